This is an optimization exercise on Yosys and OpenROAD, whose aim is small area, a short achievable clock period and few clock cycles, not a production implementation.
The RTL was checked by simulation tests, not by an equivalence proof against the original design.
Order is by start time. A run may have started before the one above it ended, and the first run may already hold edits.
The series may have gaps, and a smaller design here may also do less where the tests do not look.

==> constraint.sdc <==
create_clock -name core_clock -period 10.0 [get_ports {clk}]
set_input_delay 2.0000 -clock core_clock [delete_from_list [all_inputs] [get_ports {clk}]]
set_output_delay 2.0000 -clock core_clock [all_outputs]
set_load 0.01 [all_outputs]
==> design.v <==
module pwm_codec (
    input  wire        clk,
    input  wire        rst,           
    input  wire        cmd_valid,
    output wire        cmd_ready,
    input  wire [31:0] cmd,
    input  wire [63:0] op_a,
    input  wire [63:0] op_b,
    input  wire [63:0] op_c,
    output reg         rsp_valid,
    output reg  [3:0]  rsp_status,
    output reg  [63:0] rsp_r0,
    output reg  [63:0] rsp_r1
);
    localparam [3:0] OP_WIDTH         = 4'h1;
    localparam [3:0] OP_FROM_WIDTH    = 4'h2;
    localparam [3:0] OP_WIDTH_TO_MS   = 4'h3;
    localparam [3:0] OP_FROM_WIDTH_MS = 4'h4;
    localparam [3:0] OP_FREQ_FROM_PS  = 4'h5;
    localparam [3:0] OP_PS_FROM_FREQ  = 4'h6;
    localparam [3:0] ST_OK            = 4'd0;
    localparam [3:0] ST_ILLEGAL_OP    = 4'd1;
    localparam [3:0] ST_ARG_RANGE     = 4'd2;
    localparam [3:0] ST_FREQ_NONPOS   = 4'd3;
    localparam [3:0] ST_CLOCK_NONPOS  = 4'd4;
    localparam [3:0] ST_PRESCALE_RANGE= 4'd5;
    localparam [3:0] ST_OVERFLOW      = 4'd6;
    localparam [69:0] TEN_E9  = 70'd1000000000;
    localparam [69:0] TEN_E21 = 70'd1000000000000000000000;
    localparam MX = 64;               
    localparam MY = 70;               
    localparam PW = MX + MY;          
    localparam NW = 140;              
    localparam DW = 76;               
    localparam [2:0] S_IDLE  = 3'd0;
    localparam [2:0] S_CHECK = 3'd1;
    localparam [2:0] S_MUL   = 3'd2;
    localparam [2:0] S_DIV   = 3'd3;
    localparam [2:0] S_ROUND = 3'd4;
    reg [2:0]  state;
    reg [3:0]  op;
    reg        illegal;
    reg [63:0] a, b, c;
    reg        second;                
    reg [MX-1:0] mul_x;
    reg [MY-1:0] mul_y;
    reg [PW-1:0] mul_p;
    reg [6:0]    mul_cnt;
    reg [NW-1:0] div_nq;              
    reg [DW:0]   div_r;               
    reg [DW-1:0] div_d;
    reg [7:0]    div_cnt;
    reg [12:0]   wt;
    assign cmd_ready = (state == S_IDLE);
    function [11:0] width_of;
        input [12:0] on_t;
        input [12:0] off_t;
        reg   [13:0] t;
        begin
            if (off_t > 13'd4095)
                width_of = 12'd0;
            else if (on_t > 13'd4095)
                width_of = 12'd4095;
            else if (on_t <= off_t)
                width_of = off_t[11:0] - on_t[11:0];
            else begin
                t = 14'd4096 + {1'b0, off_t} - {1'b0, on_t};
                width_of = t[11:0];
            end
        end
    endfunction
    function [25:0] from_width;
        input [12:0] w;
        input [12:0] d;
        reg   [13:0] off_t;
        begin
            if (w >= 13'd4095)
                from_width = {13'd4096, 13'd0};
            else if (w == 13'd0)
                from_width = {13'd0, 13'd4096};
            else begin
                off_t = {1'b0, d} + {1'b0, w};
                if (off_t > 14'd4095)
                    off_t = off_t - 14'd4096;
                from_width = {d, off_t[12:0]};
            end
        end
    endfunction
    wire [DW:0]   div_shift = {div_r[DW-1:0], div_nq[NW-1]};
    wire [DW+1:0] div_diff  = {1'b0, div_shift} - {2'b00, div_d};
    wire          div_ge    = ~div_diff[DW+1];
    wire [NW-1:0] quo      = div_nq;
    wire [DW+1:0] rem2     = {div_r, 1'b0};
    wire          round_up = (rem2 > {2'b00, div_d}) ||
                             ((rem2 == {2'b00, div_d}) && quo[0]);
    wire [NW:0]   qr       = {1'b0, quo} + {{NW{1'b0}}, round_up};
    wire          qr_big64 = |qr[NW:64];      
    wire [25:0]   fw_imm   = from_width(a[12:0], b[12:0]);
    wire [25:0]   fw_ms    = from_width(wt, qr[12:0]);
    task respond;
        input [3:0]  st;
        input [63:0] r0;
        input [63:0] r1;
        begin
            rsp_valid  <= 1'b1;
            rsp_status <= st;
            rsp_r0     <= (st == ST_OK) ? r0 : 64'd0;
            rsp_r1     <= (st == ST_OK) ? r1 : 64'd0;
            state      <= S_IDLE;
        end
    endtask
    task start_mul;
        input [MX-1:0] x;
        input [MY-1:0] y;
        begin
            mul_x   <= x;
            mul_y   <= y;
            mul_p   <= {PW{1'b0}};
            mul_cnt <= 7'd0;
            state   <= S_MUL;
        end
    endtask
    always @(posedge clk) begin
        if (rst) begin
            state      <= S_IDLE;
            rsp_valid  <= 1'b0;
            rsp_status <= 4'd0;
            rsp_r0     <= 64'd0;
            rsp_r1     <= 64'd0;
        end else begin
            rsp_valid <= 1'b0;
            case (state)
            S_IDLE: begin
                if (cmd_valid) begin
                    op      <= cmd[3:0];
                    illegal <= (cmd[31:4] != 28'd0) ||
                               (cmd[3:0] < OP_WIDTH) || (cmd[3:0] > OP_PS_FROM_FREQ);
                    a       <= op_a;
                    b       <= op_b;
                    c       <= op_c;
                    second  <= 1'b0;
                    state   <= S_CHECK;
                end
            end
            S_CHECK: begin
                if (illegal)
                    respond(ST_ILLEGAL_OP, 64'd0, 64'd0);
                else case (op)
                OP_WIDTH:
                    if (a > 64'd4096 || b > 64'd4096)
                        respond(ST_ARG_RANGE, 64'd0, 64'd0);
                    else
                        respond(ST_OK, {52'd0, width_of(a[12:0], b[12:0])}, 64'd0);
                OP_FROM_WIDTH:
                    if (a > 64'd4096 || b > 64'd4095)
                        respond(ST_ARG_RANGE, 64'd0, 64'd0);
                    else
                        respond(ST_OK, {51'd0, fw_imm[25:13]}, {51'd0, fw_imm[12:0]});
                OP_WIDTH_TO_MS:
                    if (a == 64'd0)
                        respond(ST_FREQ_NONPOS, 64'd0, 64'd0);
                    else if (b > 64'd4096)
                        respond(ST_ARG_RANGE, 64'd0, 64'd0);
                    else
                        start_mul(b, TEN_E21);               
                OP_FROM_WIDTH_MS:
                    if (b == 64'd0)
                        respond(ST_FREQ_NONPOS, 64'd0, 64'd0);
                    else
                        start_mul(a, {6'd0, b});             
                OP_FREQ_FROM_PS:
                    if (a > 64'd255)
                        respond(ST_PRESCALE_RANGE, 64'd0, 64'd0);
                    else if (b == 64'd0)
                        respond(ST_CLOCK_NONPOS, 64'd0, 64'd0);
                    else
                        start_mul(b, TEN_E9);                
                default:  
                    if (a == 64'd0)
                        respond(ST_FREQ_NONPOS, 64'd0, 64'd0);
                    else if (b == 64'd0)
                        respond(ST_CLOCK_NONPOS, 64'd0, 64'd0);
                    else
                        start_mul(b, TEN_E9);                
                endcase
            end
            S_MUL: begin
                if (mul_x[0])
                    mul_p <= {{1'b0, mul_p[PW-1:MX]} + {1'b0, mul_y}, mul_p[MX-1:1]};
                else
                    mul_p <= {1'b0, mul_p[PW-1:1]};
                mul_x   <= mul_x >> 1;
                mul_cnt <= mul_cnt + 7'd1;
                if (mul_cnt == MX - 1) begin
                    state   <= S_DIV;
                    div_r   <= {(DW+1){1'b0}};
                    div_cnt <= 8'd0;
                end
            end
            S_DIV: begin
                if (div_cnt == 8'd0) begin
                    case (op)
                    OP_WIDTH_TO_MS: begin
                        div_nq <= {{(NW-PW){1'b0}}, mul_p};           
                        div_d  <= {a, 12'd0};                         
                    end
                    OP_FROM_WIDTH_MS: begin
                        div_nq <= {mul_p[PW-7:0], 12'd0};             
                        div_d  <= {6'd0, TEN_E21};                    
                    end
                    OP_FREQ_FROM_PS: begin
                        div_nq <= {{(NW-PW){1'b0}}, mul_p};           
                        div_d  <= {a + 64'd1, 12'd0};                 
                    end
                    default: begin
                        div_nq <= {{(NW-PW){1'b0}}, mul_p};           
                        div_d  <= {a, 12'd0};                         
                    end
                    endcase
                    div_r   <= {(DW+1){1'b0}};
                    div_cnt <= 8'd1;
                end else begin
                    if (div_ge)
                        div_r <= div_diff[DW:0];
                    else
                        div_r <= div_shift;
                    div_nq  <= {div_nq[NW-2:0], div_ge};
                    div_cnt <= div_cnt + 8'd1;
                    if (div_cnt == NW)
                        state <= S_ROUND;
                end
            end
            S_ROUND: begin
                case (op)
                OP_WIDTH_TO_MS:
                    if (qr_big64)
                        respond(ST_OVERFLOW, 64'd0, 64'd0);
                    else
                        respond(ST_OK, qr[63:0], 64'd0);
                OP_FREQ_FROM_PS:
                    if (qr_big64)
                        respond(ST_OVERFLOW, 64'd0, 64'd0);
                    else
                        respond(ST_OK, qr[63:0], 64'd0);
                OP_PS_FROM_FREQ:
                    if (qr == {(NW+1){1'b0}} || qr > 257'd256)
                        respond(ST_PRESCALE_RANGE, 64'd0, 64'd0);
                    else
                        respond(ST_OK, qr[63:0] - 64'd1, 64'd0);
                default: begin  
                    if (!second) begin
                        if (qr > 257'd4096)
                            respond(ST_ARG_RANGE, 64'd0, 64'd0);
                        else begin
                            wt     <= qr[12:0];
                            second <= 1'b1;
                            start_mul(c, {6'd0, b});         
                        end
                    end else begin
                        if (qr > 257'd4095)
                            respond(ST_ARG_RANGE, 64'd0, 64'd0);
                        else
                            respond(ST_OK, {51'd0, fw_ms[25:13]}, {51'd0, fw_ms[12:0]});
                    end
                end
                endcase
            end
            default: state <= S_IDLE;
            endcase
        end
    end
endmodule
==> config.mk <==
export PLATFORM = sky130hd
export DESIGN_NAME = pwm_codec
export DESIGN_NICKNAME = pwm_codec
export VERILOG_FILES = /design/flow/design.v
export SDC_FILE = /design/flow/constraint.sdc
export NUM_CORES = 4
export LEC_CHECK = 0
export CAP_MARGIN = 20
export CORE_MARGIN = 2
export CORE_UTILIZATION = 40
export SLEW_MARGIN = 20
==> run.sh <==
#!/bin/bash
# synth_recipe.tcl (not shown) runs the flow's synth.tcl, then flattens the netlist and writes it again
# the make line also repeats each setting of config.mk as NAME=value (left out here)
make -C /OpenROAD-flow-scripts/flow DESIGN_CONFIG=/design/flow/config.mk WORK_HOME=/design/flow/orfs CLKGATE_MAP_FILE= SYNTH_SCRIPT=/design/flow/synth_recipe.tcl finish
==> results.sh, run 1 <==
export IMPL_worstSetupEndpointType="flip-flop"
export IMPL_final_nets=5969
export IMPL_place_gp_congestion=0.929
export IMPL_avgViaCountPerCell=5.86
export IMPL_core_um2=130000
export IMPL_clockBufferDepth=3
export IMPL_status="finished clean"
export IMPL_multi_input_area_um2=24900
export IMPL_fillCellCount=12200
export IMPL_async_flop_share=0
export IMPL_hpwl_um=132000
export IMPL_finalSetupTns_ns=0
export IMPL_synthCells=5286
export IMPL_groute_layer_met1_usage=0.360
export IMPL_cp_slowest_cell="or4b_4"
export IMPL_synth_top_area_share=0.443
export IMPL_rr_worst_depth=34
export IMPL_antenna_cells=0
export IMPL_die_area_um2=134000
export IMPL_routed_wl_um=178000
export IMPL_drtIter0Drc=4419
export IMPL_h_tree_depth=3
export IMPL_final_cell_area_um2=61700
export IMPL_cp_slowest_stage_delay_ns=0.72
export IMPL_firstDrtPassIters=6
export IMPL_clock_sinks=911
export IMPL_slew_viol_final=0
export IMPL_seqCellArea_um2=26000
export IMPL_cts_buffers=102
export IMPL_synth_common_cells="775 x edfxtp_1, 616 x nand2_1, 431 x nor2_1, 310 x o21ai_0, 302 x a21oi_1"
export IMPL_io_buffers=360
export IMPL_setup_ws_ns=0.633
export IMPL_max_slew_margin_rel=0.264
export IMPL_met2_usage=0.410
export IMPL_worstHoldPathType="reg -> reg"
export IMPL_dpl_cell_area_um2=58200
export IMPL_synth_area_um2=52500
export IMPL_hold_viol_final=0
export IMPL_worst_slew_pin_slew_ns=1.10
export IMPL_die_y_um=366
export IMPL_yosys_warnings=1
export IMPL_routedWlPerCell_um=24.0
export IMPL_yosys_cell_types_count=91
export IMPL_setup_viol=0
export IMPL_cp_required_ns=10.41
export IMPL_synth_edf_count=775
export IMPL_cp_arrival_ns=9.78
export IMPL_initial_core_util=0.404
export IMPL_synth_flop_cell="edfxtp_1"
export IMPL_grtUsageMet3=0.0407
export IMPL_syn2layout_area_growth_pct=17.5
export IMPL_path_clk_slew_ns=0.06
export IMPL_drive_gt1_frac=0.0613
export IMPL_grt_max_degree=153
export IMPL_antenna_found_initial=1
export IMPL_synth_most_common_cell="edfxtp_1"
export IMPL_yosysSeqAreaShare=0.495
export IMPL_syn_area_per_cell_um2=9.94
export IMPL_crit_fanout=22
export IMPL_post_place_ws_ns=0.799
export IMPL_grt_overflow=0
export IMPL_num_vias=43300
export IMPL_grt_setup_unrepaired="false"
export IMPL_yosysTopAreaCell="edfxtp_1"
export IMPL_dp_cells=7195
export IMPL_ys_ff_latch=911
export IMPL_post_cts_buffers=0
export IMPL_pin_count=361
export IMPL_route_detailed_drc=0
export IMPL_tritoncts="done"
export IMPL_fmax_mhz=107
export IMPL_grt_pass1_vias=41300
export IMPL_synthTopCellsByArea="edfxtp_1 44%, dfxtp_1 5.2%, nand2_1 4.4%"
export IMPL_drv_cap=0
export IMPL_root_buffer="clkbuf_16"
export IMPL_path_class="reg -> reg"
export IMPL_worstSetupStartpointType="flip-flop"
export IMPL_track_usage=0.257
export IMPL_die_w_um=366
export IMPL_layout_min_cycle_time_ns=9.37
export IMPL_num_rows=132
export IMPL_post_route_period_util=0.937
export IMPL_crit_top_cell="ha_1"
export IMPL_layout_cells_non_filler=7386
export IMPL_finClkSkew_ns=0.0815
export IMPL_clock_latency_ns=0.76
export IMPL_min_path_cells=2
export IMPL_ant_nets=0
export IMPL_grt_pass1_wl_um=266000
export IMPL_grt_busiest_layer="met2"
==> layout by cell type (no fill, tap or decap), drive strengths merged, types with 23 or more instances in the layout <==
| master | n |
|---|---|
| nor4 | 107 |
| o21a | 25 |
| nand3 | 170 |
| clkbuf | 128 |
| a31oi | 25 |
| buf | 98 |
| clkinv | 41 |
| xor2 | 124 |
| nor2 | 432 |
| clkdlybuf4s50 | 359 |
| or3 | 35 |
| ha | 180 |
| mux2i | 222 |
| or2 | 26 |
| nor2b | 41 |
| o21bai | 33 |
| xnor2 | 184 |
| edfxtp | 775 |
| nand2 | 616 |
| o22ai | 23 |
| dfxtp | 136 |
| a22oi | 25 |
| nand2b | 34 |
| and4 | 28 |
| a221o | 65 |
| o31ai | 23 |
| nand4 | 145 |
| a211oi | 45 |
| and3 | 130 |
| inv | 177 |
| a21oi | 302 |
| o21ai | 315 |
| nor3 | 138 |
| a21o | 114 |
| and2 | 118 |
==> layout make-up <==
cell class                 count  area share
clock inverter                63      0.0114
timing repair buffer         457      0.0732
tap                         1742      0.0353
sequential                   911       0.421
multi-input combinational   3916       0.403
clock buffer                 128      0.0451
inverter                     169      0.0103
==> routing by layer <==
layer	vias to the layer above	share of wire
met1	21100	0.44
li1	20100	-
met4	0	0.028
met2	1783	0.45
met3	277	0.074
met5	-	0
==> what timing repair did <==
item / CTS / global route
resized for setup: 0 / 1
endpoints found under the setup margin: 0 / 150
hold buffers: 0 / 0
==> critical path, delay by kind of cell (launching register included) <==
family	cells	cell delay [ns]
flip-flops	1	0.32
multiplexers	1	0.21
AND/OR/NAND/NOR	10	3.53
AO/OA/AOI/OAI	13	2.92
adder cells (fa/ha/maj)	4	1.13
XOR/XNOR	1	0.12
buffers and inverters	5	0.79
==> state kept, by name, summed over array words and instances, names as in the netlist, 3 cells and up <==
register	flops
mul_p	134
mul_y	70
mul_x	64
rsp_r1	64
div_nq	140
b	64
div_cnt	8
div_d	64
mul_cnt	7
c	64
wt	13
div_r	77
rsp_r0	64
op	4
rsp_status	4
a	64
state	3
==> path summary, 6_finish.rpt <==
kind                                  from         end  slack (ns)
worst max-delay path             div_r[11]   mul_y[34]        0.63
worst min-delay path            rsp_r0[59]  rsp_r0[59]        0.44
worst max register to register   div_r[11]   mul_y[34]        0.63
worst min register to register  rsp_r0[59]  rsp_r0[59]        0.44
==> per-stage QoR <==
step	util	hold WS, ns
finish	0.475	0.438
global route	0.475	0.469
CTS	0.475	0.440
detailed placement	0.448	0.432
global placement	0.448	0.430
floorplan	-	0.463
==> kinds of logic (layout without fill, tap and decap cells) <==
group,after synthesis,in the layout,share of synthesized area
mux,227,227,0.0434
flops,911,911,0.495
fa+ha+maj,185,185,0.0448
buf+inv,459,817,0.0338
compound gates,1126,1126,0.138
simple gates,2070,2070,0.194
xor+xnor,308,308,0.0514
Testbench counts, summed over its fixed seeds: cycles 538,874.
Power of run 1 is not shown: the default activity estimate is doubtful for this run.
==> inputs of run 2 (changes only) <==
==> design.v (replaced) <==
module pwm_codec (
    input  wire        clk,
    input  wire        rst,           
    input  wire        cmd_valid,
    output wire        cmd_ready,
    input  wire [31:0] cmd,
    input  wire [63:0] op_a,
    input  wire [63:0] op_b,
    input  wire [63:0] op_c,
    output reg         rsp_valid,
    output reg  [3:0]  rsp_status,
    output reg  [63:0] rsp_r0,
    output wire [63:0] rsp_r1
);
    localparam W = 78;
    localparam [3:0] ST_OK             = 4'd0;
    localparam [3:0] ST_ILLEGAL_OP     = 4'd1;
    localparam [3:0] ST_ARG_RANGE      = 4'd2;
    localparam [3:0] ST_FREQ_NONPOS    = 4'd3;
    localparam [3:0] ST_CLOCK_NONPOS   = 4'd4;
    localparam [3:0] ST_PRESCALE_RANGE = 4'd5;
    localparam [3:0] ST_OVERFLOW       = 4'd6;
    localparam [W-1:0] P21   = 78'd476837158203125;
    localparam [W-1:0] K3    = P21 << 10;     
    localparam [W-1:0] HALF4 = P21 << 8;      
    localparam [W-1:0] DIV4  = P21 << 22;     
    localparam [63:0]  P9    = 64'd1953125;
    localparam [2:0] S_IDLE  = 3'd0;
    localparam [2:0] S_SETUP = 3'd1;
    localparam [2:0] S_MUL   = 3'd2;
    localparam [2:0] S_NORM  = 3'd3;
    localparam [2:0] S_DIV   = 3'd4;
    localparam [2:0] S_MID   = 3'd5;
    localparam [2:0] S_FIN   = 3'd6;
    reg [2:0]   state, ns;
    reg         rdy;
    reg [2:0]   op;                   
    reg         ill;                  
    reg         ph2;                  
    reg [3:0]   err;                  
    reg [W-1:0] r;                    
    reg [W-1:0] y;                    
    reg         yovf;                 
    reg         qovf;                 
    reg [6:0]   cnt;                  
    reg [12:0]  r1;                   
    wire [63:0] x = rsp_r0;           
    assign cmd_ready = rdy;
    assign rsp_r1    = {51'd0, r1};
    function [11:0] width_of;
        input [12:0] on_t;
        input [12:0] off_t;
        reg   [13:0] t;
        begin
            if (off_t > 13'd4095)
                width_of = 12'd0;
            else if (on_t > 13'd4095)
                width_of = 12'd4095;
            else if (on_t <= off_t)
                width_of = off_t[11:0] - on_t[11:0];
            else begin
                t = 14'd4096 + {1'b0, off_t} - {1'b0, on_t};
                width_of = t[11:0];
            end
        end
    endfunction
    function [25:0] from_width;
        input [12:0] w;
        input [12:0] d;
        reg   [13:0] off_t;
        begin
            if (w >= 13'd4095)
                from_width = {13'd4096, 13'd0};
            else if (w == 13'd0)
                from_width = {13'd0, 13'd4096};
            else begin
                off_t = {1'b0, d} + {1'b0, w};
                if (off_t > 14'd4095)
                    off_t = off_t - 14'd4096;
                from_width = {d, off_t[12:0]};
            end
        end
    endfunction
    wire         sub  = (state != S_MUL);
    wire [W:0]   sum  = {1'b0, r} + {1'b0, sub ? ~y : y} + {{W{1'b0}}, sub};
    wire         ge   = sum[W];       
    wire         r_z  = ~|r;
    wire         y_z  = ~|y;
    wire         x_hz = ~|x[63:1];
    wire [63:0]  q    = {x[63:1], x[0] & ~r_z};
    wire         a_gt4096 = (|r[W-1:13]) | (r[12] & |r[11:0]);
    wire         b_gt4096 = (|y[W-1:13]) | (y[12] & |y[11:0]);
    wire         b_gt4095 = |y[W-1:12];
    wire [11:0]  w_res  = width_of(r[12:0], y[12:0]);
    wire [25:0]  fw_imm = from_width(r[12:0], y[12:0]);
    wire [25:0]  fw_ms  = from_width(r1, q[12:0]);
    wire [8:0]   ps1    = {1'b0, r[7:0]} + 9'd1;
    wire [63:0]  pm1    = q - 64'd1;
    wire [31:0]  c_hi = cmd;
    wire         cmd_long = (c_hi[31:4] == 28'd0) &&
                            (cmd[3:0] >= 4'd3) && (cmd[3:0] <= 4'd6);
    wire         cmd_ill  = (c_hi[31:4] != 28'd0) ||
                            (cmd[3:0] == 4'd0) || (cmd[3:0] > 4'd6);
    always @(*) begin
        ns = state;
        case (state)
        S_IDLE:  if (cmd_valid) ns = cmd_long ? S_SETUP : S_FIN;
        S_SETUP: begin
            ns = S_MUL;
            case (op)
            3'd3:    if (r_z || b_gt4096) ns = S_FIN;
            3'd4:    if (y_z) ns = S_FIN;
            3'd5:    if ((|r[W-1:8]) || y_z) ns = S_FIN;
            default: if (r_z || y_z) ns = S_FIN;
            endcase
        end
        S_MUL: begin
            if (x_hz && !x[0])
                ns = (op == 3'd4 && !ph2) ? S_MID : S_FIN;
            else if (x[0] && (sum[W] || yovf))
                ns = S_FIN;
            else if (x_hz)
                ns = (op == 3'd3 || op == 3'd5) ? S_NORM : S_DIV;
        end
        S_NORM: begin
            if (!ge)
                ns = (cnt == 7'd0) ? S_FIN : S_DIV;
            else if (op == 3'd5 && cnt == 7'd64)
                ns = S_FIN;
            else if (|y[W-1:70])
                ns = S_DIV;
        end
        S_DIV:   if (cnt == 7'd0) ns = (op == 3'd4 && !ph2) ? S_MID : S_FIN;
        S_MID: begin
            if ((|x[63:13]) || (q[12] && |q[11:0]))
                ns = S_FIN;
            else
                ns = S_MUL;
        end
        S_FIN:   ns = S_IDLE;
        default: ns = S_IDLE;
        endcase
    end
    always @(posedge clk) begin
        if (rst) begin
            state     <= S_IDLE;
            rdy       <= 1'b0;
            rsp_valid <= 1'b0;
        end else begin
            state     <= ns;
            rdy       <= (ns == S_FIN);
            rsp_valid <= 1'b0;
        end
        case (state)
        S_IDLE: begin
            op     <= cmd[2:0];
            ill    <= cmd_ill;
            ph2    <= 1'b0;
            err    <= 4'd0;
            yovf   <= 1'b0;
            qovf   <= 1'b0;
            r      <= {{(W-64){1'b0}}, op_a};
            y      <= {{(W-64){1'b0}}, op_b};
            rsp_r0 <= op_a;
        end
        S_SETUP: begin
            case (op)
            3'd3: begin
                if (r_z)           err <= ST_FREQ_NONPOS;
                else if (b_gt4096) err <= ST_ARG_RANGE;
                rsp_r0 <= y[63:0];                     
                y      <= K3;
            end
            3'd4: begin
                if (y_z) err <= ST_FREQ_NONPOS;
                r <= HALF4;                           
            end
            3'd5: begin
                if (|r[W-1:8]) err <= ST_PRESCALE_RANGE;
                else if (y_z)  err <= ST_CLOCK_NONPOS;
                r      <= {{(W-11){1'b0}}, ps1, 2'b00};   
                r1     <= {4'd0, ps1};
                rsp_r0 <= P9;                         
            end
            default: begin
                if (r_z)      err <= ST_FREQ_NONPOS;
                else if (y_z) err <= ST_CLOCK_NONPOS;
                r      <= {r[W-3:0], 2'b00};          
                rsp_r0 <= P9;                         
            end
            endcase
        end
        S_MUL: begin
            if (x[0]) begin
                r <= sum[W-1:0];
                if (sum[W] || yovf)
                    err <= (op == 3'd4) ? ST_ARG_RANGE :
                           (op == 3'd5) ? ST_OVERFLOW : ST_PRESCALE_RANGE;
            end
            rsp_r0 <= {1'b0, x[63:1]};
            yovf   <= yovf | y[W-1];
            cnt    <= 7'd0;
            if (x_hz) begin
                case (op)
                3'd3:    y <= {{(W-65){1'b0}}, op_a, 1'b0};           
                3'd4:    begin y <= DIV4; cnt <= 7'd13; end
                3'd5:    y <= {{(W-12){1'b0}}, r1[8:0], 3'b000};      
                default: begin y <= {{(W-76){1'b0}}, op_a, 12'd0}; cnt <= 7'd9; end
                endcase
            end else
                y <= {y[W-2:0], 1'b0};
        end
        S_NORM: begin
            if (!ge) begin
                y   <= {1'b0, y[W-1:1]};
                cnt <= cnt - 7'd1;
            end else if (op == 3'd5 && cnt == 7'd64)
                err <= ST_OVERFLOW;
            else if (!(|y[W-1:70])) begin
                y   <= {y[W-9:0], 8'd0};
                cnt <= cnt + 7'd8;
            end
        end
        S_DIV: begin
            if (ge)
                r <= sum[W-1:0];
            rsp_r0 <= {x[62:0], ge};
            qovf   <= qovf | x[63];
            y      <= {1'b0, y[W-1:1]};
            cnt    <= cnt - 7'd1;
        end
        S_MID: begin
            if ((|x[63:13]) || (q[12] && |q[11:0]))
                err <= ST_ARG_RANGE;
            r1     <= q[12:0];                        
            r      <= HALF4;
            y      <= {{(W-64){1'b0}}, op_b};         
            rsp_r0 <= op_c;                           
            yovf   <= 1'b0;
            ph2    <= 1'b1;
        end
        S_FIN: begin
            rsp_valid <= cmd_valid & ~rst;
            rsp_r0    <= 64'd0;
            r1        <= 13'd0;
            if (ill)
                rsp_status <= ST_ILLEGAL_OP;
            else if (err != 4'd0)
                rsp_status <= err;
            else case (op)
            3'd1: begin
                if (a_gt4096 || b_gt4096)
                    rsp_status <= ST_ARG_RANGE;
                else begin
                    rsp_status <= ST_OK;
                    rsp_r0     <= {52'd0, w_res};
                end
            end
            3'd2: begin
                if (a_gt4096 || b_gt4095)
                    rsp_status <= ST_ARG_RANGE;
                else begin
                    rsp_status <= ST_OK;
                    rsp_r0     <= {51'd0, fw_imm[25:13]};
                    r1         <= fw_imm[12:0];
                end
            end
            3'd4: begin
                if ((|x[63:13]) || q[12])
                    rsp_status <= ST_ARG_RANGE;
                else begin
                    rsp_status <= ST_OK;
                    rsp_r0     <= {51'd0, fw_ms[25:13]};
                    r1         <= fw_ms[12:0];
                end
            end
            3'd6: begin
                if ((|x[63:9]) || (q[8] && |q[7:0]) || (q[8:0] == 9'd0))
                    rsp_status <= ST_PRESCALE_RANGE;
                else begin
                    rsp_status <= ST_OK;
                    rsp_r0     <= {56'd0, pm1[7:0]};
                end
            end
            default: begin  
                if (qovf)
                    rsp_status <= ST_OVERFLOW;
                else begin
                    rsp_status <= ST_OK;
                    rsp_r0     <= q;
                end
            end
            endcase
        end
        default: ;
        endcase
    end
endmodule
==> run 2 against run 1 <==
Still clean on timing, DRC and antenna. First-iteration DRC count is 4.4% lower. Wire length decreased by 28%. Clock-buffer cell count fell by 89. Register-to-register slack better by 2.6 ns.
==> results.sh, run 2 <==
export IMPL_status="finished clean"
export IMPL_routed_wl_um=129000
export IMPL_synth_fa_ha_area_frac=0.0667
export IMPL_routedWlPerCell_um=29.4
export IMPL_yosys_cell_types_count=101
export IMPL_grt_max_degree=73
export IMPL_dp_cells=4303
export IMPL_slew_viol_final=0
export IMPL_finalSetupTns_ns=0
export IMPL_synthTopCellsByArea="edfxtp_1 29%, a21oi_1 7.5%, ha_1 6.1%"
export IMPL_drv_cap=0
export IMPL_post_place_ws_ns=3.53
export IMPL_final_common_cell="a21oi_1"
export IMPL_path_clk_slew_ns=0.06
export IMPL_clockBufferDepth=3
export IMPL_synthXorXnorAreaFrac=0.0615
export IMPL_initial_core_util=0.404
export IMPL_place_gp_congestion=1.03
export IMPL_yosys_area_share_simple=0.176
export IMPL_drive_gt1_frac=0.0497
export IMPL_fmax_mhz=148
export IMPL_setup_ws_ns=3.26
export IMPL_avgViaCountPerCell=6.67
export IMPL_h_tree_depth=2
export IMPL_yosysSeqAreaShare=0.291
export IMPL_mostFrequentLayoutCells="398 x a21oi_1, 309 x clkdlybuf4s50_1, 306 x o21ai_0, 301 x nand2_1"
export IMPL_tritoncts="done"
export IMPL_muxShareOfSynthArea=0.0338
export IMPL_worstSetupEndpointType="flip-flop"
export IMPL_route_detailed_drc=0
export IMPL_max_slew_margin_rel=0.184
export IMPL_hold_viol_final=0
export IMPL_die_y_um=262
export IMPL_num_rows=94
export IMPL_synth_most_common_cell="a21oi_1"
export IMPL_grt_overflow=0
export IMPL_post_cts_buffers=0
export IMPL_path_class="reg -> reg"
export IMPL_holdBufCountCts=0
export IMPL_core_um2=65900
export IMPL_final_nets=3837
export IMPL_synth_edf_count=255
export IMPL_syn_area_per_cell_um2=7.93
export IMPL_crit_fanout=71
export IMPL_die_area_um2=68600
export IMPL_worstSetupStartpointType="flip-flop"
export IMPL_grt_setup_unrepaired="false"
export IMPL_layout_cells_non_filler=4368
export IMPL_yosys_warnings=1
export IMPL_grt_pass1_vias=27500
export IMPL_grt_pass1_wl_um=185000
export IMPL_synth_comb_area_leader="compound AO/OA/AOI/OAI gates"
export IMPL_io_buffers=309
export IMPL_ant_nets=0
export IMPL_root_buffer="clkbuf_16"
export IMPL_cp_required_ns=10.18
export IMPL_num_vias=29100
export IMPL_layout_min_cycle_time_ns=6.74
export IMPL_setup_viol=0
export IMPL_yosysTopAreaCell="edfxtp_1"
export IMPL_post_cts_resize_count=0
export IMPL_clock_sinks=260
export IMPL_worstHoldPathType="reg -> reg"
export IMPL_track_usage=0.362
export IMPL_synth_common_cells="400 x a21oi_1, 307 x o21ai_0, 302 x nand2_1, 263 x nor2_1, 255 x edfxtp_1"
export IMPL_whs_ns=0.624
export IMPL_antenna_found_initial=6
export IMPL_firstDrtPassIters=12
export IMPL_ys_ff_latch=260
export IMPL_synthCells=3358
export IMPL_cp_arrival_ns=6.92
export IMPL_post_route_period_util=0.674
export IMPL_synth_flop_cell="edfxtp_1"
export IMPL_syn2layout_area_growth_pct=17.5
export IMPL_rrSetupSlack_ns=3.26
export IMPL_reg_top3="r (78), y (78), rsp_r0 (64)"
export IMPL_fillCellCount=6540
export IMPL_finClkSkew_ns=0.0246
export IMPL_cts_buffers=35
export IMPL_async_flop_share=0
export IMPL_drtIter0Drc=4224
export IMPL_synth_top_area_share=0.288
export IMPL_worst_slew_pin_slew_ns=1.22
export IMPL_synth_compound_area_frac=0.301
export IMPL_synth_area_um2=26600
export IMPL_hpwl_um=94000
export IMPL_pin_count=361
export IMPL_clock_latency_ns=0.57
export IMPL_die_w_um=262
==> run 2: changes by cell type in the layout (fill, tap and decap cells not counted), moves of 83 or more <==
cell	change
nor3_1	-83
mux2i_1	-132
xor2_1	-88
and2_1	-109
edfxtp_1	-520
and3_1	-117
a22oi_1	+89
dfxtp_1	-133
nand2_1	-312
nor2_1	-168
nand4_1	-90
inv_1	-88
a21oi_1	+98
==> run 2: cell type report <==
| cell class | instances | area (µm²) | area share |
|---|---|---|---|
| multi-input combinational | 2726 | 17400 | 0.555 |
| sequential | 260 | 7770 | 0.248 |
| timing repair buffer | 368 | 3550 | 0.113 |
| tap | 864 | 1080 | 0.0346 |
| clock buffer | 39 | 891 | 0.0285 |
| inverter | 85 | 320 | 0.0102 |
| clock inverter | 23 | 295 | 0.00944 |
| antenna | 3 | 7.51 | 0.000240 |
==> run 2: routing by layer <==
layer | global-route usage | vias to the layer above | wire (µm)
met1 | 0.461 | 13900 | 48600
met5 | 0 | - | 35
met2 | 0.556 | 1911 | 56600
met3 | 0.0774 | 464 | 13700
li1 | - | 12800 | -
met4 | 0.232 | 6 | 9540
==> run 2: kinds of logic after synthesis <==
logic type	Yosys count
xor gates and xnor gates	187
DFF	260
and+or+nand+nor	995
other	1
muxes	90
adders and majority gates	141
AOI/OAI and AO/OA	1262
buffers and inverters	422
==> run 2: through the flow <==
| step | util | area, µm² |
|---|---|---|
| 2_1_floorplan | - | 26800 |
| 3_3_place_gp | 0.457 | 30100 |
| 3_5_place_dp | 0.457 | 30100 |
| 4_1_cts | 0.475 | 31300 |
| 5_1_grt | 0.475 | 31300 |
| 6_report | 0.475 | 31300 |
==> run 2: critical path, cell delays in order, from the launching register on <==
cell and delay [ns]:
dfxtp_4 0.62, nor3b_4 0.93, buf_12 0.48, xnor2_1 0.13, ha_1 0.39, a21oi_1 0.17, o21ai_0 0.20, a21oi_1 0.22
nor3_1 0.09, o311ai_0 0.53, nand2_1 0.30, nor2_4 0.48, nor2_1 0.14, a22o_1 0.24, a21oi_4 0.14, buf_4 0.52
buf_4 0.61
==> run 2: worst paths after layout <==
| path | startpoint | to | depth (start not counted) |
|---|---|---|---|
| min reg2reg | r[72] | r[74] | 2 |
| max reg2reg | state[2] | y[73] | 16 |
| min | r[72] | r[74] | 2 |
| max | state[2] | y[73] | 16 |
Testbench counts for the RTL of run 2, summed over its fixed seeds: cycles 106,544.
Power of run 2 is not shown: the default activity estimate is doubtful for this run.
==> inputs of run 3 (changes only) <==
--- a/config.mk
+++ b/config.mk
@@ -7,2 +7,3 @@
 export LEC_CHECK = 0
+export ABC_CLOCK_PERIOD_IN_PS = 2500
 export CAP_MARGIN = 20
@@ -10,2 +11,3 @@
 export CORE_UTILIZATION = 40
+export SETUP_SLACK_MARGIN = 5
 export SLEW_MARGIN = 20
==> run 3 against run 2 <==
Critical path depth is 3 higher. Sequential share of layout area is 0.34 points lower. Register-to-register slack gained 1.9 ns. Critical path type unchanged. Global-route usage grew 0.89 points.
==> results.sh, run 3 <==
export IMPL_seqCellArea_um2=7770
export IMPL_die_w_um=262
export IMPL_finalSetupTns_ns=0
export IMPL_grt_overflow=0
export IMPL_h_tree_depth=2
export IMPL_route_detailed_drc=0
export IMPL_antenna_found_initial=7
export IMPL_yosys_warnings=1
export IMPL_fmax_mhz=205
export IMPL_yosysTopAreaCell="edfxtp_1"
export IMPL_core_um2=65900
export IMPL_multi_input_area_um2=17500
export IMPL_synth_top_area_share=0.288
export IMPL_syn_area_per_cell_um2=7.93
export IMPL_hold_viol_final=0
export IMPL_num_rows=94
export IMPL_path_class="reg -> reg"
export IMPL_post_route_period_util=0.488
export IMPL_cp_required_ns=10.25
export IMPL_synthXorXnorAreaFrac=0.0615
export IMPL_synthCells=3358
export IMPL_die_y_um=262
export IMPL_yosys_area_share_simple=0.176
export IMPL_synth_common_cells="400 x a21oi_1, 307 x o21ai_0, 302 x nand2_1, 263 x nor2_1, 255 x edfxtp_1"
export IMPL_track_usage=0.370
export IMPL_routed_wl_um=132000
export IMPL_finClkSkew_ns=0.0280
export IMPL_synth_most_common_cell="a21oi_1"
export IMPL_hpwl_um=94900
export IMPL_place_gp_congestion=0.998
export IMPL_grt_setup_unrepaired="false"
export IMPL_cts_buffers=36
export IMPL_root_buffer="clkbuf_16"
export IMPL_max_slew_margin_rel=0.215
export IMPL_pin_count=361
export IMPL_avgViaCountPerCell=6.70
export IMPL_synthTopCellsByArea="edfxtp_1 29%, a21oi_1 7.5%, ha_1 6.1%"
export IMPL_worst_slew_pin_slew_ns=1.18
export IMPL_drtIter0Drc=4422
export IMPL_worstSetupStartpointType="flip-flop"
export IMPL_muxShareOfSynthArea=0.0338
export IMPL_synth_area_um2=26600
export IMPL_num_vias=29500
export IMPL_fillCellCount=6528
export IMPL_layout_min_cycle_time_ns=4.88
export IMPL_die_area_um2=68600
export IMPL_status="finished clean"
export IMPL_clock_sinks=260
export IMPL_reg_top3="r (78), y (78), rsp_r0 (64)"
export IMPL_yosysSeqAreaShare=0.291
export IMPL_drive_gt1_frac=0.0576
export IMPL_ys_ff_latch=260
export IMPL_path_clk_slew_ns=0.06
export IMPL_final_common_cell="a21oi_1"
export IMPL_syn2layout_area_growth_pct=19.1
export IMPL_async_flop_share=0
export IMPL_synth_fa_ha_area_frac=0.0667
export IMPL_synth_compound_area_frac=0.301
export IMPL_grt_max_degree=86
export IMPL_tritoncts="done"
export IMPL_yosys_cell_types_count=101
export IMPL_io_buffers=309
export IMPL_grt_pass1_vias=27400
export IMPL_clock_latency_ns=0.57
export IMPL_worstHoldPathType="reg -> reg"
export IMPL_mostFrequentLayoutCells="397 x a21oi_1, 309 x clkdlybuf4s50_1, 303 x o21ai_0, 298 x nand2_1, 257 x nor2_1"
export IMPL_initial_core_util=0.404
export IMPL_synth_comb_area_leader="compound AO/OA/AOI/OAI gates"
export IMPL_clockBufferDepth=3
export IMPL_worstSetupEndpointType="flip-flop"
export IMPL_grt_pass1_wl_um=189000
export IMPL_firstDrtPassIters=10
export IMPL_setup_viol=0
export IMPL_cp_arrival_ns=5.13
export IMPL_final_nets=3860
export IMPL_crit_fanout=20
export IMPL_routedWlPerCell_um=30.1
export IMPL_synth_flop_cell="edfxtp_1"
export IMPL_synth_edf_count=255
export IMPL_slew_viol_final=0
export IMPL_drv_cap=0
export IMPL_ant_nets=0
export IMPL_holdBufCountCts=0
## run 3: cell counts after synthesis
Identical to the previous run, type by type.
## run 3: worst paths after layout
kind                         to      from  cells after the start  slack [ns]
hold reg to reg   rsp_status[0]    err[0]                      1        0.62
setup / recovery          y[71]  state[1]                     19        5.12
hold / removal    rsp_status[0]    err[0]                      1        0.62
setup reg to reg          y[71]  state[1]                     19        5.12
## run 3: logic make-up (layout without fill, tap and decap cells)
logic type / after synthesis / count (layout)
AOI/OAI and AO/OA: 1262 / 1262
muxes: 90 / 90
xor gates and xnor gates: 187 / 187
buffers and inverters: 422 / 538
DFF: 260 / 260
other: 1 / 56
adders and majority gates: 141 / 141
and+or+nand+nor: 995 / 995
## run 3: cell type report
type	count	share of cell area
Multi-Input combinational cell	2726	0.551
Clock buffer	43	0.0306
Timing Repair Buffer	390	0.124
Inverter	85	0.0101
Clock inverter	20	0.00466
Tap cell	864	0.0341
Sequential cell	260	0.245
Antenna cell	5	0.000395
## run 3: worst max-delay path, stage by stage, from the launching register on
cell      delay (ns)
dfxtp_4         0.51
nor3b_4         0.23
buf_4           0.18
buf_12          0.18
xnor2_1         0.13
fa_1            0.49
a21o_1          0.23
a221oi_4        0.40
a31oi_4         0.20
and3b_1         0.25
o21ai_2         0.26
a21oi_4         0.14
nor2_4          0.14
buf_12          0.22
nor2_1          0.09
a22o_1          0.22
a21oi_4         0.14
buf_12          0.14
buf_4           0.13
buf_16          0.17
## run 3: routing by layer
metal | GRT usage | up-vias | part of all wire
met5 | 0 | - | 0.00042
met4 | 0.229 | 8 | 0.072
li1 | - | 12900 | -
met1 | 0.480 | 14000 | 0.38
met2 | 0.555 | 2063 | 0.43
met3 | 0.0906 | 489 | 0.11
## run 3: repair_timing
item                       in CTS  in global routing
cloned                          3                  2
setup endpoints to repair     258                225
hold endpoints to repair        0                  0
resized for setup              19                 15
pin swaps                       2                  5
setup buffers                   5                  8
## run 3: per-stage QoR
| stage | worst slack (ns) | util | hold WS (ns) | cells | area, µm² |
|---|---|---|---|---|---|
| detailed placement | 3.58 | 0.458 | 0.597 | 4307 | 30200 |
| finish | 5.12 | 0.481 | 0.624 | 4393 | 31700 |
| global placement | 3.71 | 0.458 | 0.607 | 4307 | 30100 |
| CTS | 4.92 | 0.478 | 0.623 | 4378 | 31500 |
| global route | 4.98 | 0.481 | 0.646 | 4390 | 31700 |
| floorplan | 4.69 | - | 0.548 | 3408 | 27100 |
Power of run 3 is not shown: the default activity estimate is doubtful for this run.
==> inputs of run 4 (changes only) <==
==> design.v (replaced) <==
module pwm_codec (
    input  wire        clk,
    input  wire        rst,           
    input  wire        cmd_valid,
    output wire        cmd_ready,
    input  wire [31:0] cmd,
    input  wire [63:0] op_a,
    input  wire [63:0] op_b,
    input  wire [63:0] op_c,
    output reg         rsp_valid,
    output reg  [3:0]  rsp_status,
    output reg  [63:0] rsp_r0,
    output wire [63:0] rsp_r1
);
    localparam WR = 82;               
    localparam WY = 79;               
    localparam [3:0] ST_OK             = 4'd0;
    localparam [3:0] ST_ILLEGAL_OP     = 4'd1;
    localparam [3:0] ST_ARG_RANGE      = 4'd2;
    localparam [3:0] ST_FREQ_NONPOS    = 4'd3;
    localparam [3:0] ST_CLOCK_NONPOS   = 4'd4;
    localparam [3:0] ST_PRESCALE_RANGE = 4'd5;
    localparam [3:0] ST_OVERFLOW       = 4'd6;
    localparam [WY-1:0] P21   = 79'd476837158203125;
    localparam [WY-1:0] K3    = P21 << 10;    
    localparam [WR-1:0] HALF4 = {3'd0, P21 << 8};    
    localparam [WY-1:0] DIV4  = P21 << 22;    
    localparam [63:0]   P9    = 64'd1953125;
    localparam [2:0] S_IDLE  = 3'd0;
    localparam [2:0] S_MUL   = 3'd2;
    localparam [2:0] S_NORM  = 3'd3;
    localparam [2:0] S_DIV   = 3'd4;
    localparam [2:0] S_MID   = 3'd5;
    localparam [2:0] S_FIN   = 3'd6;
    reg [2:0]    state, ns;
    reg          rdy;
    reg [2:0]    op;                  
    reg          ill;                 
    reg          chk;                 
    reg          ahi;                 
    reg          ph2;                 
    reg [3:0]    err;                 
    reg [WR-1:0] r;                   
    reg [WY-1:0] y;                   
    reg          xb;                  
    reg          yovf;                
    reg          qovf;                
    reg [6:0]    cnt;                 
    reg [12:0]   r1;                  
    wire [63:0] x = rsp_r0;           
    assign cmd_ready = rdy;
    assign rsp_r1    = {51'd0, r1};
    function [11:0] width_of;
        input [12:0] on_t;
        input [12:0] off_t;
        reg   [13:0] t;
        begin
            if (off_t > 13'd4095)
                width_of = 12'd0;
            else if (on_t > 13'd4095)
                width_of = 12'd4095;
            else if (on_t <= off_t)
                width_of = off_t[11:0] - on_t[11:0];
            else begin
                t = 14'd4096 + {1'b0, off_t} - {1'b0, on_t};
                width_of = t[11:0];
            end
        end
    endfunction
    function [25:0] from_width;
        input [12:0] w;
        input [12:0] d;
        reg   [13:0] off_t;
        begin
            if (w >= 13'd4095)
                from_width = {13'd4096, 13'd0};
            else if (w == 13'd0)
                from_width = {13'd0, 13'd4096};
            else begin
                off_t = {1'b0, d} + {1'b0, w};
                if (off_t > 14'd4095)
                    off_t = off_t - 14'd4096;
                from_width = {d, off_t[12:0]};
            end
        end
    endfunction
    wire         mul   = (state == S_MUL);
    wire         b_zero = (x[1] == x[0]) && (x[0] == xb);
    wire         b_neg = x[1] & ~(x[0] & xb);
    wire         b_two = (x[1] & ~x[0] & ~xb) | (~x[1] & x[0] & xb);
    wire          neg  = ~mul | b_neg;
    wire          two  = mul & b_two;
    wire [WR-1:0] opd  = two ? {{(WR-WY-1){1'b0}}, y, 1'b0} : {{(WR-WY){1'b0}}, y};
    wire [WR:0]   sum  = {1'b0, r} + {1'b0, neg ? ~opd : opd} + {{WR{1'b0}}, neg};
    wire          ge   = sum[WR];     
    wire          r_z  = ~|r;
    wire          y_z  = ~|y;
    wire          x_hz = ~|x[63:1];
    wire          r_big = ~r[WR-1] & (|r[WR-2:78]);    
    wire [63:0]  q    = {x[63:1], x[0] & ~r_z};
    wire         a_gt4096 = (|r[WR-1:13]) | (r[12] & |r[11:0]);
    wire         b_gt4096 = (|y[WY-1:13]) | (y[12] & |y[11:0]);
    wire         b_gt4095 = |y[WY-1:12];
    wire         x_gt4096 = (|x[63:13]) | (x[12] & |x[11:0]);
    wire [11:0]  w_res  = width_of(r[12:0], y[12:0]);
    wire [12:0]  fw_w   = op[2] ? r1 : r[12:0];
    wire [12:0]  fw_d   = op[2] ? q[12:0] : y[12:0];
    wire [25:0]  fw     = from_width(fw_w, fw_d);
    wire [8:0]   ps1    = {1'b0, op_a[7:0]} + 9'd1;
    wire [7:0]   pm1    = q[7:0] - 8'd1;
    wire [31:0]  c_w = cmd;
    wire         cmd_long = (c_w[31:4] == 28'd0) &&
                            (cmd[3:0] >= 4'd3) && (cmd[3:0] <= 4'd6);
    wire         cmd_ill  = (c_w[31:4] != 28'd0) ||
                            (cmd[3:0] == 4'd0) || (cmd[3:0] > 4'd6);
    reg  [3:0]   chk_st;
    always @(*) begin
        chk_st = 4'd0;
        case (op)
        3'd3:    if (r_z) chk_st = ST_FREQ_NONPOS;
                 else if (x_gt4096) chk_st = ST_ARG_RANGE;
        3'd4:    if (y_z) chk_st = ST_FREQ_NONPOS;
        3'd5:    if (ahi) chk_st = ST_PRESCALE_RANGE;
                 else if (y_z) chk_st = ST_CLOCK_NONPOS;
        default: if (r_z) chk_st = ST_FREQ_NONPOS;
                 else if (y_z) chk_st = ST_CLOCK_NONPOS;
        endcase
    end
    wire         chk_err = chk && (chk_st != 4'd0);
    wire         m_ovf   = r_big || (!b_zero && yovf);
    always @(*) begin
        ns = state;
        case (state)
        S_IDLE:  if (cmd_valid) ns = cmd_long ? S_MUL : S_FIN;
        S_MUL: begin
            if (chk_err)
                ns = S_FIN;
            else if (x_hz && !x[0] && !xb)
                ns = (op == 3'd4 && !ph2) ? S_MID : S_FIN;
            else if (m_ovf)
                ns = S_FIN;
            else if (x_hz)
                ns = (op == 3'd3 || op == 3'd5) ? S_NORM : S_DIV;
        end
        S_NORM: begin
            if (!ge)
                ns = (cnt == 7'd0) ? S_FIN : S_DIV;
            else if (op == 3'd5 && cnt == 7'd64)
                ns = S_FIN;
            else if (|y[77:70])
                ns = S_DIV;
        end
        S_DIV:   if (cnt == 7'd0) ns = (op == 3'd4 && !ph2) ? S_MID : S_FIN;
        S_MID: begin
            if ((|x[63:13]) || (q[12] && |q[11:0]))
                ns = S_FIN;
            else
                ns = S_MUL;
        end
        S_FIN:   ns = S_IDLE;
        default: ns = S_IDLE;
        endcase
    end
    always @(posedge clk) begin
        if (rst) begin
            state     <= S_IDLE;
            rdy       <= 1'b0;
            rsp_valid <= 1'b0;
        end else begin
            state     <= ns;
            rdy       <= (ns == S_FIN);
            rsp_valid <= 1'b0;
        end
        case (state)
        S_IDLE: begin
            op     <= cmd[2:0];
            ill    <= cmd_ill;
            ahi    <= |op_a[63:8];
            chk    <= 1'b1;
            ph2    <= 1'b0;
            err    <= 4'd0;
            xb     <= 1'b0;
            yovf   <= 1'b0;
            qovf   <= 1'b0;
            r1     <= {4'd0, ps1};
            case (cmd[2:0])
            3'd3: begin                                    
                r      <= {{(WR-64){1'b0}}, op_a};
                y      <= K3;
                rsp_r0 <= op_b;
            end
            3'd4: begin                                    
                r      <= HALF4;
                y      <= {{(WY-64){1'b0}}, op_b};
                rsp_r0 <= op_a;
            end
            3'd5: begin                                    
                r      <= {{(WR-11){1'b0}}, ps1, 2'b00};
                y      <= {{(WY-64){1'b0}}, op_b};
                rsp_r0 <= P9;
            end
            3'd6: begin                                    
                r      <= {{(WR-66){1'b0}}, op_a, 2'b00};
                y      <= {{(WY-64){1'b0}}, op_b};
                rsp_r0 <= P9;
            end
            default: begin                                 
                r      <= {{(WR-64){1'b0}}, op_a};
                y      <= {{(WY-64){1'b0}}, op_b};
                rsp_r0 <= op_a;
            end
            endcase
        end
        S_MUL: begin
            chk <= 1'b0;
            if (chk_err)
                err <= chk_st;
            else if (m_ovf)
                err <= (op == 3'd4) ? ST_ARG_RANGE :
                       (op == 3'd5) ? ST_OVERFLOW : ST_PRESCALE_RANGE;
            if (!b_zero)
                r <= sum[WR-1:0];
            rsp_r0 <= {2'b00, x[63:2]};
            xb     <= x[1];
            yovf   <= yovf | (|y[WY-1:WY-2]);
            cnt    <= 7'd0;
            if (x_hz) begin
                case (op)
                3'd3:    y <= {{(WY-65){1'b0}}, op_a, 1'b0};          
                3'd4:    begin y <= DIV4; cnt <= 7'd13; end
                3'd5:    y <= {{(WY-12){1'b0}}, r1[8:0], 3'b000};     
                default: begin y <= {{(WY-76){1'b0}}, op_a, 12'd0}; cnt <= 7'd9; end
                endcase
            end else
                y <= {y[WY-3:0], 2'b00};
        end
        S_NORM: begin
            if (!ge) begin
                y   <= {1'b0, y[WY-1:1]};
                cnt <= cnt - 7'd1;
            end else if (op == 3'd5 && cnt == 7'd64)
                err <= ST_OVERFLOW;
            else if (!(|y[77:70])) begin
                y   <= {y[WY-9:0], 8'd0};
                cnt <= cnt + 7'd8;
            end
        end
        S_DIV: begin
            if (ge)
                r <= sum[WR-1:0];
            rsp_r0 <= {x[62:0], ge};
            qovf   <= qovf | x[63];
            y      <= {1'b0, y[WY-1:1]};
            cnt    <= cnt - 7'd1;
        end
        S_MID: begin
            if ((|x[63:13]) || (q[12] && |q[11:0]))
                err <= ST_ARG_RANGE;
            r1     <= q[12:0];                        
            r      <= HALF4;
            y      <= {{(WY-64){1'b0}}, op_b};         
            rsp_r0 <= op_c;                           
            xb     <= 1'b0;
            yovf   <= 1'b0;
            ph2    <= 1'b1;
        end
        S_FIN: begin
            rsp_valid <= cmd_valid & ~rst;
            rsp_r0    <= 64'd0;
            r1        <= 13'd0;
            if (ill)
                rsp_status <= ST_ILLEGAL_OP;
            else if (err != 4'd0)
                rsp_status <= err;
            else case (op)
            3'd1: begin
                if (a_gt4096 || b_gt4096)
                    rsp_status <= ST_ARG_RANGE;
                else begin
                    rsp_status <= ST_OK;
                    rsp_r0     <= {52'd0, w_res};
                end
            end
            3'd2: begin
                if (a_gt4096 || b_gt4095)
                    rsp_status <= ST_ARG_RANGE;
                else begin
                    rsp_status <= ST_OK;
                    rsp_r0     <= {51'd0, fw[25:13]};
                    r1         <= fw[12:0];
                end
            end
            3'd4: begin
                if ((|x[63:13]) || q[12])
                    rsp_status <= ST_ARG_RANGE;
                else begin
                    rsp_status <= ST_OK;
                    rsp_r0     <= {51'd0, fw[25:13]};
                    r1         <= fw[12:0];
                end
            end
            3'd6: begin
                if ((|x[63:9]) || (q[8] && |q[7:0]) || (q[8:0] == 9'd0))
                    rsp_status <= ST_PRESCALE_RANGE;
                else begin
                    rsp_status <= ST_OK;
                    rsp_r0     <= {56'd0, pm1};
                end
            end
            default: begin  
                if (qovf)
                    rsp_status <= ST_OVERFLOW;
                else begin
                    rsp_status <= ST_OK;
                    rsp_r0     <= q;
                end
            end
            endcase
        end
        default: ;
        endcase
    end
endmodule
--- a/config.mk
+++ b/config.mk
@@ -7,3 +7,2 @@
 export LEC_CHECK = 0
-export ABC_CLOCK_PERIOD_IN_PS = 2500
 export CAP_MARGIN = 20
==> run 4 against run 3 <==
Now fails the layout checks on capacitance limit, slew limit. Register-to-register slack worse by 0.32 ns. Sequential cell count increased by 6. First-iteration DRC count increased by 16%. Clock-buffer cell count decreased by 3. Utilization grew 3.0 points. Die area barely moved. Final cell count up 1.5%. Worst setup slack got worse by 0.32 ns. Clock skew is 0.0028 ns higher. Critical path type unchanged.
==> results.sh, run 4 <==
export IMPL_dpl_cell_area_um2=30100
export IMPL_status="failed layout checks"
export IMPL_synth_fa_ha_area_frac=0.0563
export IMPL_yosysSeqAreaShare=0.298
export IMPL_syn2layout_area_growth_pct=26.4
export IMPL_rr_worst_depth=24
export IMPL_fmax_mhz=192
export IMPL_async_flop_share=0
export IMPL_worstSetupStartpointType="flip-flop"
export IMPL_avgViaCountPerCell=6.80
export IMPL_finClkSkew_ns=0.0308
export IMPL_ant_nets=0
export IMPL_path_clk_slew_ns=0.06
export IMPL_route_detailed_drc=0
export IMPL_worstSetupEndpointType="flip-flop"
export IMPL_core_um2=65900
export IMPL_synth_edf_count=261
export IMPL_synthXorXnorAreaFrac=0.0618
export IMPL_violations="capacitance limit, slew limit"
export IMPL_max_slew_margin_rel=-0.142
export IMPL_reg_top3="r (82), y (79), rsp_r0 (64)"
export IMPL_die_w_um=262
export IMPL_post_route_period_util=0.520
export IMPL_final_cell_area_um2=33700
export IMPL_post_place_ws_ns=2.65
export IMPL_synth_compound_area_frac=0.302
export IMPL_hold_viol_final=0
export IMPL_mostFrequentLayoutCells="334 x a21oi_1, 312 x nand2_1, 306 x clkdlybuf4s50_1, 261 x edfxtp_1, 242 x nor2_1"
export IMPL_pin_count=361
export IMPL_syn_area_per_cell_um2=8.02
export IMPL_firstDrtPassIters=10
export IMPL_synthCells=3318
export IMPL_synth_top_area_share=0.294
export IMPL_worstHoldPathType="reg -> reg"
export IMPL_root_buffer="clkbuf_16"
export IMPL_h_tree_depth=2
export IMPL_drtIter0Drc=5129
export IMPL_slew_viol_final=10
export IMPL_routed_wl_um=137000
export IMPL_routedWlPerCell_um=30.8
export IMPL_synth_common_cells="344 x a21oi_1, 322 x nand2_1, 261 x edfxtp_1, 256 x nor2_1, 227 x o21ai_0"
export IMPL_final_nets=3908
export IMPL_grt_max_degree=101
export IMPL_hpwl_um=94300
export IMPL_drv_cap=1
export IMPL_yosysTopAreaCell="edfxtp_1"
export IMPL_path_class="reg -> reg"
export IMPL_cp_arrival_ns=5.55
export IMPL_synth_most_common_cell="a21oi_1"
export IMPL_crit_fanout=8
export IMPL_cts_buffers=36
export IMPL_place_gp_congestion=0.985
export IMPL_hold_start="cnt[0]"
export IMPL_layout_min_cycle_time_ns=5.20
export IMPL_worstReg2RegEnd="y[18]"
export IMPL_tritoncts="done"
export IMPL_synth_area_um2=26600
export IMPL_final_common_cell="a21oi_1"
export IMPL_io_buffers=308
export IMPL_grt_pass1_wl_um=193000
export IMPL_yosys_cell_types_count=94
export IMPL_die_y_um=262
export IMPL_clockBufferDepth=3
export IMPL_grt_pass1_vias=28000
export IMPL_yosys_area_share_simple=0.161
export IMPL_ys_ff_latch=266
export IMPL_largest_reg_flops=82
export IMPL_num_rows=94
export IMPL_crit_reg2reg_launch="rsp_r0[0]"
export IMPL_yosys_warnings=1
export IMPL_clock_latency_ns=0.60
export IMPL_hold_end="cnt[0]"
export IMPL_worst_slew_pin_slew_ns=1.71
export IMPL_setup_viol=0
export IMPL_antenna_found_initial=3
export IMPL_min_path_cells=1
export IMPL_muxShareOfSynthArea=0.0457
export IMPL_rrSetupSlack_ns=4.80
export IMPL_drive_gt1_frac=0.119
export IMPL_synth_comb_area_leader="compound AO/OA/AOI/OAI gates"
export IMPL_clock_sinks=266
export IMPL_num_vias=30300
export IMPL_cp_required_ns=10.34
export IMPL_fillCellCount=6334
export IMPL_finalSetupTns_ns=0
export IMPL_setup_ws_ns=4.80
export IMPL_synth_flop_cell="edfxtp_1"
export IMPL_grt_setup_unrepaired="true"
export IMPL_initial_core_util=0.404
export IMPL_track_usage=0.380
export IMPL_synthTopCellsByArea="edfxtp_1 29%, a21oi_1 6.5%, ha_1 5.4%"
export IMPL_grt_overflow=0
export IMPL_die_area_um2=68600
export IMPL_top_register="r"
run 4: cells by family after synthesis:
kind of cell | after synthesis
other | 1
adder cells (fa/ha/maj) | 118
AO/OA/AOI/OAI | 1236
flip-flops | 266
AND/OR/NAND/NOR | 932
XOR/XNOR | 188
multiplexers | 120
buffers and inverters | 457
run 4: worst max-delay path by stage:
stage	startpoint	to	depth (start not counted)
final	rsp_r0[0]	y[18]	24
after global routing	rsp_r0[0]	y[25]	23
after CTS	rsp_r0[0]	r[47]	23
after detailed placement	rsp_r0[1]	r[62]	20
after global placement	rsp_r0[1]	y[62]	21
after floorplan	rsp_r0[1]	y[0]	21
run 4: per-stage QoR:
stage                util  hold slack [ns]  std cells
finish              0.511            0.631       4457
global route        0.511            0.653       4457
CTS                 0.494            0.635       4398
detailed placement  0.457            0.627       4260
global placement    0.457            0.616       4260
floorplan               -            0.531       3369
run 4: cell type report:
class	count	area, µm²	share of cell area
Sequential cell	266	7940	0.236
Clock buffer	40	916	0.0272
Inverter	114	428	0.0127
Tap cell	864	1080	0.0321
Clock inverter	25	238	0.00706
Multi-Input combinational cell	2657	18000	0.536
Antenna cell	3	7.51	0.000223
Timing Repair Buffer	488	5010	0.149
run 4: metal layers:
layer  track usage  routed length, µm
met1         0.494              51300
met2         0.555              57800
met3        0.0927              16900
met4         0.265              11200
met5             0                  0
run 4: what timing repair did:
item / CTS / global route
gates resized for setup: 119 / 114
cloned: 15 / 13
setup endpoints to repair: 319 / 273
hold buffers: 0 / 0
pin swaps: 45 / 69
setup buffers: 58 / 43
run 4: critical path, stage by stage (launching register included):
cell,delay (ns)
edfxtp_1,0.47
inv_2,0.12
ha_4,0.15
mux2i_4,0.08
nor2_4,0.26
buf_8,0.20
buf_12,0.16
mux2i_1,0.24
xnor2_1,0.18
ha_2,0.36
a21oi_4,0.18
o21ai_4,0.10
a221oi_2,0.37
a21oi_2,0.10
o21bai_2,0.18
a31oi_4,0.12
a211oi_4,0.36
o21ai_4,0.14
buf_6,0.18
buf_12,0.12
nor2b_4,0.16
buf_4,0.16
buf_6,0.12
a222oi_1,0.33
nand2_1,0.09
Testbench counts for the RTL of run 4, summed over its fixed seeds: cycles 81,614.
Power of run 4 is not shown: the default activity estimate is doubtful for this run.
==> inputs of run 5 (changes only) <==
--- a/config.mk
+++ b/config.mk
@@ -10,2 +10,3 @@
 export CORE_UTILIZATION = 40
+export PLACE_DENSITY = 0.45
 export SETUP_SLACK_MARGIN = 5
==> run 5 against run 4 <==
The run now finishes clean. Critical endpoint is now y[17]. Highest routed layer is now met5. Critical path depth rose by 1. Critical path type unchanged. Sequential share of layout area fell by 0.59 points. Utilization rose by 1.3 points. Via count rose by 2.6%. Sequential cell count did not move. Worst hold slack got worse by 0.018 ns.
==> results.sh, run 5 <==
export IMPL_h_tree_depth=2
export IMPL_path_clk_slew_ns=0.06
export IMPL_crit_reg2reg_launch="rsp_r0[0]"
export IMPL_crit_fanout=8
export IMPL_drtIter0Drc=5103
export IMPL_largest_reg_flops=82
export IMPL_syn_area_per_cell_um2=8.02
export IMPL_path_class="reg -> reg"
export IMPL_finClkSkew_ns=0.0245
export IMPL_cts_buffers=37
export IMPL_hold_viol_final=0
export IMPL_avgViaCountPerCell=6.94
export IMPL_initial_core_util=0.404
export IMPL_core_um2=65900
export IMPL_grt_overflow=0
export IMPL_drv_cap=0
export IMPL_fin_util=0.524
export IMPL_routed_wl_um=151000
export IMPL_clock_sinks=266
export IMPL_fmax_mhz=189
export IMPL_worstReg2RegEnd="y[17]"
export IMPL_yosysSeqAreaShare=0.298
export IMPL_synth_flop_cell="edfxtp_1"
export IMPL_startpoint="rsp_r0[0]"
export IMPL_yosys_warnings=1
export IMPL_pin_count=361
export IMPL_root_buffer="clkbuf_16"
export IMPL_clock_latency_ns=0.59
export IMPL_final_nets=3924
export IMPL_layout_cells_non_filler=4475
export IMPL_hpwl_um=103000
export IMPL_rrSetupSlack_ns=4.72
export IMPL_grt_pass1_wl_um=209000
export IMPL_mostFrequentLayoutCells="333 x a21oi_1, 311 x nand2_1, 308 x clkdlybuf4s50_1, 261 x edfxtp_1, 239 x nor2_1"
export IMPL_grt_max_degree=101
export IMPL_synth_edf_count=261
export IMPL_worstSetupEndpointType="flip-flop"
export IMPL_worst_slew_pin_slew_ns=1.15
export IMPL_hold_start="ill"
export IMPL_die_area_um2=68600
export IMPL_track_usage=0.419
export IMPL_max_slew_margin_rel=0.233
export IMPL_ys_ff_latch=266
export IMPL_yosysTopAreaCell="edfxtp_1"
export IMPL_cp_arrival_ns=5.58
export IMPL_reg_top3="r (82), y (79), rsp_r0 (64)"
export IMPL_top_register="r"
export IMPL_dp_cells=4263
export IMPL_routedWlPerCell_um=33.7
export IMPL_num_vias=31100
export IMPL_synth_top_area_share=0.294
export IMPL_syn2layout_area_growth_pct=29.7
export IMPL_tritoncts="done"
export IMPL_holdBufCountCts=0
export IMPL_layout_min_cycle_time_ns=5.28
export IMPL_synth_area_um2=26600
export IMPL_setup_viol=0
export IMPL_finalSetupTns_ns=0
export IMPL_status="finished clean"
export IMPL_worstSetupStartpointType="flip-flop"
export IMPL_die_y_um=262
export IMPL_io_buffers=308
export IMPL_final_common_cell="a21oi_1"
export IMPL_clockBufferDepth=3
export IMPL_route_detailed_drc=0
export IMPL_die_w_um=262
export IMPL_num_rows=94
export IMPL_synthTopCellsByArea="edfxtp_1 29%, a21oi_1 6.5%, ha_1 5.4%"
export IMPL_grt_pass1_vias=29200
export IMPL_antenna_found_initial=6
export IMPL_firstDrtPassIters=13
export IMPL_place_gp_congestion=0.953
export IMPL_synthCells=3318
export IMPL_rr_worst_depth=25
export IMPL_grt_setup_unrepaired="true"
export IMPL_slew_viol_final=0
export IMPL_post_route_period_util=0.528
export IMPL_synth_most_common_cell="a21oi_1"
export IMPL_async_flop_share=0
export IMPL_crit_path_end="y[17]"
export IMPL_cp_required_ns=10.30
export IMPL_ant_nets=0
export IMPL_worstHoldPathType="reg -> reg"
export IMPL_yosys_cell_types_count=94
export IMPL_drive_gt1_frac=0.134
export IMPL_synth_common_cells="344 x a21oi_1, 322 x nand2_1, 261 x edfxtp_1, 256 x nor2_1, 227 x o21ai_0"
-- run 5: cell counts after synthesis --
Identical to the previous run, type by type.
-- run 5: worst min path at each step --
stage / end / slack [ns] / cells after the start
2_1_floorplan: yovf / 0.53 / 2
3_3_place_gp: rsp_status[1] / 0.61 / 1
3_5_place_dp: rsp_status[0] / 0.60 / 2
4_1_cts: rsp_status[0] / 0.61 / 2
5_1_grt: cnt[5] / 0.67 / 1
6_report: rsp_status[0] / 0.61 / 2
-- run 5: cell type report --
class,instances,area (µm²)
fill,6229,31300
tap,864,1080
clock buffer,50,1020
antenna,4,10.0
inverter,114,428
sequential,266,7940
multi-input combinational,2653,18400
clock inverter,17,259
timing repair buffer,507,5380
-- run 5: per-stage QoR --
stage | setup slack [ns] | hold slack (ns) | instance area, µm²
finish | 4.72 | 0.613 | 34500
global route | 4.56 | 0.666 | 34500
CTS | 4.93 | 0.610 | 33400
detailed placement | 3.08 | 0.600 | 30100
global placement | 3.37 | 0.607 | 30100
floorplan | 4.56 | 0.531 | 26900
-- run 5: cell families (layout without fill, tap and decap cells) --
| logic type | count (synthesis) | after routing | synth area share |
|---|---|---|---|
| buffers and inverters | 457 | 688 | 0.0745 |
| other | 1 | 56 | 0.000141 |
| xor gates and xnor gates | 188 | 188 | 0.0618 |
| adders and majority gates | 118 | 118 | 0.0563 |
| muxes | 120 | 120 | 0.0457 |
| AOI/OAI and AO/OA | 1236 | 1241 | 0.302 |
| DFF | 266 | 266 | 0.298 |
| and+or+nand+nor | 932 | 934 | 0.161 |
-- run 5: timing repair --
item                                    CTS  global route
endpoints found under the setup margin  318           283
cloned                                   22            12
pin swaps                                44            83
gates resized for setup                 185           129
setup buffers                            73            34
-- run 5: routing by layer --
metal,track usage,share of wire
met1,0.537,0.37
met5,0.00556,0.00099
met2,0.631,0.43
met3,0.111,0.12
met4,0.250,0.073
-- run 5: critical path, stage by stage, from the launching register on --
cell and delay [ns]:
edfxtp_1 0.44, buf_6 0.15, ha_4 0.15, mux2i_4 0.20, nor2_4 0.09, buf_8 0.15
buf_8 0.14, mux2i_2 0.15, xnor2_1 0.25, ha_2 0.34, o21a_1 0.15, o221ai_2 0.17
a21bo_2 0.27, o221a_4 0.25, o2111ai_4 0.29, a31oi_4 0.17, a211oi_4 0.35, o21ai_4 0.17
buf_6 0.16, buf_6 0.13, nand3_4 0.10, nor2_4 0.06, nor2_4 0.22, buf_12 0.19
buf_6 0.11, buf_6 0.12
Power of run 5 is not shown: the default activity estimate is doubtful for this run.
==> inputs of run 6 (changes only) <==
--- a/design.v
+++ b/design.v
@@ -26,3 +26,3 @@
     localparam [WR-1:0] HALF4 = {3'd0, P21 << 8};    
-    localparam [WY-1:0] DIV4  = P21 << 22;    
+    localparam [WY-1:0] DIV4  = P21 << 21;    
     localparam [63:0]   P9    = 64'd1953125;
@@ -52,42 +52,11 @@
     assign rsp_r1    = {51'd0, r1};
-    function [11:0] width_of;
-        input [12:0] on_t;
-        input [12:0] off_t;
-        reg   [13:0] t;
+    function [2:0] booth;
+        input x1, x0, xb;
         begin
-            if (off_t > 13'd4095)
-                width_of = 12'd0;
-            else if (on_t > 13'd4095)
-                width_of = 12'd4095;
-            else if (on_t <= off_t)
-                width_of = off_t[11:0] - on_t[11:0];
-            else begin
-                t = 14'd4096 + {1'b0, off_t} - {1'b0, on_t};
-                width_of = t[11:0];
-            end
+            booth = {x1 & ~(x0 & xb),
+                     (x1 & ~x0 & ~xb) | (~x1 & x0 & xb),
+                     (x1 == x0) && (x0 == xb)};
         end
     endfunction
-    function [25:0] from_width;
-        input [12:0] w;
-        input [12:0] d;
-        reg   [13:0] off_t;
-        begin
-            if (w >= 13'd4095)
-                from_width = {13'd4096, 13'd0};
-            else if (w == 13'd0)
-                from_width = {13'd0, 13'd4096};
-            else begin
-                off_t = {1'b0, d} + {1'b0, w};
-                if (off_t > 14'd4095)
-                    off_t = off_t - 14'd4096;
-                from_width = {d, off_t[12:0]};
-            end
-        end
-    endfunction
-    wire         mul   = (state == S_MUL);
-    wire         b_zero = (x[1] == x[0]) && (x[0] == xb);
-    wire         b_neg = x[1] & ~(x[0] & xb);
-    wire         b_two = (x[1] & ~x[0] & ~xb) | (~x[1] & x[0] & xb);
-    wire          neg  = ~mul | b_neg;
-    wire          two  = mul & b_two;
+    reg           neg, two, b_zero;
     wire [WR-1:0] opd  = two ? {{(WR-WY-1){1'b0}}, y, 1'b0} : {{(WR-WY){1'b0}}, y};
@@ -104,6 +73,11 @@
     wire         x_gt4096 = (|x[63:13]) | (x[12] & |x[11:0]);
-    wire [11:0]  w_res  = width_of(r[12:0], y[12:0]);
+    wire [11:0]  w_dif  = y[11:0] - r[11:0];
+    wire [11:0]  w_res  = y[12] ? 12'd0 : r[12] ? 12'd4095 : w_dif;
     wire [12:0]  fw_w   = op[2] ? r1 : r[12:0];
-    wire [12:0]  fw_d   = op[2] ? q[12:0] : y[12:0];
-    wire [25:0]  fw     = from_width(fw_w, fw_d);
+    wire [11:0]  fw_d   = op[2] ? q[11:0] : y[11:0];
+    wire [11:0]  fw_sum = fw_d + fw_w[11:0];
+    wire         fw_all = fw_w[12] | (&fw_w[11:0]);
+    wire         fw_nil = ~|fw_w;
+    wire [12:0]  fw_on  = fw_all ? 13'd4096 : fw_nil ? 13'd0 : {1'b0, fw_d};
+    wire [12:0]  fw_off = fw_all ? 13'd0 : fw_nil ? 13'd4096 : {1'b0, fw_sum};
     wire [8:0]   ps1    = {1'b0, op_a[7:0]} + 9'd1;
@@ -154,3 +128,3 @@
         S_MID: begin
-            if ((|x[63:13]) || (q[12] && |q[11:0]))
+            if ((|x[63:13]) || (q[12] && |q[11:0]) || (op_c == 64'd0))
                 ns = S_FIN;
@@ -173,2 +147,13 @@
         end
+        if (ns != S_MUL)
+            {neg, two, b_zero} <= 3'b101;
+        else if (state == S_MUL)
+            {neg, two, b_zero} <= booth(x[3], x[2], x[1]);
+        else if (state == S_MID)
+            {neg, two, b_zero} <= booth(op_c[1], op_c[0], 1'b0);
+        else case (cmd[2:0])
+            3'd3:    {neg, two, b_zero} <= booth(op_b[1], op_b[0], 1'b0);
+            3'd5, 3'd6: {neg, two, b_zero} <= booth(P9[1], P9[0], 1'b0);
+            default: {neg, two, b_zero} <= booth(op_a[1], op_a[0], 1'b0);
+        endcase
         case (state)
@@ -229,5 +214,5 @@
                 3'd3:    y <= {{(WY-65){1'b0}}, op_a, 1'b0};          
-                3'd4:    begin y <= DIV4; cnt <= 7'd13; end
-                3'd5:    y <= {{(WY-12){1'b0}}, r1[8:0], 3'b000};     
-                default: begin y <= {{(WY-76){1'b0}}, op_a, 12'd0}; cnt <= 7'd9; end
+                3'd4:    begin y <= DIV4; cnt <= 7'd12; end
+                3'd5:    begin y <= {{(WY-44){1'b0}}, r1[8:0], 35'd0}; cnt <= 7'd32; end  
+                default: begin y <= {{(WY-75){1'b0}}, op_a, 11'd0}; cnt <= 7'd8; end
                 endcase
@@ -288,4 +273,4 @@
                     rsp_status <= ST_OK;
-                    rsp_r0     <= {51'd0, fw[25:13]};
-                    r1         <= fw[12:0];
+                    rsp_r0     <= {51'd0, fw_on};
+                    r1         <= fw_off;
                 end
@@ -297,4 +282,4 @@
                     rsp_status <= ST_OK;
-                    rsp_r0     <= {51'd0, fw[25:13]};
-                    r1         <= fw[12:0];
+                    rsp_r0     <= {51'd0, fw_on};
+                    r1         <= fw_off;
                 end
--- a/config.mk
+++ b/config.mk
@@ -7,7 +7,6 @@
 export LEC_CHECK = 0
-export CAP_MARGIN = 20
+export CAP_MARGIN = 30
 export CORE_MARGIN = 2
 export CORE_UTILIZATION = 40
-export PLACE_DENSITY = 0.45
 export SETUP_SLACK_MARGIN = 5
-export SLEW_MARGIN = 20
+export SLEW_MARGIN = 30
==> run 6 against run 5 <==
Still clean on timing, DRC and antenna. Largest cell class unchanged. Sequential cell count grew 3. Synthesized cell count grew 1.1%. Critical endpoint is now neg. Via count shrank 4.0%. First-iteration DRC count shrank 2.2%. Clock skew grew 0.0038 ns.
==> results.sh, run 6 <==
export IMPL_max_slew_margin_rel=0.299
export IMPL_grt_pass1_wl_um=195000
export IMPL_syn_area_per_cell_um2=7.98
export IMPL_grt_overflow=0
export IMPL_cp_slowest_cell="nor4_1"
export IMPL_path_cells="nor4_1, nand4_1, nor3_1, nand3_1, a31oi_1, o31a_1, o41a_1, and3_1, o21ai_1, nor4_4, o311ai_1"
export IMPL_largest_reg_flops=82
export IMPL_routed_wl_um=136000
export IMPL_initial_core_util=0.406
export IMPL_drv_cap=0
export IMPL_ys_ff_latch=269
export IMPL_worstReg2RegEnd="neg"
export IMPL_hold_start="cnt[0]"
export IMPL_synth_flop_cell="edfxtp_1"
export IMPL_crit_fanout=7
export IMPL_cp_required_ns=10.35
export IMPL_post_place_ws_ns=3.39
export IMPL_setup_ws_ns=4.91
export IMPL_path_clk_slew_ns=0.06
export IMPL_hold_viol_final=0
export IMPL_grt_setup_unrepaired="true"
export IMPL_drive_gt1_frac=0.0539
export IMPL_rr_worst_depth=11
export IMPL_die_w_um=263
export IMPL_cts_buffers=37
export IMPL_cp_slowest_stage_delay_ns=0.70
export IMPL_die_y_um=263
export IMPL_h_tree_depth=2
export IMPL_synth_top_area_share=0.293
export IMPL_grt_max_degree=80
export IMPL_drtIter0Drc=4993
export IMPL_yosys_warnings=1
export IMPL_fin_util=0.484
export IMPL_pin_count=361
export IMPL_synth_most_common_cell="a21oi_1"
export IMPL_route_detailed_drc=0
export IMPL_worstSetupEndpointType="flip-flop"
export IMPL_layout_min_cycle_time_ns=5.09
export IMPL_min_path_cells=1
export IMPL_finClkSkew_ns=0.0283
export IMPL_finalSetupTns_ns=0
export IMPL_synth_common_cells="318 x a21oi_1, 314 x nand2_1, 313 x o21ai_0, 288 x nor2_1, 261 x edfxtp_1"
export IMPL_worst_slew_pin_slew_ns=1.04
export IMPL_rrSetupSlack_ns=4.91
export IMPL_ant_nets=0
export IMPL_fillCellCount=6510
export IMPL_hold_end="cnt[0]"
export IMPL_status="finished clean"
export IMPL_reg_top3="r (82), y (79), rsp_r0 (64)"
export IMPL_synthTopCellsByArea="edfxtp_1 29%, a21oi_1 5.9%, o21ai_0 5.9%"
export IMPL_async_flop_share=0
export IMPL_synth_area_um2=26800
export IMPL_clock_latency_ns=0.59
export IMPL_synthCells=3354
export IMPL_mostFrequentLayoutCells="314 x a21oi_1, 313 x o21ai_0, 310 x nand2_1, 307 x clkdlybuf4s50_1, 282 x nor2_1"
export IMPL_place_gp_congestion=0.994
export IMPL_yosysTopAreaCell="edfxtp_1"
export IMPL_top_register="r"
export IMPL_avgViaCountPerCell=6.79
export IMPL_fmax_mhz=196
export IMPL_track_usage=0.379
export IMPL_yosys_cell_types_count=88
export IMPL_worstHoldPathType="reg -> reg"
export IMPL_hpwl_um=99500
export IMPL_clock_sinks=269
export IMPL_antenna_found_initial=7
export IMPL_core_um2=66000
export IMPL_crit_reg2reg_launch="y[20]"
export IMPL_io_buffers=308
export IMPL_firstDrtPassIters=9
export IMPL_root_buffer="clkbuf_16"
export IMPL_final_nets=3841
export IMPL_grt_pass1_vias=27800
export IMPL_routedWlPerCell_um=31.0
export IMPL_die_area_um2=69000
export IMPL_yosysSeqAreaShare=0.299
export IMPL_clockBufferDepth=3
export IMPL_num_vias=29800
export IMPL_holdBufCountCts=0
export IMPL_num_rows=94
export IMPL_synth_edf_count=261
export IMPL_worstSetupStartpointType="flip-flop"
export IMPL_tritoncts="done"
export IMPL_path_class="reg -> reg"
export IMPL_setup_viol=0
export IMPL_cp_arrival_ns=5.45
export IMPL_slew_viol_final=0
export IMPL_syn2layout_area_growth_pct=19.3
export IMPL_final_common_cell="a21oi_1"
export IMPL_post_route_period_util=0.509
[run 6: cell count changes in the layout (fill, tap and decap cells not counted), sizes merged, moves of 26 or more]
cell	previous run	this run
a211oi	11	56
a21oi	345	319
buf	191	65
nor2	257	288
o211ai	40	9
o21ai	280	342
[run 6: metal layers]
metal / share of wire / up-vias / track usage
met3: 0.12 / 490 / 0.0940
met2: 0.43 / 2268 / 0.567
met1: 0.38 / 14200 / 0.491
met4: 0.075 / 2 / 0.232
met5: 0.000066 / - / 0
li1: - / 12900 / -
[run 6: how the worst max path moves through the flow]
stage | from | end | cells past startpoint
6_report | y[20] | neg | 11
4_1_cts | neg | neg | 15
5_1_grt | neg | neg | 15
3_5_place_dp | cmd[1] | neg | 9
2_1_floorplan | two | r[0] | 15
3_3_place_gp | cmd[1] | neg | 9
[run 6: timing repair]
action                     4_1_cts  5_1_grt
setup buffers                    6        4
pin swaps                        4        3
gates resized for setup         27       18
setup endpoints to repair      302      196
[run 6: layout make-up]
type                       count  area (µm²)  area share
inverter                     116         435      0.0136
timing repair buffer         373        3720       0.117
multi-input combinational   2699       17400       0.544
sequential                   269        8010       0.251
antenna                        7        17.5    0.000548
tap                          864        1080      0.0338
clock buffer                  42         945      0.0296
clock inverter                25         342      0.0107
[run 6: stage by stage]
stage          std cells  area [µm²]  hold WS (ns)
5_1_grt             4393       31900         0.604
4_1_cts             4384       31800         0.593
3_3_place_gp        4311       30200         0.580
3_5_place_dp        4311       30200         0.585
2_1_floorplan       3405       27000         0.538
6_report            4395       31900         0.596
[run 6: cells by family (layout without fill, tap and decap cells)]
logic type,Yosys count,count (layout),synth area share
buf+inv,437,556,0.0701
compound gates,1218,1218,0.293
fa+ha+maj,118,118,0.0560
flops,269,269,0.299
other cells,1,59,0.000140
mux,131,131,0.0494
xor+xnor,187,187,0.0612
simple gates,993,993,0.171
[run 6: worst max-delay path: cells and delay by family (launching register included)]
kind	cells	cell delay, ns
simple gates	6	2.53
flops	1	0.61
compound gates	5	1.70
Testbench counts for the RTL of run 6, summed over its fixed seeds: cycles 78,842.
Power of run 6 is not shown: the default activity estimate is doubtful for this run.
==> inputs of run 7 (changes only) <==
--- a/config.mk
+++ b/config.mk
@@ -12 +12,2 @@
 export SLEW_MARGIN = 30
+export TNS_END_PERCENT = 5
==> run 7 against run 6 <==
Still clean. Worst setup slack better by 0.23 ns. Register-to-register slack better by 0.23 ns. Critical path depth is 7 higher.
==> results.sh, run 7 <==
export IMPL_status="finished clean"
export IMPL_hold_end="yovf"
export IMPL_synth_common_cells="318 x a21oi_1, 314 x nand2_1, 313 x o21ai_0, 288 x nor2_1, 261 x edfxtp_1"
export IMPL_route_detailed_drc=0
export IMPL_cp_slowest_stage_delay_ns=0.60
export IMPL_drv_cap=0
export IMPL_hpwl_um=98700
export IMPL_cp_slowest_cell="or3_1"
export IMPL_clock_latency_ns=0.61
export IMPL_pin_count=361
export IMPL_reg_top3="r (82), y (79), rsp_r0 (64)"
export IMPL_setup_viol=0
export IMPL_synth_top_area_share=0.293
export IMPL_hold_start="yovf"
export IMPL_drtIter0Drc=5389
export IMPL_h_tree_depth=2
export IMPL_cts_buffers=37
export IMPL_cp_arrival_ns=5.17
export IMPL_rrSetupSlack_ns=5.13
export IMPL_path_cells="nor3_4, nand4_1, or3_1, o21ai_4, mux2i_2, ha_1, fa_1, a21oi_1, nor2_1, nor2_1, o21bai_1, a21oi_2, o21bai_1, a21oi_1, o21bai_1, a21oi_1, xor2_1, o22ai_1"
export IMPL_synth_area_um2=26800
export IMPL_grt_setup_unrepaired="true"
export IMPL_post_place_ws_ns=3.21
export IMPL_worstSetupStartpointType="flip-flop"
export IMPL_hold_viol_final=0
export IMPL_clock_sinks=269
export IMPL_yosys_cell_types_count=88
export IMPL_num_vias=30200
export IMPL_rr_worst_depth=18
export IMPL_grt_max_degree=81
export IMPL_ant_nets=0
export IMPL_cp_top_family="simple AND/OR/NAND/NOR gates"
export IMPL_setup_ws_ns=5.13
export IMPL_fillCellCount=6521
export IMPL_yosysSeqAreaShare=0.299
export IMPL_track_usage=0.379
export IMPL_syn2layout_area_growth_pct=18.9
export IMPL_max_slew_margin_rel=0.296
export IMPL_worstSetupEndpointType="flip-flop"
export IMPL_final_common_cell="a21oi_1"
export IMPL_die_area_um2=69000
export IMPL_avgViaCountPerCell=6.88
export IMPL_min_path_cells=2
export IMPL_routed_wl_um=137000
export IMPL_largest_reg_flops=82
export IMPL_io_buffers=308
export IMPL_place_gp_congestion=1.01
export IMPL_fmax_mhz=205
export IMPL_path_class="reg -> reg"
export IMPL_worstHoldPathType="reg -> reg"
export IMPL_syn_area_per_cell_um2=7.98
export IMPL_synth_most_common_cell="a21oi_1"
export IMPL_yosys_warnings=1
export IMPL_ys_ff_latch=269
export IMPL_seqCellArea_um2=8010
export IMPL_routedWlPerCell_um=31.2
export IMPL_synth_edf_count=261
export IMPL_post_route_period_util=0.487
export IMPL_worstReg2RegEnd="r1[10]"
export IMPL_cp_buffers_inverters=0
export IMPL_crit_fanout=4
export IMPL_crit_reg2reg_launch="r[78]"
export IMPL_yosysTopAreaCell="edfxtp_1"
export IMPL_worst_slew_pin_slew_ns=1.06
export IMPL_die_w_um=263
export IMPL_async_flop_share=0
export IMPL_initial_core_util=0.406
export IMPL_path_clk_slew_ns=0.06
export IMPL_grt_pass1_wl_um=196000
export IMPL_root_buffer="clkbuf_16"
export IMPL_grt_overflow=0
export IMPL_tritoncts="done"
export IMPL_layout_min_cycle_time_ns=4.87
export IMPL_core_um2=66000
export IMPL_die_y_um=263
export IMPL_slew_viol_final=0
export IMPL_drive_gt1_frac=0.0550
export IMPL_layout_cells_non_filler=4396
export IMPL_top_register="r"
export IMPL_multi_input_area_um2=17400
export IMPL_cp_required_ns=10.31
export IMPL_antenna_found_initial=8
export IMPL_synth_flop_cell="edfxtp_1"
export IMPL_mostFrequentLayoutCells="315 x a21oi_1, 310 x o21ai_0, 309 x nand2_1, 305 x clkdlybuf4s50_1, 281 x nor2_1"
export IMPL_dp_cells=4311
export IMPL_final_nets=3846
export IMPL_synthCells=3354
export IMPL_finalSetupTns_ns=0
export IMPL_clockBufferDepth=3
export IMPL_firstDrtPassIters=9
export IMPL_num_rows=94
export IMPL_grt_pass1_vias=28200
export IMPL_synthTopCellsByArea="edfxtp_1 29%, a21oi_1 5.9%, o21ai_0 5.9%"
export IMPL_finClkSkew_ns=0.0544
run 7: cell types whose count changed in the layout (fill, tap and decap cells not counted), sizes merged:
| cell | change |
|---|---|
| dlygate4sd2 | -1 |
| bufinv | -6 |
| dlymetal6s2s | +2 |
| clkbuf | +4 |
| diode | -2 |
| clkinv | +3 |
| bufbuf | +1 |
| a31oi | +1 |
| clkdlybuf4s50 | -2 |
| buf | +1 |
| nand2 | +1 |
| clkinvlp | -1 |
run 7: worst reg2reg max path, delay by kind of cell, from the launching register on:
| kind | cells | cell delay, ns |
|---|---|---|
| and+or+nand+nor | 5 | 1.67 |
| AOI/OAI and AO/OA | 9 | 1.45 |
| adders and majority gates | 2 | 0.71 |
| DFF | 1 | 0.43 |
| muxes | 1 | 0.17 |
| xor gates and xnor gates | 1 | 0.16 |
run 7: worst max-delay path by stage:
stage	from	endpoint	slack [ns]	cells past startpoint
6_report	r[78]	r1[10]	5.13	18
5_1_grt	two	r[0]	4.99	14
4_1_cts	two	r[76]	4.98	15
3_5_place_dp	cmd[1]	neg	3.21	9
3_3_place_gp	cmd[1]	neg	3.23	9
2_1_floorplan	two	y[0]	4.95	16
run 7: metrics by stage:
step	util	hold WS, ns	cell area, µm²
floorplan	-	0.538	27000
global placement	0.458	0.568	30200
detailed placement	0.459	0.569	30300
CTS	0.479	0.585	31600
global route	0.482	0.633	31800
finish	0.482	0.589	31800
run 7: metal layers:
layer | GRT usage | vias to the layer above | share of wire
met1 | 0.486 | 14300 | 0.37
met2 | 0.560 | 2447 | 0.42
met3 | 0.102 | 558 | 0.13
met4 | 0.244 | 8 | 0.079
met5 | 0.0111 | - | 0.0010
li1 | - | 12900 | -
run 7: final cells by class:
type,instances,share of cell area
tap,864,0.0340
inverter,116,0.0137
multi-input combinational,2701,0.547
clock inverter,21,0.00527
sequential,269,0.252
timing repair buffer,376,0.117
clock buffer,44,0.0309
antenna,5,0.000393
run 7: cell families after synthesis:
logic type	Yosys count	synth area share
compound gates	1218	0.293
fa+ha+maj	118	0.0560
flops	269	0.299
mux	131	0.0494
other cells	1	0.000140
buf+inv	437	0.0701
simple gates	993	0.171
xor+xnor	187	0.0612
run 7: repair_timing:
item | in CTS | in global routing
hold buffers | 0 | 0
gates cloned | 2 | 2
pin swaps | 3 | 3
resized for setup | 27 | 22
setup buffers | 5 | 6
endpoints found under the setup margin | 246 | 187
Power of run 7 is not shown: the default activity estimate is doubtful for this run.
==> inputs of run 8 (changes only) <==
==> flow/run.sh (new file) <==
#!/bin/bash
# The standard layout (standard.sh, all steps to finish), except that the
# buffers buffer_ports puts on every input and output port are buf_1 cells.
set -e
export BUFFER_PORTS_ARGS="-buffer_cell sky130_fd_sc_hd__buf_1"
bash standard.sh > standard.log 2>&1
==> standard.sh (new file) <==
#!/bin/bash
# synth_recipe.tcl (not shown) runs the flow's synth.tcl, then flattens the netlist and writes it again
# the make line also repeats each setting of config.mk as NAME=value (left out here)
make -C /OpenROAD-flow-scripts/flow DESIGN_CONFIG=/design/flow/config.mk WORK_HOME=/design/flow/orfs CLKGATE_MAP_FILE= SYNTH_SCRIPT=/design/flow/synth_recipe.tcl "${@:-finish}"
--- a/config.mk
+++ b/config.mk
@@ -12,2 +12 @@
 export SLEW_MARGIN = 30
-export TNS_END_PERCENT = 5
removed: run.sh
==> run 8 against run 7 <==
Global-route usage decreased by 0.77 points. Sequential share of layout area is 1.6 points higher. Register-to-register slack worse by 0.12 ns. Synthesized cell count stayed put. Critical path depth is 2 lower. Via count increased by 0.21%. Critical path type unchanged. Clock-buffer cell count up 2. Clock skew is 0.038 ns lower. Fmax down 2.5%. Largest cell class unchanged. Wire length shrank 1.5%. Utilization fell by 2.9 points.
==> results.sh, run 8 <==
export IMPL_slew_viol_final=0
export IMPL_synth_area_um2=26800
export IMPL_routed_wl_um=135000
export IMPL_h_tree_depth=2
export IMPL_yosysTopAreaCell="edfxtp_1"
export IMPL_startpoint="two"
export IMPL_path_clk_slew_ns=0.06
export IMPL_holdBufCountCts=0
export IMPL_fillCellCount=6707
export IMPL_tritoncts="done"
export IMPL_die_w_um=263
export IMPL_cp_slowest_stage_delay_ns=0.49
export IMPL_grt_overflow=0
export IMPL_syn2layout_area_growth_pct=11.8
export IMPL_cp_slowest_cell="dfxtp_4"
export IMPL_post_route_period_util=0.499
export IMPL_rrSetupSlack_ns=5.01
export IMPL_routedWlPerCell_um=30.7
export IMPL_synth_top_area_share=0.293
export IMPL_synth_edf_count=261
export IMPL_drtIter0Drc=4998
export IMPL_layout_min_cycle_time_ns=4.99
export IMPL_max_slew_margin_rel=0.241
export IMPL_yosys_cell_types_count=88
export IMPL_track_usage=0.371
export IMPL_route_detailed_drc=0
export IMPL_worstHoldPathType="reg -> reg"
export IMPL_synth_most_common_cell="a21oi_1"
export IMPL_worstReg2RegEnd="b_zero"
export IMPL_worst_slew_pin_slew_ns=1.14
export IMPL_cts_buffers=36
export IMPL_drv_cap=0
export IMPL_clock_sinks=269
export IMPL_avgViaCountPerCell=6.89
export IMPL_grt_pass1_vias=27600
export IMPL_grt_setup_unrepaired="true"
export IMPL_status="finished clean"
export IMPL_mostFrequentLayoutCells="317 x a21oi_1, 311 x o21ai_0, 310 x nand2_1, 306 x buf_1, 281 x nor2_1"
export IMPL_synthTopCellsByArea="edfxtp_1 29%, a21oi_1 5.9%, o21ai_0 5.9%"
export IMPL_place_gp_congestion=1.00
export IMPL_top_register="r"
export IMPL_io_buffers=308
export IMPL_grt_pass1_wl_um=192000
export IMPL_reg_top3="r (82), y (79), rsp_r0 (64)"
export IMPL_worstSetupStartpointType="flip-flop"
export IMPL_pin_count=361
export IMPL_final_nets=3851
export IMPL_rr_worst_depth=16
export IMPL_final_common_cell="a21oi_1"
export IMPL_syn_area_per_cell_um2=7.98
export IMPL_initial_core_util=0.406
export IMPL_hold_end="cnt[0]"
export IMPL_fmax_mhz=200
export IMPL_die_y_um=263
export IMPL_antenna_found_initial=4
export IMPL_crit_reg2reg_launch="two"
export IMPL_worstSetupEndpointType="flip-flop"
export IMPL_yosys_warnings=1
export IMPL_core_um2=66000
export IMPL_hold_viol_final=0
export IMPL_yosysSeqAreaShare=0.299
export IMPL_die_area_um2=69000
export IMPL_clock_latency_ns=0.58
export IMPL_hold_start="cnt[0]"
export IMPL_path_cells="buf_4, mux2i_1, xnor2_1, ha_1, a21o_1, a211o_1, o221ai_4, a21oi_2, o311ai_4, a31oi_1, a211oi_4, clkbuf_16, mux2i_2, o21ai_1, nor4_4, o311ai_0"
export IMPL_ys_ff_latch=269
export IMPL_cp_arrival_ns=5.35
export IMPL_crit_fanout=17
export IMPL_grt_max_degree=89
export IMPL_path_class="reg -> reg"
export IMPL_hpwl_um=97200
export IMPL_drive_gt1_frac=0.0569
export IMPL_root_buffer="clkbuf_16"
export IMPL_synth_common_cells="318 x a21oi_1, 314 x nand2_1, 313 x o21ai_0, 288 x nor2_1, 261 x edfxtp_1"
export IMPL_cp_required_ns=10.36
export IMPL_synth_flop_cell="edfxtp_1"
export IMPL_ant_nets=0
export IMPL_async_flop_share=0
export IMPL_finClkSkew_ns=0.0164
export IMPL_min_path_cells=1
export IMPL_finalSetupTns_ns=0
export IMPL_num_rows=94
export IMPL_firstDrtPassIters=9
export IMPL_setup_viol=0
export IMPL_largest_reg_flops=82
export IMPL_clockBufferDepth=3
export IMPL_num_vias=30300
export IMPL_synthCells=3354
## run 8: cell count changes in the layout (fill, tap and decap cells not counted), moves of 3 or more
cell / delta
buf_1: +306
nor4_1: -4
clkdlybuf4s50_1: -305
buf_4: +5
clkinv_1: -5
nor4_4: +3
## run 8: what timing repair did
action                                  in CTS  in global routing
resized for setup                           22                 26
pin swaps                                    3                  6
gates cloned                                 2                  2
endpoints found under the setup margin     271                222
setup buffers                                4                  9
endpoints found under the hold margin        0                  0
## run 8: layout make-up
class,count,area [µm²],share of cell area
multi-input combinational,2701,17400,0.582
clock buffer,46,980,0.0327
tap,864,1080,0.0361
sequential,269,8010,0.268
inverter,116,435,0.0145
timing repair buffer,382,1840,0.0613
antenna,3,7.51,0.000251
clock inverter,16,150,0.00502
## run 8: kinds of logic (layout without fill, tap and decap cells)
group,count (synthesis),count (layout),synth area share
multiplexers,131,131,0.0494
other,1,55,0.000140
AO/OA/AOI/OAI,1218,1219,0.293
adder cells (fa/ha/maj),118,118,0.0560
buffers and inverters,437,560,0.0701
AND/OR/NAND/NOR,993,994,0.171
XOR/XNOR,187,187,0.0612
flip-flops,269,269,0.299
## run 8: per-stage QoR
step	instance area (µm²)	setup WS, ns	utilization	hold slack, ns	std cells
3_5_place_dp	28300	3.63	0.430	0.589	4314
5_1_grt	29900	4.96	0.454	0.606	4397
4_1_cts	29700	4.99	0.450	0.603	4382
6_report	29900	5.01	0.454	0.602	4397
3_3_place_gp	28300	3.71	0.429	0.589	4314
2_1_floorplan	27000	5.00	-	0.538	3405
## run 8: critical path, delay by kind of cell (launching register included)
family / cells / cell delay [ns]
AO/OA/AOI/OAI: 9 / 2.40
multiplexers: 2 / 0.56
flip-flops: 1 / 0.49
AND/OR/NAND/NOR: 1 / 0.38
buffers and inverters: 2 / 0.45
XOR/XNOR: 1 / 0.17
adder cells (fa/ha/maj): 1 / 0.30
## run 8: routing by layer
| metal | wire (µm) | share of wire | track usage | up-vias |
|---|---|---|---|---|
| li1 | - | - | - | 12900 |
| met1 | 50700 | 0.38 | 0.485 | 14400 |
| met2 | 56800 | 0.42 | 0.550 | 2485 |
| met3 | 16900 | 0.12 | 0.0834 | 542 |
| met4 | 10700 | 0.079 | 0.243 | 2 |
| met5 | 12 | 0.000089 | 0 | - |
## run 8: worst max-delay path by stage
stage	endpoint	slack (ns)	cells after the start
after floorplan	r[0]	5.00	15
after global placement	neg	3.71	9
after CTS	b_zero	4.99	15
after detailed placement	neg	3.63	9
after global routing	b_zero	4.96	16
final	b_zero	5.01	16
Power of run 8 is not shown: the default activity estimate is doubtful for this run.
==> inputs of run 9 (changes only) <==
--- a/config.mk
+++ b/config.mk
@@ -10,2 +10,3 @@
 export CORE_UTILIZATION = 40
+export CTS_BUF_LIST = sky130_fd_sc_hd__clkbuf_4 sky130_fd_sc_hd__clkbuf_8
 export SETUP_SLACK_MARGIN = 5
==> run 9 against run 8 <==
Utilization is 0.13 points lower. Wire length is 0.22% lower. Global-route usage hardly changed. Critical path depth is 7 lower. Clock skew is 0.023 ns higher. Worst hold slack better by 0.0017 ns. Critical endpoint is now y[60]. Largest cell class unchanged.
==> results.sh, run 9 <==
export IMPL_status="finished clean"
export IMPL_drtIter0Drc=4833
export IMPL_route_detailed_drc=0
export IMPL_h_tree_depth=2
export IMPL_routedWlPerCell_um=30.4
export IMPL_syn2layout_area_growth_pct=11.5
export IMPL_grt_pass1_wl_um=192000
export IMPL_async_flop_share=0
export IMPL_finalSetupTns_ns=0
export IMPL_drv_cap=0
export IMPL_grt_setup_unrepaired="true"
export IMPL_layout_cells_non_filler=4434
export IMPL_cp_slowest_stage_delay_ns=0.74
export IMPL_num_vias=30300
export IMPL_clockBufferDepth=3
export IMPL_grt_pass1_vias=27800
export IMPL_final_common_cell="a21oi_1"
export IMPL_synth_flop_cell="edfxtp_1"
export IMPL_grt_max_degree=89
export IMPL_hold_viol_final=0
export IMPL_holdBufCountCts=0
export IMPL_grt_overflow=0
export IMPL_tritoncts="done"
export IMPL_layout_min_cycle_time_ns=4.92
export IMPL_finClkSkew_ns=0.0390
export IMPL_final_cell_area_um2=29800
export IMPL_yosys_warnings=1
export IMPL_cts_buffers=53
export IMPL_setup_viol=0
export IMPL_yosys_cell_types_count=88
export IMPL_post_route_period_util=0.492
export IMPL_ant_nets=0
export IMPL_path_class="in -> reg"
export IMPL_drive_gt1_frac=0.0662
export IMPL_cp_required_ns=10.42
export IMPL_max_slew_margin_rel=0.319
export IMPL_track_usage=0.371
export IMPL_final_nets=3869
export IMPL_synth_edf_count=261
export IMPL_dpl_cell_area_um2=28300
export IMPL_worstSetupEndpointType="flip-flop"
export IMPL_syn_area_per_cell_um2=7.98
export IMPL_die_area_um2=69000
export IMPL_firstDrtPassIters=8
export IMPL_slew_viol_final=0
export IMPL_synth_top_area_share=0.293
export IMPL_crit_fanout=29
export IMPL_reg_top3="r (82), y (79), rsp_r0 (64)"
export IMPL_crit_top_cell="buf_4"
export IMPL_avgViaCountPerCell=6.84
export IMPL_path_clk_slew_ns=0.06
export IMPL_clock_latency_ns=0.70
export IMPL_path_cells="buf_2, inv_1, or3_1, nand3_1, buf_4, nand2_1, buf_4, a222oi_1, o21ai_1"
export IMPL_place_gp_congestion=1.00
export IMPL_fmax_mhz=203
export IMPL_die_y_um=263
export IMPL_yosysTopAreaCell="edfxtp_1"
export IMPL_synthCells=3354
export IMPL_worstSetupStartpointType="input pin"
export IMPL_core_um2=66000
export IMPL_clock_sinks=269
export IMPL_io_buffers=308
export IMPL_dp_cells=4314
export IMPL_top_register="r"
export IMPL_worst_slew_pin_slew_ns=1.02
export IMPL_cp_slowest_cell="or3_1"
export IMPL_synth_common_cells="318 x a21oi_1, 314 x nand2_1, 313 x o21ai_0, 288 x nor2_1, 261 x edfxtp_1"
export IMPL_num_rows=94
export IMPL_antenna_found_initial=10
export IMPL_largest_reg_flops=82
export IMPL_initial_core_util=0.406
export IMPL_mostFrequentLayoutCells="316 x a21oi_1, 311 x o21ai_0, 310 x nand2_1, 306 x buf_1, 281 x nor2_1"
export IMPL_synth_most_common_cell="a21oi_1"
export IMPL_synth_area_um2=26800
export IMPL_die_w_um=263
export IMPL_cp_arrival_ns=5.35
export IMPL_root_buffer="clkbuf_8"
export IMPL_pin_count=361
export IMPL_synthTopCellsByArea="edfxtp_1 29%, a21oi_1 5.9%, o21ai_0 5.9%"
export IMPL_ys_ff_latch=269
export IMPL_routed_wl_um=135000
export IMPL_yosysSeqAreaShare=0.299
export IMPL_hpwl_um=97200
export IMPL_worstHoldPathType="reg -> reg"
run 9: through the flow:
step	setup WS [ns]	hold slack (ns)	utilization
after floorplan	5.00	0.538	-
after global placement	3.71	0.589	0.429
after detailed placement	3.63	0.589	0.430
after CTS	5.00	0.602	0.448
after global routing	4.89	0.606	0.452
final	5.08	0.604	0.452
run 9: critical path: cells and delay by family:
| family | cells | cell delay, ns |
|---|---|---|
| buffers and inverters | 4 | 1.43 |
| and+or+nand+nor | 3 | 1.35 |
| AOI/OAI and AO/OA | 2 | 0.51 |
run 9: kinds of logic after synthesis:
| family | share of synthesized area |
|---|---|
| and+or+nand+nor | 0.171 |
| buffers and inverters | 0.0701 |
| muxes | 0.0494 |
| DFF | 0.299 |
| xor gates and xnor gates | 0.0612 |
| adders and majority gates | 0.0560 |
| AOI/OAI and AO/OA | 0.293 |
| other | 0.000140 |
run 9: metal layers:
metal / up-vias / track usage / share of wire
met1: 14400 / 0.486 / 0.38
met2: 2409 / 0.550 / 0.42
li1: 13000 / - / -
met4: 6 / 0.245 / 0.081
met3: 541 / 0.0794 / 0.12
met5: - / 0.00832 / 0.00074
run 9: area by class of cell:
type | instances | area (µm²)
Fill cell | 6747 | 36100
Multi-Input combinational cell | 2701 | 17400
Inverter | 116 | 435
Clock inverter | 16 | 105
Sequential cell | 269 | 8010
Timing Repair Buffer | 383 | 1860
Tap cell | 864 | 1080
Antenna cell | 6 | 15.0
Clock buffer | 79 | 950
run 9: path summary, 6_finish.rpt:
check / cells past startpoint / slack (ns) / to / from
worst max-delay path: 9 / 5.08 / y[60] / cmd[1]
worst min-delay path: 1 / 0.60 / cnt[0] / cnt[0]
worst max register to register: 18 / 5.09 / r1[10] / r[63]
worst min register to register: 1 / 0.60 / cnt[0] / cnt[0]
run 9: timing repair:
action / CTS / global route
gates resized for setup: 22 / 20
pin swaps: 2 / 7
cloned: 2 / 2
setup buffers: 2 / 12
setup endpoints to repair: 270 / 219
Power of run 9 is not shown: the default activity estimate is doubtful for this run.
==> inputs of run 10 (changes only) <==
--- a/config.mk
+++ b/config.mk
@@ -10,4 +10,4 @@
 export CORE_UTILIZATION = 40
-export CTS_BUF_LIST = sky130_fd_sc_hd__clkbuf_4 sky130_fd_sc_hd__clkbuf_8
 export SETUP_SLACK_MARGIN = 5
 export SLEW_MARGIN = 30
+export TNS_END_PERCENT = 5
==> run 10 against run 9 <==
Sequential share of layout area is 0.28 points lower. Final area up 1.0%. Still clean on timing, DRC and antenna. Clock skew decreased by 0.0029 ns. Utilization grew 0.47 points. Synthesized area unchanged. Via count decreased by 0.46%. Worst hold slack worse by 0.0090 ns. Critical path type unchanged. Global-route usage increased by 0.28 points. Final cell count is 0.50% lower. Sequential cell count unchanged.
==> results.sh, run 10 <==
export IMPL_fin_util=0.457
export IMPL_tritoncts="done"
export IMPL_hpwl_um=97800
export IMPL_yosysSeqAreaShare=0.299
export IMPL_place_gp_congestion=1.01
export IMPL_ys_ff_latch=269
export IMPL_worstSetupStartpointType="input pin"
export IMPL_finClkSkew_ns=0.0361
export IMPL_num_vias=30200
export IMPL_finalSetupTns_ns=0
export IMPL_antenna_found_initial=7
export IMPL_synth_most_common_cell="a21oi_1"
export IMPL_yosys_warnings=1
export IMPL_clock_sinks=269
export IMPL_max_slew_margin_rel=0.258
export IMPL_syn2layout_area_growth_pct=12.6
export IMPL_routed_wl_um=135000
export IMPL_setup_viol=0
export IMPL_fillCellCount=6640
export IMPL_yosysTopAreaCell="edfxtp_1"
export IMPL_min_path_cells=1
export IMPL_die_area_um2=69000
export IMPL_rr_worst_depth=11
export IMPL_die_y_um=263
export IMPL_die_w_um=263
export IMPL_final_nets=3854
export IMPL_grt_pass1_vias=27600
export IMPL_cp_required_ns=10.34
export IMPL_firstDrtPassIters=11
export IMPL_yosys_cell_types_count=88
export IMPL_path_class="in -> reg"
export IMPL_grt_pass1_wl_um=193000
export IMPL_synth_edf_count=261
export IMPL_root_buffer="clkbuf_16"
export IMPL_synthTopCellsByArea="edfxtp_1 29%, a21oi_1 5.9%, o21ai_0 5.9%"
export IMPL_drtIter0Drc=5384
export IMPL_largest_reg_flops=82
export IMPL_avgViaCountPerCell=6.84
export IMPL_synth_common_cells="318 x a21oi_1, 314 x nand2_1, 313 x o21ai_0, 288 x nor2_1, 261 x edfxtp_1"
export IMPL_core_um2=66000
export IMPL_drive_gt1_frac=0.0599
export IMPL_status="finished clean"
export IMPL_mostFrequentLayoutCells="315 x a21oi_1, 313 x o21ai_0, 310 x nand2_1, 306 x buf_1, 280 x nor2_1"
export IMPL_grt_max_degree=89
export IMPL_worstSetupEndpointType="flip-flop"
export IMPL_path_clk_slew_ns=0.06
export IMPL_multi_input_area_um2=17400
export IMPL_hold_viol_final=0
export IMPL_holdBufCountCts=0
export IMPL_async_flop_share=0
export IMPL_synth_area_um2=26800
export IMPL_crit_reg2reg_launch="y[21]"
export IMPL_seqCellArea_um2=8010
export IMPL_worst_slew_pin_slew_ns=1.10
export IMPL_hold_end="cnt[0]"
export IMPL_h_tree_depth=2
export IMPL_initial_core_util=0.406
export IMPL_top_register="r"
export IMPL_hold_start="cnt[0]"
export IMPL_drv_cap=0
export IMPL_worstHoldPathType="reg -> reg"
export IMPL_syn_area_per_cell_um2=7.98
export IMPL_ant_nets=0
export IMPL_io_buffers=308
export IMPL_crit_fanout=29
export IMPL_clock_latency_ns=0.60
export IMPL_layout_min_cycle_time_ns=4.90
export IMPL_pin_count=361
export IMPL_post_route_period_util=0.490
export IMPL_grt_setup_unrepaired="true"
export IMPL_synth_top_area_share=0.293
export IMPL_fmax_mhz=204
export IMPL_reg_top3="r (82), y (79), rsp_r0 (64)"
export IMPL_num_rows=94
export IMPL_cts_buffers=37
export IMPL_worstReg2RegEnd="neg"
export IMPL_grt_overflow=0
export IMPL_synthCells=3354
export IMPL_slew_viol_final=0
export IMPL_clockBufferDepth=3
export IMPL_track_usage=0.374
export IMPL_synth_flop_cell="edfxtp_1"
export IMPL_rrSetupSlack_ns=5.12
export IMPL_routedWlPerCell_um=30.6
export IMPL_final_common_cell="a21oi_1"
export IMPL_cp_arrival_ns=5.24
export IMPL_route_detailed_drc=0
run 10: cell counts after synthesis:
No cell type changed its count.
run 10: layout make-up:
| class | count | share of cell area |
|---|---|---|
| timing repair buffer | 385 | 0.0624 |
| tap | 864 | 0.0358 |
| clock inverter | 19 | 0.00925 |
| antenna | 11 | 0.000913 |
| clock buffer | 48 | 0.0344 |
| inverter | 116 | 0.0144 |
| multi-input combinational | 2700 | 0.577 |
| sequential | 269 | 0.266 |
run 10: worst max-delay path, cell delays in order:
cell	delay (ns)
buf_1	0.46
inv_1	0.25
or3_1	0.75
nand3_1	0.20
buf_4	0.39
nand2_1	0.29
buf_4	0.34
a222oi_1	0.40
nand2_1	0.09
run 10: kinds of logic (layout without fill, tap and decap cells):
group	count (synthesis)	after routing	share of synthesized area
AOI/OAI and AO/OA	1218	1219	0.293
and+or+nand+nor	993	993	0.171
buffers and inverters	437	568	0.0701
DFF	269	269	0.299
xor gates and xnor gates	187	187	0.0612
muxes	131	131	0.0494
adders and majority gates	118	118	0.0560
other	1	63	0.000140
run 10: worst max-delay path by stage:
stage / startpoint / to / slack [ns] / depth (start not counted)
final: cmd[0] / y[5] / 5.10 / 9
after global routing: cmd[0] / y[5] / 4.93 / 9
after CTS: neg / neg / 4.89 / 15
after detailed placement: two / neg / 3.80 / 16
after global placement: two / y[2] / 3.88 / 15
after floorplan: two / y[0] / 4.95 / 16
run 10: repair_timing:
action,in CTS,in global routing
endpoints found under the hold margin,0,0
setup buffers,3,15
pin swaps,1,8
setup endpoints to repair,277,207
resized for setup,21,20
cloned,1,0
run 10: layer usage:
layer  GRT usage  part of all wire
met1       0.491              0.38
met2       0.555              0.42
met3      0.0824              0.12
met4       0.239             0.077
met5           0           0.00025
run 10: per-stage QoR:
| stage | setup slack (ns) | hold slack, ns | instances | cell area [µm²] |
|---|---|---|---|---|
| 2_1_floorplan | 4.95 | 0.538 | 3405 | 27000 |
| 3_3_place_gp | 3.88 | 0.567 | 4314 | 28300 |
| 3_5_place_dp | 3.80 | 0.565 | 4315 | 28400 |
| 4_1_cts | 4.89 | 0.581 | 4386 | 29900 |
| 5_1_grt | 4.93 | 0.607 | 4405 | 30100 |
| 6_report | 5.10 | 0.595 | 4412 | 30200 |
Power of run 10 is not shown: the default activity estimate is doubtful for this run.
==> inputs of run 11 (changes only) <==
--- a/config.mk
+++ b/config.mk
@@ -10,2 +10,3 @@
 export CORE_UTILIZATION = 40
+export CTS_BUF_LIST = sky130_fd_sc_hd__clkbuf_4 sky130_fd_sc_hd__clkbuf_8
 export SETUP_SLACK_MARGIN = 5
==> run 11 against run 10 <==
Still clean on timing, DRC and antenna. Worst hold slack worse by 0.0043 ns. Final cell count is 0.54% higher. Sequential share of layout area is 0.26 points higher. Global-route usage is 0.15 points higher. Utilization is 0.44 points lower. Die area stayed put. Sequential cell count stayed put. Synthesized area stayed put. Critical path depth is 2 higher. Fmax is 4.8% lower. Wire length is 0.30% higher. Critical path type is now reg -> reg.
==> results.sh, run 11 <==
export IMPL_status="finished clean"
export IMPL_largest_reg_flops=82
export IMPL_die_w_um=263
export IMPL_num_vias=30100
export IMPL_place_gp_congestion=1.01
export IMPL_clockBufferDepth=3
export IMPL_post_route_period_util=0.515
export IMPL_path_clk_slew_ns=0.06
export IMPL_num_rows=94
export IMPL_worst_slew_pin_slew_ns=1.13
export IMPL_synth_most_common_cell="a21oi_1"
export IMPL_synthCells=3354
export IMPL_synth_common_cells="318 x a21oi_1, 314 x nand2_1, 313 x o21ai_0, 288 x nor2_1, 261 x edfxtp_1"
export IMPL_post_place_ws_ns=3.80
export IMPL_multi_input_area_um2=17400
export IMPL_io_buffers=308
export IMPL_worstHoldPathType="reg -> reg"
export IMPL_min_path_cells=1
export IMPL_setup_viol=0
export IMPL_route_detailed_drc=0
export IMPL_drv_cap=0
export IMPL_tritoncts="done"
export IMPL_cp_arrival_ns=5.67
export IMPL_finalSetupTns_ns=0
export IMPL_synth_edf_count=261
export IMPL_cp_slowest_stage_delay_ns=0.81
export IMPL_initial_core_util=0.406
export IMPL_final_nets=3868
export IMPL_crit_fanout=7
export IMPL_core_um2=66000
export IMPL_path_cells="nor4_1, nand4_1, nor3_1, nand3_1, a31oi_1, o31a_1, o41a_1, and3_1, o21ai_1, nor4_2, o311ai_1"
export IMPL_setup_ws_ns=4.85
export IMPL_clock_latency_ns=0.72
export IMPL_antenna_found_initial=12
export IMPL_yosysSeqAreaShare=0.299
export IMPL_synth_top_area_share=0.293
export IMPL_worstSetupEndpointType="flip-flop"
export IMPL_syn_area_per_cell_um2=7.98
export IMPL_root_buffer="clkbuf_8"
export IMPL_pin_count=361
export IMPL_fmax_mhz=194
export IMPL_slew_viol_final=0
export IMPL_routedWlPerCell_um=30.5
export IMPL_rr_worst_depth=11
export IMPL_layout_cells_non_filler=4436
export IMPL_finClkSkew_ns=0.0426
export IMPL_mostFrequentLayoutCells="315 x a21oi_1, 313 x o21ai_0, 310 x nand2_1, 307 x buf_1, 280 x nor2_1"
export IMPL_cp_slowest_cell="nor4_1"
export IMPL_ys_ff_latch=269
export IMPL_grt_max_degree=89
export IMPL_grt_pass1_vias=27700
export IMPL_worstSetupStartpointType="flip-flop"
export IMPL_yosys_cell_types_count=88
export IMPL_cp_top_family="simple AND/OR/NAND/NOR gates"
export IMPL_grt_setup_unrepaired="true"
export IMPL_syn2layout_area_growth_pct=11.5
export IMPL_drtIter0Drc=5128
export IMPL_cts_buffers=55
export IMPL_path_class="reg -> reg"
export IMPL_synth_area_um2=26800
export IMPL_grt_overflow=0
export IMPL_final_common_cell="a21oi_1"
export IMPL_die_area_um2=69000
export IMPL_hold_viol_final=0
export IMPL_drive_gt1_frac=0.0654
export IMPL_path_depth=11
export IMPL_fillCellCount=6716
export IMPL_synth_flop_cell="edfxtp_1"
export IMPL_reg_top3="r (82), y (79), rsp_r0 (64)"
export IMPL_firstDrtPassIters=9
export IMPL_grt_pass1_wl_um=194000
export IMPL_routed_wl_um=135000
export IMPL_yosys_warnings=1
export IMPL_avgViaCountPerCell=6.79
export IMPL_top_register="r"
export IMPL_max_slew_margin_rel=0.245
export IMPL_dp_cells=4315
export IMPL_synthTopCellsByArea="edfxtp_1 29%, a21oi_1 5.9%, o21ai_0 5.9%"
export IMPL_clock_sinks=269
export IMPL_holdBufCountCts=0
export IMPL_seqCellArea_um2=8010
export IMPL_ant_nets=0
export IMPL_track_usage=0.375
export IMPL_layout_min_cycle_time_ns=5.15
export IMPL_cp_required_ns=10.52
export IMPL_die_y_um=263
export IMPL_cp_buffers_inverters=0
export IMPL_yosysTopAreaCell="edfxtp_1"
export IMPL_async_flop_share=0
export IMPL_fin_util=0.453
export IMPL_hpwl_um=97800
export IMPL_h_tree_depth=2
run 11: cell count changes in the layout (fill, tap and decap cells not counted), moves of 6 or more:
cell	previous run	this run
buf_4	65	59
bufinv_16	6	0
clkbuf_16	38	0
clkbuf_4	0	17
clkbuf_8	5	62
run 11: stage by stage:
step / cell area, µm² / hold WS [ns]
finish: 29900 / 0.590
global route: 29900 / 0.607
CTS: 29700 / 0.582
detailed placement: 28400 / 0.565
global placement: 28300 / 0.567
floorplan: 27000 / 0.538
run 11: cell type report:
type                    count  share of cell area
multi-input cells        2700               0.581
flip-flops and latches    269               0.268
repair buffers            381              0.0628
well taps                 864              0.0362
clock buffers              79              0.0328
inverters                 116              0.0146
clock inverters            18             0.00323
diodes                      9            0.000754
run 11: final timing paths:
check              start      to  slack [ns]
setup / recovery   y[22]     neg        4.85
hold / removal    cnt[0]  cnt[0]        0.59
setup reg to reg   y[22]     neg        4.85
hold reg to reg   cnt[0]  cnt[0]        0.59
run 11: worst reg2reg max path: cells and delay by family (launching register included):
kind            cells  cell delay (ns)
simple gates        6             2.74
compound gates      5             1.67
flops               1             0.55
run 11: kinds of logic after synthesis:
group,after synthesis,share of synthesized area
AO/OA/AOI/OAI,1218,0.293
XOR/XNOR,187,0.0612
adder cells (fa/ha/maj),118,0.0560
buffers and inverters,437,0.0701
flip-flops,269,0.299
multiplexers,131,0.0494
other,1,0.000140
AND/OR/NAND/NOR,993,0.171
run 11: metal layers:
metal	global-route usage	vias up	share of wire	wire length, µm
met3	0.0931	524	0.12	16200
met4	0.248	14	0.078	10600
met5	0	-	0.00068	92
met2	0.552	2291	0.42	56800
li1	-	12900	-	-
met1	0.488	14300	0.38	51500
run 11: timing repair:
item	in CTS	in global routing
cloned	2	0
endpoints found under the setup margin	277	213
resized for setup	21	13
pin swaps	1	6
setup buffers	6	7
Power of run 11 is not shown: the default activity estimate is doubtful for this run.

-- port drivers added, routing unchanged --
The flow's constraints put no driver on any port. The routed layouts listed below were extracted and timed again, unchanged, in two steps.
Step 1 sets driving cells, clkbuf_16 on the clock port and buf_2 on the other inputs (assumed; they add their load-dependent delay and slew).
Step 2 also shifts input and output timing later by t, the mid clock arrival at the registers, as if the neighbouring blocks saw the same clock.
a / b / c = no drivers / after step 1 / after step 2; a / b = the first two.
run | t (ns) | slack for setup (ns) | worst data-port slew with drivers (ns) | pins driven straight from the clock port
run 1 | 0.795 | 0.633 / 0.633 / 0.633 | 0.11 | 1
run 2 | 0.624 | 3.262 / 3.262 / 3.262 | 0.10 | 1
run 3 | 0.626 | 5.115 / 5.115 / 5.115 | 0.12 | 1
run 4 | 0.661 | 4.797 / 4.797 / 4.656 | 0.10 | 1
run 5 | 0.649 | 4.722 / 4.722 / 4.548 | 0.08 | 1
run 6 | 0.653 | 4.905 / 4.905 / 4.331 | 0.10 | 1
run 7 | 0.648 | 5.133 / 5.133 / 4.612 | 0.10 | 1
run 8 | 0.641 | 5.008 / 5.008 / 4.590 | 0.12 | 1
run 9 | 0.742 | 5.077 / 5.085 / 4.355 | 0.12 | 1
run 10 | 0.650 | 5.099 / 5.076 / 4.426 | 0.12 | 1
run 11 | 0.766 | 4.851 / 4.851 / 4.356 | 0.13 | 1
For run 9, which loses most, drivers alone change the setup slack by +0.008 ns; drivers and shift together by -0.722 ns.
